Background: an optimization exercise with open tools, aiming at small area. Do not read the settings as production practice. At most, simulation tests tie the RTL to the original design; equivalence was not proved. The runs stand in the order in which they began. Some may have run side by side, so a run need not build on the results above it, and the first need not be the original design. The series may have gaps, and a smaller design here may also do less where the tests do not look. Function not checked in run 2: the RTL went through the layout flow alone. Power and IR drop assume default switching activity.

==> design.v <==
module mapic_acq (
    input  wire        clk,
    input  wire        rst,
    input  wire        us_tick,
    input  wire        cin_valid,
    input  wire [7:0]  cin_data,
    input  wire        cin_last,
    output wire        cin_ready,
    output wire        cout_valid,
    output wire [7:0]  cout_data,
    output wire        cout_last,
    input  wire        cout_ready,
    output wire        sout_valid,
    output wire [7:0]  sout_data,
    output wire        sout_last,
    input  wire [11:0] adc_data,
    input  wire        trig_in,
    input  wire        rate_in,
    output wire        bus_req,
    output wire [1:0]  bus_op,
    output wire [6:0]  bus_addr,
    output wire [7:0]  bus_wdata,
    input  wire        bus_ack,
    input  wire        bus_present,
    input  wire [7:0]  bus_rdata,
    output wire        pol_out,
    output wire        tp_out,
    output wire        clr_out,
    output wire        idle,
    output wire [2:0]  fault_code,
    output wire [7:0]  bus_err_cnt
);
    localparam [4:0] S_IDLE     = 5'b00000,
                     S_RXPAY    = 5'b00001,
                     S_DRAIN    = 5'b00010,    
                     S_DRAIN_I  = 5'b00011,    
                     S_RD_GAIN  = 5'b00100,
                     S_RD_THR   = 5'b00101,
                     S_SCAN     = 5'b00110,
                     S_WRITE    = 5'b00111,
                     S_DECODE   = 5'b01000,
                     S_PAYDONE  = 5'b01001,
                     S_SETTLE   = 5'b01010,
                     S_TXWAIT   = 5'b01011,
                     S_RATE     = 5'b01100,
                     S_RATE_END = 5'b01101,
                     S_STR_1ST  = 5'b10000,
                     S_STR_NEXT = 5'b10001,
                     S_STR_FILL = 5'b10010,
                     S_STR_SEND = 5'b10011,
                     S_BURST    = 5'b10100,
                     S_BURST_Q  = 5'b10101,
                     S_H_UNK    = 5'b11001,
                     S_H_SHORT  = 5'b11101,
                     S_H_OVF    = 5'b11110;
    localparam [2:0] K_P2 = 3'd0, K_RATE = 3'd1, K_LGET = 3'd2, K_BURST = 3'd3,
                     K_WRG = 3'd4, K_WRT = 3'd5, K_STRM = 3'd6, K_LSET = 3'd7;
    reg  [4:0]  state;
    reg  [2:0]  op;
    reg  [7:0]  buserr;
    reg         pol, tpen;
    reg  [3:0]  rx_cnt;            
    reg         rx_new;            
    reg  [63:0] label;
    reg         lbl_set;           
    reg  [63:0] a;
    reg  [47:0] b;
    reg         tx_busy;
    reg  [4:0]  tx_idx;            
    reg         trig_q, t_pend;
    reg  [1:0]  t_cnt;             
    reg  [1:0]  dq;
    reg  [1:0]  pc2;               
    reg  [11:0] bb [0:15];
    reg         rate_q, r_pend;
    reg  [1:0]  clr_cnt;           
    integer k;
    wire halted = (state[4:3] == 2'b11);
    wire rx_state = (state[4:2] == 3'b000);
    assign cin_ready = rx_state;
    wire rx_fire  = cin_valid && rx_state;
    wire rx_end   = rx_fire && cin_last;
    wire [3:0] rx_len = rx_cnt;
    wire [3:0] rx_pos = rx_new ? 4'd0 : rx_cnt;
    wire [3:0] rx_pos_next = rx_pos[3] ? 4'd8 : rx_pos + 4'd1;
    wire rx_store = rx_fire && !state[1];    
    wire [15:0] opc = a[15:0];
    wire        in_str   = (state[4:2] == 3'b100);
    wire        str_send = (state == S_STR_SEND);
    wire [31:0] s_left   = a[31:0];
    wire        sl_hi0   = (s_left[31:1] == 31'd0);
    wire        s_none   = sl_hi0 && !s_left[0];
    wire        s_pair   = !(sl_hi0 && s_left[0]);
    wire [19:0] t_us     = a[51:32];
    wire [15:0] t_sec    = b[39:24];
    wire [4:0]  t_p      = b[44:40];
    wire        dec2     = str_send && s_pair;
    wire [63:0] a_dec    = a - {62'd0, dec2, !dec2};
    wire [11:0] w_cnt    = a[63:52];
    wire [11:0] w_dec    = w_cnt - 12'd1;
    wire [4:0]  t_k      = str_send ? {3'd0, tx_idx[3], tx_idx[3]} : (t_p + {4'd0, us_tick});
    wire [19:0] us_sum   = t_us + {15'd0, t_k};
    wire        us_wrap  = (us_sum[19:6] == 14'h3D09);
    wire [19:0] tk_us    = us_wrap ? {14'd0, us_sum[5:0]} : us_sum;
    wire [15:0] tk_sec   = t_sec + {15'd0, us_wrap};
    wire t_insvc  = (t_cnt != 2'd0);
    wire t_edge   = trig_in && !trig_q;
    wire t_entry  = (state == S_BURST) && !t_insvc && (t_edge || t_pend);
    wire t_ovf    = t_entry && dq[1];
    wire in_burst = (state[4:1] == 4'b1010);
    wire defer_go = in_burst && (dq != 2'd0) && !t_insvc && !tx_busy;
    wire burst_reached = (a == 64'd0);
    wire r_insvc = (clr_cnt != 2'd0);
    wire r_edge  = rate_in && !rate_q;
    wire r_entry = (state == S_RATE) && !r_insvc && (r_edge || r_pend);
    wire r_wrap  = (a[30:0] == 31'h2AAAAAAA) && (a[33:32] == 2'd1);
    always @(posedge clk) begin
        if (rst) begin
            state   <= S_IDLE;
            buserr  <= 8'd0;
            pol     <= 1'b0;
            tpen    <= 1'b0;
            rx_cnt  <= 4'd0;
            rx_new  <= 1'b1;
            lbl_set <= 1'b0;
            tx_busy <= 1'b0;
            tx_idx  <= 5'd0;
            trig_q  <= 1'b0;
            t_pend  <= 1'b0;
            t_cnt   <= 2'd0;
            dq      <= 2'd0;
            pc2     <= 2'd0;
            rate_q  <= 1'b0;
            r_pend  <= 1'b0;
            clr_cnt <= 2'd0;
        end else begin
            trig_q <= trig_in;
            rate_q <= rate_in;
            if (rx_fire) begin
                rx_cnt <= rx_pos_next;
                rx_new <= cin_last;
            end
            if (tx_busy && cout_ready) begin
                if (cout_last) begin
                    tx_busy <= 1'b0;
                    tx_idx  <= 5'd0;
                end else begin
                    tx_idx  <= tx_idx + 5'd1;
                end
            end
            if (t_entry) begin
                t_pend <= 1'b0;
                t_cnt  <= 2'd1;
                pc2    <= pc2 + 2'd1;
            end else if (t_insvc) begin
                if (t_edge)
                    t_pend <= 1'b1;
                t_cnt <= t_cnt + 2'd1;
            end
            if (defer_go && pc2 == 2'd2)
                tx_busy <= 1'b1;
            case ({t_entry, defer_go})
                2'b10:   dq <= dq + 2'd1;
                2'b01:   dq <= dq - 2'd1;
                default: dq <= dq;
            endcase
            if (r_entry) begin
                r_pend  <= 1'b0;
                clr_cnt <= 2'd2;
            end else if (r_insvc) begin
                if (r_edge)
                    r_pend <= 1'b1;
                if (us_tick)
                    clr_cnt <= clr_cnt - 2'd1;
            end
            case (state)
            S_IDLE: if (rx_end) state <= S_DECODE;
            S_DECODE: begin
                if (rx_len < 4'd2) begin
                    state <= S_H_SHORT;
                end else begin
                    case (opc)
                    16'h0000: state <= S_RD_GAIN;
                    16'h0200: state <= S_SCAN;
                    16'h0001, 16'h0101, 16'h0002, 16'h0102, 16'h0107:
                              state <= S_RXPAY;
                    16'h0004: begin pol  <= 1'b0; state <= S_IDLE; end
                    16'h0104: begin pol  <= 1'b1; state <= S_IDLE; end
                    16'h0006: begin tpen <= 1'b0; state <= S_IDLE; end
                    16'h0106: begin tpen <= 1'b1; state <= S_IDLE; end
                    16'h0105: state <= S_RATE;
                    16'h0007: begin tx_busy <= 1'b1; state <= S_TXWAIT; end
                    default:  state <= S_H_UNK;
                    endcase
                end
            end
            S_RXPAY: if (rx_end) state <= S_PAYDONE;
            S_PAYDONE: begin
                if (op[2] ? (op[1] ? (op[0] ? !rx_len[3] : (rx_len < 4'd4)) : (rx_len == 4'd0))
                          : !rx_len[3]) begin
                    state <= S_H_SHORT;
                end else begin
                    case (op)
                    K_WRG, K_WRT:     state <= S_WRITE;
                    K_STRM, K_BURST:  state <= S_DRAIN;
                    default: begin     
                        lbl_set <= 1'b1;
                        state   <= S_IDLE;
                    end
                    endcase
                end
            end
            S_DRAIN: if (!rx_fire && rx_new) begin
                state <= op[2] ? S_STR_1ST : S_BURST;
                pc2   <= 2'd0;
            end
            S_DRAIN_I: if (!rx_fire && rx_new) state <= S_IDLE;
            S_RD_GAIN: if (bus_ack) begin
                if (!bus_present) begin
                    buserr <= buserr + 8'd1;
                    state  <= S_IDLE;
                end else begin
                    state  <= S_RD_THR;
                end
            end
            S_RD_THR: if (bus_ack) begin
                if (!bus_present) begin
                    buserr <= buserr + 8'd1;
                    state  <= S_IDLE;
                end else begin
                    tx_busy <= 1'b1;
                    state   <= S_TXWAIT;
                end
            end
            S_SCAN: if (bus_ack && a[6:0] == 7'h01) begin
                tx_busy <= 1'b1;
                state   <= S_TXWAIT;
            end
            S_WRITE: if (bus_ack) begin
                if (!bus_present) begin
                    buserr <= buserr + 8'd1;
                    state  <= S_IDLE;
                end else begin
                    state  <= S_SETTLE;
                end
            end
            S_SETTLE: if (us_tick && w_cnt == 12'd1) state <= S_IDLE;
            S_TXWAIT: if (!tx_busy) state <= S_IDLE;
            S_STR_1ST, S_STR_NEXT: begin
                tx_idx <= 5'd0;
                if (s_none)
                    state <= S_IDLE;
                else
                    state <= s_pair ? S_STR_FILL : S_STR_SEND;
            end
            S_STR_FILL: if (us_tick && t_p == 5'd2) state <= S_STR_SEND;
            S_STR_SEND: begin
                tx_idx <= tx_idx + 5'd1;
                if (tx_idx[3:0] == 4'd15)
                    state <= S_STR_NEXT;
            end
            S_BURST: if (burst_reached && !t_insvc && !t_entry && !defer_go && !tx_busy)
                state <= S_BURST_Q;
            S_BURST_Q: if (dq == 2'd0 && !tx_busy)
                state <= S_DRAIN_I;
            S_RATE: if (w_cnt == 12'd0 && !r_insvc && !r_entry)
                state <= S_RATE_END;
            S_RATE_END: begin
                tx_busy <= 1'b1;
                state   <= S_TXWAIT;
            end
            default: ;    
            endcase
            if (t_ovf) begin
                state   <= S_H_OVF;
                tx_busy <= 1'b0;
            end
        end
    end
    always @(posedge clk) begin
        if (state == S_DECODE) begin
            case (opc)
            16'h0001: op <= K_WRG;
            16'h0101: op <= K_WRT;
            16'h0002: op <= K_STRM;
            16'h0102: op <= K_BURST;
            16'h0107: op <= K_LSET;
            16'h0105: op <= K_RATE;
            16'h0007: op <= K_LGET;
            default:  op <= K_P2;
            endcase
        end
    end
    always @(posedge clk) begin
        if (rx_store) begin
            case (rx_pos)
            4'd0: a[7:0]   <= cin_data;
            4'd1: a[15:8]  <= cin_data;
            4'd2: a[23:16] <= cin_data;
            4'd3: a[31:24] <= cin_data;
            4'd4: a[39:32] <= cin_data;
            4'd5: a[47:40] <= cin_data;
            4'd6: a[55:48] <= cin_data;
            4'd7: a[63:56] <= cin_data;
            default: ;
            endcase
        end
        case (state)
        S_DECODE: begin
            if (opc == 16'h0200) begin            
                a[6:0]   <= 7'h7F;
                a[9:8]   <= 2'd0;
                a[31:16] <= 16'hFFFF;
            end else begin                        
                a[31:0]  <= 32'hFFFFFFFF;
                a[33:32] <= 2'd1;
                a[63:52] <= 12'd3000;
            end
        end
        S_RD_GAIN: if (bus_ack) a[23:16] <= ~bus_rdata;
        S_RD_THR:  if (bus_ack) a[31:24] <= ~bus_rdata;
        S_SCAN: if (bus_ack) begin
            if (bus_present) begin
                if (a[9:8] == 2'd0) a[23:16] <= ~{1'b0, a[6:0]};
                if (a[9:8] == 2'd1) a[31:24] <= ~{1'b0, a[6:0]};
                if (a[9:8] != 2'd2) a[9:8]   <= a[9:8] + 2'd1;
            end
            a[6:0] <= a_dec[6:0];
        end
        S_WRITE:  a[63:52] <= 12'd2000;
        S_SETTLE: if (us_tick) a[63:52] <= w_dec;
        S_RATE: begin
            if (w_cnt != 12'd0 && us_tick)
                a[63:52] <= w_dec;
            if (r_entry) begin
                if (r_wrap) begin
                    a[30:0]  <= 31'h7FFFFFFF;
                    a[33:32] <= 2'd1;
                end else if (a[33:32] == 2'd2) begin
                    a[30:0]  <= a_dec[30:0];
                    a[33:32] <= 2'd0;
                end else begin
                    a[33:32] <= a[33:32] + 2'd1;
                end
            end
        end
        S_STR_1ST:  a[51:32] <= 20'd0;
        S_STR_NEXT: a[51:32] <= tk_us;
        S_STR_SEND: if (tx_idx[3:0] == 4'd15) a[31:0] <= a_dec[31:0];
        S_BURST:    if (t_entry && !burst_reached) a <= a_dec;
        default: ;
        endcase
    end
    always @(posedge clk) begin
        if (t_entry)
            b[11:0] <= adc_data;
        else if (t_insvc) begin
            case (t_cnt)
                2'd1:    b[23:12] <= adc_data;
                2'd2:    b[35:24] <= adc_data;
                default: b[47:36] <= adc_data;
            endcase
        end
        case (state)
        S_STR_1ST: begin
            b[11:0]  <= adc_data;
            b[39:24] <= 16'd0;
            b[44:40] <= 5'd0;
        end
        S_STR_NEXT: begin
            b[11:0]  <= adc_data;
            b[39:24] <= tk_sec;
            b[44:40] <= 5'd0;
        end
        S_STR_FILL: if (us_tick) begin
            if (t_p == 5'd2) b[23:12] <= adc_data;
            b[44:40] <= t_p + 5'd1;
        end
        S_STR_SEND: if (us_tick) b[44:40] <= t_p + 5'd1;
        default: ;
        endcase
    end
    always @(posedge clk) begin
        if (state == S_PAYDONE && op == K_LSET)
            label <= a;
    end
    always @(posedge clk) begin
        if (rst) begin
            for (k = 0; k < 16; k = k + 1) bb[k] <= 12'd0;
        end else if (defer_go) begin
            bb[{pc2, 2'd0}] <= b[11:0];
            bb[{pc2, 2'd1}] <= b[23:12];
            bb[{pc2, 2'd2}] <= b[35:24];
            bb[{pc2, 2'd3}] <= b[47:36];
        end
    end
    wire [1:0]  tx_kind = op[1:0];
    wire [1:0]  rsel    = {tx_idx[1] | (tx_kind == 2'd0), tx_idx[0]};
    wire [7:0]  lbyte   = label[tx_idx[2:0]*8 +: 8];
    wire [11:0] bword   = bb[tx_idx[4:1]];
    reg  [7:0]  tx_byte;
    always @(*) begin
        case (tx_kind)
            2'd0, 2'd1: tx_byte = ~a[rsel*8 +: 8];
            2'd2:       tx_byte = lbl_set ? lbyte : 8'd0;
            default:    tx_byte = tx_idx[0] ? {4'd0, bword[11:8]} : bword[7:0];
        endcase
    end
    reg cl;
    always @(*) begin
        case (tx_kind)
            2'd0:    cl = (tx_idx == 5'd1);
            2'd1:    cl = (tx_idx == 5'd3);
            2'd2:    cl = (tx_idx == 5'd7);
            default: cl = (tx_idx == 5'd31);
        endcase
    end
    assign cout_valid = tx_busy;
    assign cout_data  = tx_byte;
    assign cout_last  = cl;
    wire [11:0] s_adc = tx_idx[3] ? b[23:12] : b[11:0];
    reg  [7:0]  s_byte;
    always @(*) begin
        case (tx_idx[2:0])
            3'd0:    s_byte = tk_sec[7:0];
            3'd1:    s_byte = tk_sec[15:8];
            3'd2:    s_byte = 8'd0;
            3'd3:    s_byte = 8'd0;
            3'd4:    s_byte = s_adc[7:0];
            3'd5:    s_byte = {tk_us[3:0], s_adc[11:8]};
            3'd6:    s_byte = tk_us[11:4];
            default: s_byte = tk_us[19:12];
        endcase
    end
    assign sout_valid = str_send;
    assign sout_data  = (tx_idx[3] && !s_pair) ? 8'd0 : s_byte;
    assign sout_last  = (tx_idx[3:0] == 4'd15);
    assign bus_req    = (state[4:2] == 3'b001);
    assign bus_op     = {state[1] & state[0], !state[1]};
    assign bus_addr   = (state[1:0] == 2'b10) ? a[6:0] :
                        (state[1:0] == 2'b00 || (state[1:0] == 2'b11 && op == K_WRG)) ? 7'h2D : 7'h2C;
    assign bus_wdata  = a[7:0];
    assign pol_out    = pol;
    assign tp_out     = tpen;
    assign clr_out    = r_insvc;
    assign idle       = (state == S_IDLE);
    assign fault_code = halted ? state[2:0] : 3'd0;
    assign bus_err_cnt = buserr;
endmodule
==> run.sh <==
#!/bin/bash
# synth_recipe.tcl (not shown) runs the flow's synth.tcl, then flattens the netlist and writes it again
# the make line also repeats each setting of config.mk as NAME=value (left out here)
make -C /OpenROAD-flow-scripts/flow DESIGN_CONFIG=/design/flow/config.mk WORK_HOME=/design/flow/orfs CLKGATE_MAP_FILE= SYNTH_SCRIPT=/design/flow/synth_recipe.tcl finish
==> config.mk <==
export PLATFORM = sky130hd
export DESIGN_NAME = mapic_acq
export DESIGN_NICKNAME = mapic_acq
export VERILOG_FILES = /design/flow/design.v
export SDC_FILE = /design/flow/constraint.sdc
export NUM_CORES = 4
export LEC_CHECK = 0
export CAP_MARGIN = 20
export CORE_MARGIN = 2
export CORE_UTILIZATION = 40
export SLEW_MARGIN = 20
==> constraint.sdc <==
create_clock -name core_clock -period 18.0 [get_ports {clk}]
set_input_delay 3.6000 -clock core_clock [delete_from_list [all_inputs] [get_ports {clk}]]
set_output_delay 3.6000 -clock core_clock [all_outputs]
set_load 0.01 [all_outputs]
==> flow_summary.yaml, run 1 <==
critical_path:
  worst_path_most_repeated_cell: "sky130_fd_sc_hd__ha_1"
  timing.reg2reg.setup_slack_ns: 11.69
  crit_path_max_fanout: 10
  critPathBufInv: 2
  crit_arrival_ns: 10.34
  path_delay_family: "compound AO/OA/AOI/OAI gates"
  required_ns: 14.40
  worst_path_max_delay_cell: "sky130_fd_sc_hd__a311oi_1"
  timing.reg2reg.worst_path_depth: 14
  worstSetupStartpoint: "us_tick"
  timing.critical_path.from_type: "input port"
  path_class: "in2out"
  cp_cell_sequence: "clkdlybuf4s50_1 > ha_1 > ha_1 > nand3_1 > xor2_1 > nor2_1 > ha_1 > a21oi_1 > o21ai_1 > a311oi_1 > nand2_1 > nor4_1 > ha_1 > ha_1 > nand2_1 > or4_1 > a31oi_1 > a21oi_1 > o211ai_1 > o31ai_1 > nor4_1 > clkdlybuf4s50_1"
  rr_startpoint: "a[8]"
  cpPeakStageDelay_ns: 0.76
  critical_path.endpoint_type: "output pin"
  regToRegEndpoint: "a[38]"
sta:
  slew-limit-headroom_pct: 24.7
  fin_worst_skew_ns: 0.0580
  final_max_slew_viol_count: 0
  finalHoldViolCount: 0
  maxClockFrequency_mhz: 71.8
  layout_worst_path_cycle_share_pct: 77.4
  post-route-min-period_ns: 13.94
  grt_setup_unrepaired: "false"
  totalNegativeSetupSlack_ns: 0
  setup-violations-final: 0
  worst_pin_slew_ns: 1.12
power:
  power_density_mw_per_mm2: 129
  power.static_leakage_nw: 9.81
  vdd_drop_max_mv: 0.146
  power.total_w: 0.00342
floorplan:
  io_pins: 92
  fp.coreArea_mm2: 0.0577
  chipWidth_um: 245
  fp.dieArea_mm2: 0.0603
  initial_utilization_pct: 40.4
  die_h_um: 245
  fp-row-count: 88
logic_synthesis:
  ys_async_sr_fraction_pct: 0
  post_synth_num_cell_types: 94
  synthAdderAreaFrac_pct: 2.15
  ys_warn_count: 1
  postSynthCellCount: 2149
  mappedNetlistArea_mm2: 0.0233
  postSynthAreaPerCell_um2: 10.9
  total_of_flip_flops_plus_latches_after_synthesis: 414
  synth_comb_area_leader: "simple AND/OR/NAND/NOR gates"
  synth_compound_gate_area_share_pct: 11.5
  synth_xor_area_share_pct: 3.08
  synth_enable_flop_cells: 290
  syn_nets: 2225
  ys_seq_area_share_pct: 48.0
  yosys-mux-area-fraction_pct: 11.8
  synthFlopType: "sky130_fd_sc_hd__edfxtp_1"
  synth_simple_gate_area_share_pct: 19.5
route:
  drc: 0
  ant_nets: 0
  num_vias: 18600
  drt-pass1-iter-count: 6
  viasPerCell: 6.27
  detailedRoute.firstIterationViolations: 2171
  route.detailed.wl_per_inst_um: 26.3
  route.final.wire_length_mm: 77.9
clock_network:
  cts_tree: "built"
  ctsHoldBuffers: 0
  postCtsSetupRepairBufs: 0
  cts.reportedPaths.clkPinSlew_ns: 0.06
  clock_tree_root_driver_cell: "sky130_fd_sc_hd__clkbuf_16"
  count_of_instances_resized_after_the_clock_tree_is_built: 0
  numClockSinks: 414
  clk_lat_worst_skew_ns: 0.62
  ctsLongestPathBuffers: 3
  numCtsBuffers: 46
  cts.htree.levels: 2
global_routing:
  globalRoute.totalOverflow: 0
  grt_start_max_net_pins: 136
  grt_pass1_vias: 18200
  antenna_violations_before_repair: 2
  grt_pass1_wl_mm: 118
  grt_usage_pct: 25.8
min_path:
  min_delay_worst_endpoint: "lbl_set"
  timing.hold.worst.class: "reg2reg"
  holdPathStages: 2
  hp-start: "lbl_set"
place:
  detailed_place_hpwl_mm: 54.1
  gp_congestion: 0.949
  io_buffers: 91
status:
  run_status: "timing/DRC/antenna clean"
finish:
  fin_nets: 2239
  areaGrowthSynthToFinish_pct: 13.3
  diodes: 0
  layout-drive-gt1-share_pct: 12.6
job:
  maxCapViolations: 0
-- worst max path at each step --
stage	endpoint	slack [ns]	cells past startpoint
final	sout_data[2]	4.06	22
after CTS	sout_data[2]	4.25	22
after global routing	sout_data[2]	3.73	22
after detailed placement	sout_data[2]	4.28	22
after floorplan	sout_data[2]	6.64	21
after global placement	sout_data[2]	4.35	22
-- power breakdown --
part	switching, W	leakage (nW)	internal, W
logic	0.000622	5.18	0.000425
registers	0.000228	3.87	0.00116
clock network	0.000413	0.770	0.000568
total	0.00126	9.81	0.00216
-- registers in the layout, summed over array words and instances, names as in the netlist, 2 cells and up, named ones only --
signal / flops
bb: 192
a: 64
label: 64
b: 48
buserr: 8
state: 5
tx_idx: 5
rx_cnt: 4
op: 3
clr_cnt: 2
dq: 2
pc2: 2
t_cnt: 2
-- cell usage after synthesis (54+ instances only) --
| library cell | instances | area [um2] |
|---|---|---|
| sky130_fd_sc_hd__a21oi_1 | 75 | 375 |
| sky130_fd_sc_hd__and2_1 | 66 | 413 |
| sky130_fd_sc_hd__and3_1 | 162 | 1010 |
| sky130_fd_sc_hd__clkbuf_1 | 125 | 469 |
| sky130_fd_sc_hd__dfxtp_1 | 124 | 2480 |
| sky130_fd_sc_hd__edfxtp_1 | 290 | 8710 |
| sky130_fd_sc_hd__mux2i_1 | 54 | 541 |
| sky130_fd_sc_hd__mux4_2 | 84 | 1890 |
| sky130_fd_sc_hd__nand2_1 | 177 | 664 |
| sky130_fd_sc_hd__nand3_1 | 57 | 285 |
| sky130_fd_sc_hd__nor2_1 | 105 | 394 |
| sky130_fd_sc_hd__nor3_1 | 65 | 325 |
| sky130_fd_sc_hd__o21ai_0 | 78 | 390 |
-- through the flow --
| stage | area [um2] | setup slack, ns | util (%) | instances | hold WS [ns] |
|---|---|---|---|---|---|
| finish | 26400 | 4.06 | 45.8 | 2966 | 0.487 |
| global route | 26400 | 3.73 | 45.8 | 2966 | 0.503 |
| CTS | 26400 | 4.25 | 45.8 | 2966 | 0.479 |
| detailed placement | 24800 | 4.28 | 43.0 | 2880 | 0.471 |
| global placement | 24800 | 4.35 | 43.0 | 2880 | 0.451 |
| floorplan | 23300 | 6.64 | - | 2149 | 0.406 |
-- routing by layer --
| metal | track usage (%) | wire (um) |
|---|---|---|
| met5 | 0 | 10 |
| met4 | 9.20 | 2930 |
| met3 | 4.94 | 6530 |
| met2 | 40.0 | 35100 |
| met1 | 35.9 | 33400 |
-- area by class of cell --
class / instances / area (um2)
Inverter: 49 / 184
Multi-Input combinational cell: 1516 / 11300
Tap cell: 765 / 957
Clock buffer: 65 / 1300
Clock inverter: 21 / 282
Timing Repair Buffer: 136 / 1250
Fill cell: 5413 / 31300
Sequential cell: 414 / 11200
-- cell families after synthesis --
family / after synthesis
buffers and inverters: 219
adders and majority gates: 39
AOI/OAI and AO/OA: 391
DFF: 414
and+or+nand+nor: 837
muxes: 167
xor gates and xnor gates: 82
-- worst reg2reg max path, delay by kind of cell, from the launching register on --
family          cells  cell delay, ns
compound gates      3            0.84
fa+ha+maj           2            0.51
flops               1            0.54
simple gates        9            4.26
-- layout by cell type, fill, tap and decap left out, types with 25 or more instances in the layout --
| cell | netlist | final |
|---|---|---|
| sky130_fd_sc_hd__edfxtp_1 | 290 | 290 |
| sky130_fd_sc_hd__inv_1 | 43 | 43 |
| sky130_fd_sc_hd__nand2b_1 | 25 | 25 |
| sky130_fd_sc_hd__o211ai_1 | 34 | 34 |
| sky130_fd_sc_hd__ha_1 | 36 | 36 |
| sky130_fd_sc_hd__nor2_1 | 105 | 104 |
| sky130_fd_sc_hd__and3_1 | 162 | 161 |
| sky130_fd_sc_hd__mux2i_1 | 54 | 54 |
| sky130_fd_sc_hd__buf_4 | 14 | 44 |
| sky130_fd_sc_hd__xor2_1 | 40 | 40 |
| sky130_fd_sc_hd__nand2_1 | 177 | 176 |
| sky130_fd_sc_hd__nand4_1 | 29 | 29 |
| sky130_fd_sc_hd__nor2b_1 | 25 | 25 |
| sky130_fd_sc_hd__nand3_1 | 57 | 57 |
| sky130_fd_sc_hd__nor3_1 | 65 | 65 |
| sky130_fd_sc_hd__and2_1 | 66 | 66 |
| sky130_fd_sc_hd__xnor2_1 | 42 | 42 |
| sky130_fd_sc_hd__clkdlybuf4s50_1 | 0 | 90 |
| sky130_fd_sc_hd__mux2_2 | 29 | 29 |
| sky130_fd_sc_hd__clkbuf_16 | 0 | 46 |
| sky130_fd_sc_hd__nor4_1 | 35 | 33 |
| sky130_fd_sc_hd__a21oi_1 | 75 | 75 |
| sky130_fd_sc_hd__mux4_2 | 84 | 84 |
| sky130_fd_sc_hd__o21ai_0 | 78 | 78 |
| sky130_fd_sc_hd__dfxtp_1 | 124 | 121 |
==> run 2: changes to the inputs <==
--- a/design.v
+++ b/design.v
@@ -74,5 +74,5 @@
     reg  [11:0] bb [0:15];
+    reg  [3:0]  bb_set;            
     reg         rate_q, r_pend;
     reg  [1:0]  clr_cnt;           
-    integer k;
     wire halted = (state[4:3] == 2'b11);
@@ -387,5 +387,9 @@
     always @(posedge clk) begin
-        if (rst) begin
-            for (k = 0; k < 16; k = k + 1) bb[k] <= 12'd0;
-        end else if (defer_go) begin
+        if (rst)
+            bb_set <= 4'd0;
+        else if (defer_go)
+            bb_set[pc2] <= 1'b1;
+    end
+    always @(posedge clk) begin
+        if (defer_go) begin
             bb[{pc2, 2'd0}] <= b[11:0];
@@ -405,3 +409,4 @@
             2'd2:       tx_byte = lbl_set ? lbyte : 8'd0;
-            default:    tx_byte = tx_idx[0] ? {4'd0, bword[11:8]} : bword[7:0];
+            default:    tx_byte = !bb_set[tx_idx[4:3]] ? 8'd0 :
+                                  tx_idx[0] ? {4'd0, bword[11:8]} : bword[7:0];
         endcase
==> flow/run.sh (new file) <==
#!/bin/bash
# Standard ORFS layout, with the combinational logic of the standard synthesis re-mapped
# by ABC for area before floorplanning. Registers (names, count, cell types) are untouched.
set -euo pipefail
WORK=$(pwd)
RES=$WORK/orfs/results/$FLOW_PLATFORM/mapic_acq/base
YOSYS=${YOSYS_EXE:-$FLOW_HOME/../tools/install/yosys/bin/yosys}
LIB=$FLOW_HOME/platforms/$FLOW_PLATFORM/lib/sky130_fd_sc_hd__tt_025C_1v80.lib

bash standard.sh synth > $WORK/synth_std.log 2>&1
cp $RES/1_2_yosys.v $WORK/1_2_yosys_std.v
LIB=$LIB IN=$WORK/1_2_yosys_std.v OUT=$WORK/1_2_yosys_reabc.v SCRIPT=$WORK/flow/area.abc \
  $YOSYS -c $WORK/flow/reabc.tcl > $WORK/reabc.log 2>&1
cp $WORK/1_2_yosys_reabc.v $RES/1_2_yosys.v
rm -f $RES/1_synth.odb $RES/1_synth.sdc
bash standard.sh > $WORK/layout.log 2>&1
==> flow/area.abc (new file) <==
&get -n
&st
&dc2
&syn3
&dch -f
&nf -a -R 1000
&put
==> flow/reabc.tcl (new file) <==
# Re-map the combinational cells of the standard synthesis netlist; keep every register cell.
yosys read_liberty -ignore_miss_func $::env(LIB)
yosys blackbox sky130_fd_sc_hd__dfxtp_1 sky130_fd_sc_hd__edfxtp_1 sky130_fd_sc_hd__conb_1
yosys read_verilog $::env(IN)
yosys hierarchy -top mapic_acq
yosys flatten
yosys opt_clean
set dont {}
foreach c {probe_p_8 probec_p_8 lpflow_*} { lappend dont -dont_use sky130_fd_sc_hd__$c }
yosys abc -liberty $::env(LIB) {*}$dont -script $::env(SCRIPT)
yosys opt_clean -purge
yosys setundef -zero
yosys hilomap -singleton -hicell sky130_fd_sc_hd__conb_1 HI -locell sky130_fd_sc_hd__conb_1 LO
yosys insbuf -buf sky130_fd_sc_hd__buf_4 A X
yosys splitnets
yosys opt_clean -purge
yosys write_verilog -noattr -nohex -nodec $::env(OUT)
# check the written netlist on its own, with the library's cells as black boxes
yosys design -reset
yosys read_liberty -lib -ignore_miss_func $::env(LIB)
yosys read_verilog $::env(OUT)
yosys hierarchy -top mapic_acq
yosys stat -liberty $::env(LIB)
yosys check -assert -mapped
==> standard.sh (new file) <==
#!/bin/bash
# synth_recipe.tcl (not shown) runs the flow's synth.tcl, then flattens the netlist and writes it again
# the make line also repeats each setting of config.mk as NAME=value (left out here)
make -C /OpenROAD-flow-scripts/flow DESIGN_CONFIG=/design/flow/config.mk WORK_HOME=/design/flow/orfs CLKGATE_MAP_FILE= SYNTH_SCRIPT=/design/flow/synth_recipe.tcl "${@:-finish}"
removed: run.sh
==> run 2 against run 1 <==
  * Largest power group unchanged
  * Area after synthesis decreased by 14%
  * Clock power down 3.6%
  * Hold slack worse by 0.017 ns
  * Sequential power is 3% lower
  * Still clean
  * Highest routed layer unchanged
  * Critical path depth grew 6
  * Largest cell class is now sequential cells
==> flow_summary.yaml, run 2 <==
sta:
  fin_worst_skew_ns: 0.0366
  worst_pin_slew_ns: 1.23
  post-route-min-period_ns: 15.10
  setup-violations-final: 0
  slew-limit-headroom_pct: 16.9
  grt_setup_unrepaired: "false"
  totalNegativeSetupSlack_ns: 0
  finalWorstSetupSlack_ns: 2.90
  final_max_slew_viol_count: 0
  finalHoldViolCount: 0
  layout_worst_path_cycle_share_pct: 83.9
  maxClockFrequency_mhz: 66.2
  holdWs_ns: 0.470
route:
  detailedRoute.firstIterationViolations: 2030
  route.detailed.wl_per_inst_um: 25.2
  num_vias: 16200
  route.final.wire_length_mm: 66.3
  viasPerCell: 6.16
  drc: 0
  ant_nets: 0
  drt-pass1-iter-count: 6
clock_network:
  cts_tree: "built"
  cts.htree.levels: 2
  count_of_instances_resized_after_the_clock_tree_is_built: 0
  clock_tree_root_driver_cell: "sky130_fd_sc_hd__clkbuf_16"
  postCtsSetupRepairBufs: 0
  ctsHoldBuffers: 0
  cts.reportedPaths.clkPinSlew_ns: 0.06
  ctsLongestPathBuffers: 3
  numClockSinks: 418
  numCtsBuffers: 45
  clk_lat_worst_skew_ns: 0.60
finish:
  layout-drive-gt1-share_pct: 8.89
  areaGrowthSynthToFinish_pct: 17.3
  fin_nets: 1971
  most-common-layout-cells: "sky130_fd_sc_hd__edfxtp_1, sky130_fd_sc_hd__nand2_1, sky130_fd_sc_hd__nor2_1, sky130_fd_sc_hd__dfxtp_1, sky130_fd_sc_hd__a21oi_1"
  diodes: 0
  top_regs: "bb: 192 flops, a: 64 flops, label: 64 flops"
  final_instance_count_excl_fillers: 2632
  largest_register_ff_count: 192
  nFillCells: 4482
  registers.top_by_ff_count: "bb"
  layout_commonest_cell: "sky130_fd_sc_hd__edfxtp_1"
critical_path:
  timing.critical_path.from_type: "input port"
  required_ns: 14.40
  worst_path_most_repeated_cell: "sky130_fd_sc_hd__nor2_1"
  crit_arrival_ns: 11.50
  crit_path_to: "sout_data[7]"
  crit_path_max_fanout: 12
  path_delay_family: "simple AND/OR/NAND/NOR gates"
  critical_path.endpoint_type: "output pin"
  path_depth: 28
  critPathBufInv: 2
  worstSetupStartpoint: "us_tick"
  timing.reg2reg.worst_path_depth: 25
  timing.reg2reg.setup_slack_ns: 10.02
  cpPeakStageDelay_ns: 0.82
  rr_startpoint: "state[3]"
  worst_path_max_delay_cell: "sky130_fd_sc_hd__clkdlybuf4s50_1"
  regToRegEndpoint: "b[39]"
  path_class: "in2out"
floorplan:
  initial_utilization_pct: 40.6
  fp.coreArea_mm2: 0.0492
  fp-row-count: 81
  chipWidth_um: 227
  die_h_um: 227
  fp.dieArea_mm2: 0.0517
  io_pins: 92
status:
  run_status: "timing/DRC/antenna clean"
power:
  vdd_drop_max_mv: 0.0680
  power.total_w: 0.00295
  power.static_leakage_nw: 7.58
  power_density_mw_per_mm2: 126
logic_synthesis:
  postSynthCellCount: 1774
  syn_nets: 1812
  ys_warn_count: 1
  postSynthAreaPerCell_um2: 11.3
  mappedNetlistArea_mm2: 0.0200
place:
  detailed_place_hpwl_mm: 46.3
  gp_congestion: 0.943
  dpl.cell_count: 2550
  io_buffers: 91
  pre_cts_slack_ns: 3.08
global_routing:
  grt_pass1_vias: 15300
  grt_usage_pct: 25.7
  globalRoute.totalOverflow: 0
  grt_start_max_net_pins: 65
  antenna_violations_before_repair: 2
  grt_pass1_wl_mm: 99.2
job:
  maxCapViolations: 0
min_path:
  timing.hold.worst.class: "reg2reg"
-- run 2: power by group --
group / internal (W) / total (W) / switching, W
combinational: 0.000257 / 0.000651 / 0.000394
sequential: 0.00116 / 0.00135 / 0.000187
clock: 0.000535 / 0.000947 / 0.000412
total: 0.00195 / 0.00295 / 0.000994
-- run 2: cell type report --
type                       count  area [um2]  share of cell area (%)
sequential                   418       11300                    48.1
clock buffer                  55        1210                    5.19
clock inverter                27         312                    1.33
tap                          664         831                    3.55
multi-input combinational   1311        8490                    36.3
timing repair buffer         128        1190                    5.07
inverter                      29         109                   0.465
-- run 2: per-layer routing --
metal	share of wire [%]	global-route usage [%]	wire length, um	up-vias
li1	-	-	-	7233
met1	43	36.6	28300	8010
met2	45	40.3	30100	803
met3	8.7	4.32	5740	150
met4	3.1	8.08	2080	4
met5	0.036	0	24	-
-- run 2: worst min-delay path by stage --
stage | start | end | slack, ns | cells after the start
global route | bb_set[2] | bb_set[2] | 0.50 | 2
finish | bb_set[2] | bb_set[2] | 0.47 | 2
detailed placement | bb_set[2] | bb_set[2] | 0.46 | 2
floorplan | bb_set[2] | bb_set[2] | 0.41 | 2
global placement | bb_set[0] | bb_set[0] | 0.45 | 2
CTS | bb_set[2] | bb_set[2] | 0.47 | 2
-- run 2: worst reg2reg max path, delay by kind of cell (launching register included) --
kind	cells	cell delay [ns]
AO/OA/AOI/OAI	2	0.28
flip-flops	1	0.68
adder cells (fa/ha/maj)	3	0.75
XOR/XNOR	1	0.22
buffers and inverters	2	0.81
AND/OR/NAND/NOR	17	4.97
-- run 2: stage by stage --
step	instance area [um2]	util [%]
floorplan	20000	-
global placement	21900	44.5
detailed placement	21900	44.6
CTS	23400	47.7
global route	23400	47.7
finish	23400	47.7
==> run 3: changes to the inputs <==
--- a/design.v
+++ b/design.v
@@ -308,12 +308,6 @@
         case (state)
-        S_DECODE: begin
-            if (opc == 16'h0200) begin            
-                a[6:0]   <= 7'h7F;
-                a[9:8]   <= 2'd0;
-                a[31:16] <= 16'hFFFF;
-            end else begin                        
-                a[31:0]  <= 32'hFFFFFFFF;
-                a[33:32] <= 2'd1;
-                a[63:52] <= 12'd3000;
-            end
+        S_DECODE: begin                           
+            a[31:0]  <= 32'hFFFFFFFF;
+            a[35:32] <= 4'b0001;
+            a[63:52] <= 12'd3000;
         end
@@ -323,5 +317,5 @@
             if (bus_present) begin
-                if (a[9:8] == 2'd0) a[23:16] <= ~{1'b0, a[6:0]};
-                if (a[9:8] == 2'd1) a[31:24] <= ~{1'b0, a[6:0]};
-                if (a[9:8] != 2'd2) a[9:8]   <= a[9:8] + 2'd1;
+                if (a[35:34] == 2'd0) a[23:16] <= ~{1'b0, a[6:0]};
+                if (a[35:34] == 2'd1) a[31:24] <= ~{1'b0, a[6:0]};
+                if (a[35:34] != 2'd2) a[35:34] <= a[35:34] + 2'd1;
             end
--- a/flow/run.sh
+++ b/flow/run.sh
@@ -1,4 +1,7 @@
 #!/bin/bash
-# Standard ORFS layout, with the combinational logic of the standard synthesis re-mapped
-# by ABC for area before floorplanning. Registers (names, count, cell types) are untouched.
+# Standard ORFS layout, except:
+#  - the combinational logic of the standard synthesis is re-mapped by ABC for area
+#    before floorplanning (registers: names, count and cell types untouched);
+#  - port buffers use the smallest buffer cell;
+#  - the clock tree uses small clock buffers in small clusters and no dummy loads.
 set -euo pipefail
@@ -15,2 +18,5 @@
 rm -f $RES/1_synth.odb $RES/1_synth.sdc
+
+export BUFFER_PORTS_ARGS="-buffer_cell sky130_fd_sc_hd__buf_1"
+export CTS_ARGS="-sink_clustering_enable -repair_clock_nets -dont_use_dummy_load -buf_list sky130_fd_sc_hd__clkbuf_4 -sink_clustering_size 8 -sink_clustering_max_diameter 50"
 bash standard.sh > $WORK/layout.log 2>&1
==> flow/area.abc (replaced) <==
&get -n
&st
&deepsyn -T 240
&dch -f
&nf -a -R 1000
&put
--- a/config.mk
+++ b/config.mk
@@ -7,5 +7,5 @@
 export LEC_CHECK = 0
-export CAP_MARGIN = 20
+export CAP_MARGIN = 0
 export CORE_MARGIN = 2
 export CORE_UTILIZATION = 40
-export SLEW_MARGIN = 20
+export SLEW_MARGIN = 0
==> run 3 against run 2 <==
  * Still clean on timing, DRC and antenna
  * Clock power down about 50%
  * Critical path depth rose by 4
  * Via count down 6.9%
  * Die area down 7.4%
  * Area after synthesis shrank 7.5%
  * Clock skew rose by 0.068 ns
  * Largest power group unchanged
  * Worst setup slack improved by 1.8 ns
  * Register-to-register slack hardly changed
  * Largest cell class unchanged
  * Hold slack got worse by 0.034 ns
  * Combinational power decreased by 33%
==> flow_summary.yaml, run 3 <==
status:
  run_status: "timing/DRC/antenna clean"
sta:
  layout_worst_path_cycle_share_pct: 74.0
  worst_pin_slew_ns: 1.17
  holdWs_ns: 0.436
  fin_worst_skew_ns: 0.105
  grt_setup_unrepaired: "false"
  setup-violations-final: 0
  finalHoldViolCount: 0
  post-route-min-period_ns: 13.31
  slew-limit-headroom_pct: 21.8
  totalNegativeSetupSlack_ns: 0
  maxClockFrequency_mhz: 75.1
  finalWorstSetupSlack_ns: 4.69
  final_max_slew_viol_count: 0
route:
  drt-pass1-iter-count: 9
  detailedRoute.firstIterationViolations: 1790
  route.final.wire_length_mm: 62.7
  ant_nets: 0
  route.detailed.wl_per_inst_um: 26.0
  viasPerCell: 6.24
  num_vias: 15100
  drc: 0
clock_network:
  numCtsBuffers: 61
  cts.reportedPaths.clkPinSlew_ns: 0.09
  numClockSinks: 418
  ctsHoldBuffers: 0
  cts.htree.levels: 2
  ctsLongestPathBuffers: 3
  clock_tree_root_driver_cell: "sky130_fd_sc_hd__clkbuf_4"
  cts_tree: "built"
  clk_lat_worst_skew_ns: 0.88
  postCtsSetupRepairBufs: 0
  count_of_instances_resized_after_the_clock_tree_is_built: 0
min_path:
  hp-start: "a[61]"
  timing.hold.worst.class: "reg2reg"
power:
  seq_power_share_pct: 58.6
  power_report.internal_total_w: 0.00144
  power.share.clock_pct: 21.5
  power.total_w: 0.00220
  power.static_leakage_nw: 6.40
  power_density_mw_per_mm2: 108
  power.net_switching_w: 0.000760
  share_comb_of_total_power_pct: 19.9
  power_switching_share_pct: 34.6
  vdd_drop_max_mv: 0.0675
critical_path:
  cpPeakStageDelay_ns: 0.45
  crit_path_max_fanout: 10
  critical_path.endpoint_type: "output pin"
  worst_path_most_repeated_cell: "sky130_fd_sc_hd__nor2_1"
  crit_arrival_ns: 9.71
  worstSetupStartpoint: "us_tick"
  required_ns: 14.40
  timing.critical_path.from_type: "input port"
  path_delay_family: "simple AND/OR/NAND/NOR gates"
  critPathBufInv: 4
  worst_path_max_delay_cell: "sky130_fd_sc_hd__nor2b_1"
  path_class: "in2out"
  rr_startpoint: "state[4]"
finish:
  top_regs: "bb: 192 flops, a: 64 flops, label: 64 flops"
  areaGrowthSynthToFinish_pct: 9.71
  largest_register_ff_count: 192
  nFillCells: 4406
  multi_input_comb_area_mm2: 0.00700
  layout_commonest_cell: "sky130_fd_sc_hd__edfxtp_1"
  layout-drive-gt1-share_pct: 6.39
  most-common-layout-cells: "sky130_fd_sc_hd__edfxtp_1, sky130_fd_sc_hd__nand2_1, sky130_fd_sc_hd__nor2_1, sky130_fd_sc_hd__dfxtp_1, sky130_fd_sc_hd__o21ai_0"
  regArea_mm2: 0.0113
  final_core_utilization_pct: 44.6
  fin_nets: 1854
  registers.top_by_ff_count: "bb"
global_routing:
  grt_pass1_vias: 14700
  globalRoute.totalOverflow: 0
  grt_pass1_wl_mm: 93.9
  grt_usage_pct: 26.3
  grt_start_max_net_pins: 50
  antenna_violations_before_repair: 1
place:
  io_buffers: 91
  detailed_place_hpwl_mm: 43.9
  pre_cts_slack_ns: 4.81
  gp_congestion: 0.929
logic_synthesis:
  syn_nets: 1675
  postSynthAreaPerCell_um2: 11.3
  mappedNetlistArea_mm2: 0.0185
  ys_warn_count: 1
  postSynthCellCount: 1637
floorplan:
  chipWidth_um: 219
  fp-row-count: 78
  fp.dieArea_mm2: 0.0479
  io_pins: 92
  die_h_um: 219
  initial_utilization_pct: 40.6
  fp.coreArea_mm2: 0.0455
job:
  maxCapViolations: 0
run 3: power by group through the flow:
stage	clock network (W)	logic [W]	registers (W)
6_report	0.000472	0.000437	0.00129
5_1_grt	0.000514	0.000477	0.00130
4_1_cts	0.000479	0.000431	0.00128
3_5_place_dp	0	0.000429	0.00131
3_3_place_gp	0	0.000424	0.00130
2_1_floorplan	0	0.000278	0.00124
run 3: final timing paths:
kind / to / slack [ns] / cells after the start
setup reg to reg: a[62] / 10.02 / 30
setup / recovery: sout_data[7] / 4.69 / 32
hold reg to reg: label[61] / 0.44 / 0
hold / removal: label[61] / 0.44 / 0
run 3: area by class of cell:
type / count / area share, %
multi-input combinational: 1168 / 34.5
tap: 600 / 3.70
antenna: 1 / 0.0123
sequential: 418 / 55.6
timing repair buffer: 132 / 3.21
clock buffer: 61 / 2.26
inverter: 35 / 0.648
run 3: routing by layer:
metal / track usage [%] / part of all wire [%] / wire [um] / vias to the layer above
met1: 35.6 / 41 / 25800 / 7299
met2: 41.7 / 46 / 28600 / 862
met5: 0 / 0 / 0 / -
met3: 4.56 / 9.1 / 5730 / 143
li1: - / - / - / 6773
met4: 11.2 / 4.1 / 2540 / 0
run 3: stage by stage:
step	cells	cell area, um2
4_1_cts	2414	20300
5_1_grt	2415	20300
3_3_place_gp	2353	19800
6_report	2415	20300
2_1_floorplan	1637	18500
3_5_place_dp	2353	19800
==> run 4: changes to the inputs <==
--- a/design.v
+++ b/design.v
@@ -61,4 +61,2 @@
     reg         pol, tpen;
-    reg  [3:0]  rx_cnt;            
-    reg         rx_new;            
     reg  [63:0] label;
@@ -69,4 +67,5 @@
     reg  [4:0]  tx_idx;            
-    reg         trig_q, t_pend;
-    reg  [1:0]  t_cnt;             
+    reg         trig_q, rate_q;
+    reg  [1:0]  svc;               
+    reg         pend;              
     reg  [1:0]  dq;
@@ -75,4 +74,2 @@
     reg  [3:0]  bb_set;            
-    reg         rate_q, r_pend;
-    reg  [1:0]  clr_cnt;           
     wire halted = (state[4:3] == 2'b11);
@@ -82,4 +79,5 @@
     wire rx_end   = rx_fire && cin_last;
-    wire [3:0] rx_len = rx_cnt;
-    wire [3:0] rx_pos = rx_new ? 4'd0 : rx_cnt;
+    wire [3:0] rx_len = tx_idx[3:0];
+    wire       rx_mid = tx_idx[4];
+    wire [3:0] rx_pos = rx_mid ? tx_idx[3:0] : 4'd0;
     wire [3:0] rx_pos_next = rx_pos[3] ? 4'd8 : rx_pos + 4'd1;
@@ -105,5 +103,5 @@
     wire [15:0] tk_sec   = t_sec + {15'd0, us_wrap};
-    wire t_insvc  = (t_cnt != 2'd0);
+    wire t_insvc  = (svc != 2'd0);
     wire t_edge   = trig_in && !trig_q;
-    wire t_entry  = (state == S_BURST) && !t_insvc && (t_edge || t_pend);
+    wire t_entry  = (state == S_BURST) && !t_insvc && (t_edge || pend);
     wire t_ovf    = t_entry && dq[1];
@@ -112,5 +110,5 @@
     wire burst_reached = (a == 64'd0);
-    wire r_insvc = (clr_cnt != 2'd0);
+    wire r_insvc = (svc != 2'd0);
     wire r_edge  = rate_in && !rate_q;
-    wire r_entry = (state == S_RATE) && !r_insvc && (r_edge || r_pend);
+    wire r_entry = (state == S_RATE) && !r_insvc && (r_edge || pend);
     wire r_wrap  = (a[30:0] == 31'h2AAAAAAA) && (a[33:32] == 2'd1);
@@ -122,4 +120,2 @@
             tpen    <= 1'b0;
-            rx_cnt  <= 4'd0;
-            rx_new  <= 1'b1;
             lbl_set <= 1'b0;
@@ -128,4 +124,4 @@
             trig_q  <= 1'b0;
-            t_pend  <= 1'b0;
-            t_cnt   <= 2'd0;
+            pend    <= 1'b0;
+            svc     <= 2'd0;
             dq      <= 2'd0;
@@ -133,4 +129,2 @@
             rate_q  <= 1'b0;
-            r_pend  <= 1'b0;
-            clr_cnt <= 2'd0;
         end else begin
@@ -139,4 +133,3 @@
             if (rx_fire) begin
-                rx_cnt <= rx_pos_next;
-                rx_new <= cin_last;
+                tx_idx <= {!cin_last, rx_pos_next};
             end
@@ -151,9 +144,19 @@
             if (t_entry) begin
-                t_pend <= 1'b0;
-                t_cnt  <= 2'd1;
-                pc2    <= pc2 + 2'd1;
-            end else if (t_insvc) begin
-                if (t_edge)
-                    t_pend <= 1'b1;
-                t_cnt <= t_cnt + 2'd1;
+                pend <= 1'b0;
+                svc  <= 2'd1;
+                pc2  <= pc2 + 2'd1;
+            end else if (r_entry) begin
+                pend <= 1'b0;
+                svc  <= 2'd2;
+            end else if (svc != 2'd0) begin
+                if (state == S_RATE) begin
+                    if (r_edge)
+                        pend <= 1'b1;
+                    if (us_tick)
+                        svc <= svc - 2'd1;
+                end else begin
+                    if (t_edge)
+                        pend <= 1'b1;
+                    svc <= svc + 2'd1;
+                end
             end
@@ -166,11 +169,2 @@
             endcase
-            if (r_entry) begin
-                r_pend  <= 1'b0;
-                clr_cnt <= 2'd2;
-            end else if (r_insvc) begin
-                if (r_edge)
-                    r_pend <= 1'b1;
-                if (us_tick)
-                    clr_cnt <= clr_cnt - 2'd1;
-            end
             case (state)
@@ -178,2 +172,3 @@
             S_DECODE: begin
+                tx_idx <= 5'd0;
                 if (rx_len < 4'd2) begin
@@ -212,3 +207,4 @@
             end
-            S_DRAIN: if (!rx_fire && rx_new) begin
+            S_DRAIN: if (!rx_fire && !rx_mid) begin
+                tx_idx <= 5'd0;
                 state <= op[2] ? S_STR_1ST : S_BURST;
@@ -216,3 +212,3 @@
             end
-            S_DRAIN_I: if (!rx_fire && rx_new) state <= S_IDLE;
+            S_DRAIN_I: if (!rx_fire && !rx_mid) state <= S_IDLE;
             S_RD_GAIN: if (bus_ack) begin
@@ -351,3 +347,3 @@
         else if (t_insvc) begin
-            case (t_cnt)
+            case (svc)
                 2'd1:    b[23:12] <= adc_data;
@@ -443,3 +439,3 @@
     assign tp_out     = tpen;
-    assign clr_out    = r_insvc;
+    assign clr_out    = (state == S_RATE) && r_insvc;
     assign idle       = (state == S_IDLE);
==> flow/area.abc (replaced) <==
&get -n
&st
&deepsyn -T 600
&dch -f
&nf -a -R 1000
&put
==> run 4 against run 3 <==
  * Clock skew rose by 0.012 ns
  * Non-clock buffer count increased by 7
  * First-iteration DRC count increased by 2.4%
  * Largest power group unchanged
  * Combinational power rose by 54%
  * Power rose by 12%
  * Utilization down 0.20 points
  * Highest routed layer unchanged
  * Via count rose by 1.4%
  * Area after synthesis down 1.4%
==> flow_summary.yaml, run 4 <==
min_path:
  hp-start: "bb_set[0]"
  min_delay_worst_endpoint: "bb_set[0]"
  holdPathStages: 2
  timing.hold.worst.class: "reg2reg"
global_routing:
  grt_start_max_net_pins: 65
  grt_pass1_vias: 14600
  grt_pass1_wl_mm: 96.4
  globalRoute.totalOverflow: 0
  antenna_violations_before_repair: 1
  grt_usage_pct: 27.7
sta:
  holdWs_ns: 0.482
  post-route-min-period_ns: 13.33
  grt_setup_unrepaired: "false"
  final_max_slew_viol_count: 0
  fin_worst_skew_ns: 0.117
  maxClockFrequency_mhz: 75.0
  finalWorstSetupSlack_ns: 4.67
  totalNegativeSetupSlack_ns: 0
  layout_worst_path_cycle_share_pct: 74.1
  slew-limit-headroom_pct: 25.1
  finalHoldViolCount: 0
  setup-violations-final: 0
  worst_pin_slew_ns: 1.11
finish:
  registers.top_by_ff_count: "bb"
  fin_nets: 1879
  nFillCells: 4376
  top_regs: "bb: 192 flops, a: 64 flops, label: 64 flops"
  most-common-layout-cells: "sky130_fd_sc_hd__edfxtp_1, sky130_fd_sc_hd__nand2_1, sky130_fd_sc_hd__nor2_1, sky130_fd_sc_hd__a21oi_1, sky130_fd_sc_hd__o21ai_0"
  layout_commonest_cell: "sky130_fd_sc_hd__edfxtp_1"
  largest_register_ff_count: 192
  finalInstanceArea_mm2: 0.0200
  areaGrowthSynthToFinish_pct: 10.0
  layout-drive-gt1-share_pct: 6.36
power:
  power.share.clock_pct: 18.6
  vdd_drop_max_mv: 0.0753
  power_density_mw_per_mm2: 123
  power_switching_share_pct: 38.3
  power.net_switching_w: 0.000946
  seq_power_share_pct: 54.2
  share_comb_of_total_power_pct: 27.2
  power.static_leakage_nw: 6.47
  power_report.internal_total_w: 0.00152
  power.total_w: 0.00247
clock_network:
  count_of_instances_resized_after_the_clock_tree_is_built: 0
  postCtsSetupRepairBufs: 0
  cts.htree.levels: 2
  cts_tree: "built"
  clk_lat_worst_skew_ns: 0.87
  numCtsBuffers: 59
  ctsHoldBuffers: 0
  cts.reportedPaths.clkPinSlew_ns: 0.10
  numClockSinks: 406
  clock_tree_root_driver_cell: "sky130_fd_sc_hd__clkbuf_4"
  ctsLongestPathBuffers: 3
place:
  gp_congestion: 0.969
  io_buffers: 91
  detailed_place_hpwl_mm: 45.5
  pre_cts_slack_ns: 4.84
  total_cell_area_at_the_placement_stage_mm2: 0.0196
critical_path:
  critical_path.endpoint_type: "output pin"
  crit_arrival_ns: 9.73
  worstSetupStartpoint: "us_tick"
  required_ns: 14.40
  timing.critical_path.from_type: "input port"
  rr_startpoint: "state[4]"
  crit_path_max_fanout: 11
  timing.reg2reg.worst_path_depth: 27
  path_class: "in2out"
  timing.reg2reg.setup_slack_ns: 10.97
  regToRegEndpoint: "a[10]"
logic_synthesis:
  postSynthCellCount: 1657
  syn_nets: 1695
  ys_warn_count: 1
  postSynthAreaPerCell_um2: 11.0
  mappedNetlistArea_mm2: 0.0182
floorplan:
  initial_utilization_pct: 40.3
  chipWidth_um: 217
  die_h_um: 217
  fp.coreArea_mm2: 0.0452
  fp-row-count: 78
  fp.dieArea_mm2: 0.0473
  io_pins: 92
job:
  maxCapViolations: 0
route:
  viasPerCell: 6.26
  num_vias: 15300
  ant_nets: 0
  route.final.wire_length_mm: 65.8
  route.detailed.wl_per_inst_um: 26.9
  drt-pass1-iter-count: 8
  detailedRoute.firstIterationViolations: 1833
  drc: 0
status:
  run_status: "timing/DRC/antenna clean"
run 4: worst max path at each step:
stage | to | slack (ns)
6_report | sout_data[6] | 4.67
5_1_grt | sout_data[6] | 4.29
4_1_cts | sout_data[6] | 4.81
3_5_place_dp | sout_data[6] | 4.84
3_3_place_gp | sout_data[6] | 5.01
2_1_floorplan | sout_data[7] | 6.22
run 4: power by group through the flow:
stage	combinational [W]	sequential, W	clock [W]
4_1_cts	0.000657	0.00133	0.000468
6_report	0.000672	0.00134	0.000460
5_1_grt	0.000727	0.00135	0.000502
2_1_floorplan	0.000410	0.00128	0
3_3_place_gp	0.000651	0.00135	0
3_5_place_dp	0.000653	0.00135	0
run 4: per-stage QoR:
stage | util, % | cells
final | 44.4 | 2441
after floorplan | - | 1657
after global routing | 44.4 | 2440
after CTS | 44.4 | 2439
after global placement | 43.4 | 2380
after detailed placement | 43.4 | 2380
run 4: routing by layer:
layer,routed length [um],vias to the layer above,global-route usage [%]
li1,-,6802,-
met1,27200,7443,38.3
met2,29400,885,42.9
met3,6560,152,5.40
met4,2570,0,11.3
met5,0,-,0
run 4: worst max-delay path, stage by stage:
cell	delay, ns
sky130_fd_sc_hd__buf_1	0.23
sky130_fd_sc_hd__maj3_1	0.41
sky130_fd_sc_hd__xnor2_1	0.13
sky130_fd_sc_hd__o22ai_1	0.35
sky130_fd_sc_hd__mux2i_1	0.34
sky130_fd_sc_hd__clkinv_1	0.10
sky130_fd_sc_hd__maj3_1	0.37
sky130_fd_sc_hd__nand2b_1	0.11
sky130_fd_sc_hd__a21oi_1	0.09
sky130_fd_sc_hd__o21ai_0	0.35
sky130_fd_sc_hd__xnor2_1	0.15
sky130_fd_sc_hd__nor2b_1	0.56
sky130_fd_sc_hd__and3_1	0.33
sky130_fd_sc_hd__nand3_1	0.16
sky130_fd_sc_hd__nor2_1	0.29
sky130_fd_sc_hd__nand3_1	0.19
sky130_fd_sc_hd__nor2_1	0.25
sky130_fd_sc_hd__nand3_1	0.18
sky130_fd_sc_hd__nor2_1	0.32
sky130_fd_sc_hd__nand4_1	0.21
sky130_fd_sc_hd__xnor2_1	0.20
sky130_fd_sc_hd__o21ai_0	0.17
sky130_fd_sc_hd__a21oi_1	0.07
sky130_fd_sc_hd__nor3_1	0.37
sky130_fd_sc_hd__buf_1	0.21
run 4: layout make-up:
| class | count | area (um2) | area share, % |
|---|---|---|---|
| sequential | 406 | 11000 | 55.0 |
| multi-input combinational | 1200 | 6980 | 34.8 |
| clock buffer | 59 | 443 | 2.21 |
| timing repair buffer | 139 | 702 | 3.50 |
| tap | 600 | 751 | 3.74 |
| antenna | 2 | 5.00 | 0.0250 |
| inverter | 35 | 131 | 0.655 |
==> run 5: changes to the inputs <==
--- a/design.v
+++ b/design.v
@@ -95,3 +95,10 @@
     wire        dec2     = str_send && s_pair;
-    wire [63:0] a_dec    = a - {62'd0, dec2, !dec2};
+    wire [64:0] a_brw;
+    assign a_brw[0] = !dec2;
+    assign a_brw[1] = dec2 | (a_brw[0] & !a[0]);
+    genvar gi;
+    generate for (gi = 1; gi < 64; gi = gi + 1) begin : g_brw
+        assign a_brw[gi + 1] = a_brw[gi] & !a[gi];
+    end endgenerate
+    wire [63:0] a_dec    = a ^ a_brw[63:0];
     wire [11:0] w_cnt    = a[63:52];
==> run 5 against run 4 <==
  * Largest power group unchanged
  * Critical endpoint is now sout_data[5]
  * Clock skew is 0.058 ns lower
  * Sequential share of layout area is 0.68 points higher
  * Largest cell class unchanged
  * Clock power is 0.9% lower
  * Sequential power is 3% lower
  * Wire length is 7.3% lower
==> flow_summary.yaml, run 5 <==
route:
  drt-pass1-iter-count: 8
  num_vias: 14800
  drc: 0
  wl_met3_mm: 6.86
  detailedRoute.firstIterationViolations: 1922
  route.final.wire_length_mm: 61.0
  top_signal_layer_used: "met5"
  ant_nets: 0
  route.detailed.wl_per_inst_um: 25.5
  drt-met1-wl_mm: 25.2
  viasPerCell: 6.19
  wl_met2_mm: 26.8
power:
  vdd_drop_max_mv: 0.0529
  power_switching_share_pct: 37.0
  power_report.internal_total_w: 0.00149
  power_density_mw_per_mm2: 119
  power.share.clock_pct: 19.3
  seq_power_share_pct: 55.3
  share_comb_of_total_power_pct: 25.4
  power.static_leakage_nw: 6.39
  power.net_switching_w: 0.000873
floorplan:
  fp.dieArea_mm2: 0.0468
  io_pins: 92
  die_h_um: 216
  chipWidth_um: 216
  fp-row-count: 77
  initial_utilization_pct: 40.7
  fp.coreArea_mm2: 0.0443
clock_network:
  clk_lat_worst_skew_ns: 0.82
  count_of_instances_resized_after_the_clock_tree_is_built: 0
  cts_tree: "built"
  ctsLongestPathBuffers: 3
  numClockSinks: 406
  cts.htree.levels: 2
  numCtsBuffers: 59
  ctsHoldBuffers: 0
  cts.reportedPaths.clkPinSlew_ns: 0.09
  postCtsSetupRepairBufs: 0
  clock_tree_root_driver_cell: "sky130_fd_sc_hd__clkbuf_4"
finish:
  layout-drive-gt1-share_pct: 6.24
  top_regs: "bb: 192 flops, a: 64 flops, label: 64 flops"
  registers.top_by_ff_count: "bb"
  nFillCells: 4319
  areaGrowthSynthToFinish_pct: 9.86
  layout_commonest_cell: "sky130_fd_sc_hd__edfxtp_1"
  final_core_utilization_pct: 44.7
  finalInstanceArea_mm2: 0.0198
  most-common-layout-cells: "sky130_fd_sc_hd__edfxtp_1, sky130_fd_sc_hd__nand2_1, sky130_fd_sc_hd__nor2_1, sky130_fd_sc_hd__a21oi_1, sky130_fd_sc_hd__dfxtp_1"
  largest_register_ff_count: 192
  fin_nets: 1834
sta:
  slew-limit-headroom_pct: 26.1
  final_max_slew_viol_count: 0
  post-route-min-period_ns: 12.92
  finalHoldViolCount: 0
  fin_worst_skew_ns: 0.0591
  grt_setup_unrepaired: "false"
  maxClockFrequency_mhz: 77.4
  totalNegativeSetupSlack_ns: 0
  worst_pin_slew_ns: 1.10
  setup-violations-final: 0
  finalWorstSetupSlack_ns: 5.08
  layout_worst_path_cycle_share_pct: 71.8
job:
  maxCapViolations: 0
global_routing:
  grt_usage_pct: 25.6
  globalRoute.totalOverflow: 0
  grt_pass1_wl_mm: 90.0
  antenna_violations_before_repair: 4
  grt_pass1_vias: 14200
  grt_start_max_net_pins: 65
logic_synthesis:
  postSynthAreaPerCell_um2: 11.2
  ys_warn_count: 1
  syn_nets: 1654
  mappedNetlistArea_mm2: 0.0180
  postSynthCellCount: 1616
min_path:
  timing.hold.worst.class: "reg2reg"
place:
  pre_cts_slack_ns: 5.19
  detailed_place_hpwl_mm: 42.5
  gp_congestion: 0.937
  io_buffers: 91
  total_cell_area_at_the_placement_stage_mm2: 0.0194
critical_path:
  worst_path_max_delay_cell: "sky130_fd_sc_hd__maj3_1"
  cp_cell_sequence: "buf_1 > maj3_1 > xnor2_1 > o22ai_1 > nand2_1 > o21ai_0 > maj3_1 > maj3_1 > maj3_1 > nand2_1 > xor2_1 > nor2b_1 > and3_1 > nand3_1 > nor2_1 > and2_0 > and3_1 > nand3_1 > nor2_1 > nand3_1 > xor2_1 > or3_1 > a31oi_1 > buf_1"
  path_class: "in2out"
  timing.critical_path.from_type: "input port"
  path_delay_family: "simple AND/OR/NAND/NOR gates"
  worst_path_most_repeated_cell: "sky130_fd_sc_hd__maj3_1"
  required_ns: 14.40
  crit_path_max_fanout: 9
  crit_arrival_ns: 9.32
  critical_path.endpoint_type: "output pin"
  cpPeakStageDelay_ns: 0.40
  critPathBufInv: 2
status:
  run_status: "timing/DRC/antenna clean"
-- run 5: power groups by stage --
stage | sequential (W) | combinational, W | clock, W
finish | 0.00130 | 0.000599 | 0.000456
detailed placement | 0.00132 | 0.000586 | 0
floorplan | 0.00125 | 0.000366 | 0
global placement | 0.00132 | 0.000583 | 0
global route | 0.00132 | 0.000647 | 0.000500
CTS | 0.00130 | 0.000589 | 0.000465
-- run 5: worst paths after layout --
| kind | from | to | slack [ns] | cells past startpoint |
|---|---|---|---|---|
| max reg2reg | a[6] | a[20] | 11.47 | 23 |
| min reg2reg | bb_set[3] | bb_set[3] | 0.49 | 2 |
| min | bb_set[3] | bb_set[3] | 0.49 | 2 |
| max | us_tick | sout_data[5] | 5.08 | 24 |
-- run 5: metal layers --
layer  GRT usage [%]  vias up
met5               0        -
met4            9.22        2
met3            6.37      129
met2            38.3      838
met1            36.2     7173
li1                -     6646
-- run 5: final cells by class --
type                       instances  area, um2  share of cell area, %
sequential                       406      11000                   55.7
multi-input combinational       1169       6820                   34.4
tap                              592        741                   3.74
timing repair buffer             135        672                   3.39
clock buffer                      59        443                   2.24
inverter                          25       93.8                  0.474
antenna                            2       5.00                 0.0253
-- run 5: stage by stage --
stage                     hold slack [ns]  std cells  total power (W)
after global placement              0.451       2327          0.00190
after detailed placement            0.461       2327          0.00191
after global routing                0.509       2388          0.00246
after floorplan                     0.428       1616          0.00162
final                               0.485       2388          0.00236
after CTS                           0.484       2386          0.00235
-- run 5: worst min-delay path: stages, from the launching register on --
cell,delay [ns]
sky130_fd_sc_hd__dfxtp_1,0.34
sky130_fd_sc_hd__nor2_1,0.05
sky130_fd_sc_hd__nor2_1,0.07
==> run 6: changes to the inputs <==
==> flow/run.sh (replaced) <==
#!/bin/bash
# Standard ORFS layout, except:
#  - the combinational logic of the standard synthesis is re-mapped by ABC for area
#    (deep AIG synthesis from a few random seeds, the smallest result kept) before
#    floorplanning; registers (names, count, cell types) are untouched;
#  - port buffers use the smallest buffer cell;
#  - the clock tree uses small clock buffers in small clusters and no dummy loads.
set -euo pipefail
WORK=$(pwd)
RES=$WORK/orfs/results/$FLOW_PLATFORM/mapic_acq/base
YOSYS=${YOSYS_EXE:-$FLOW_HOME/../tools/install/yosys/bin/yosys}
LIB=$FLOW_HOME/platforms/$FLOW_PLATFORM/lib/sky130_fd_sc_hd__tt_025C_1v80.lib

bash standard.sh synth > $WORK/synth_std.log 2>&1
cp $RES/1_2_yosys.v $WORK/1_2_yosys_std.v

pids=()
for s in 1 2 3 4; do
  sed "s/SEED/$s/" $WORK/flow/area.abc > $WORK/area_$s.abc
  LIB=$LIB IN=$WORK/1_2_yosys_std.v OUT=$WORK/1_2_yosys_reabc_$s.v SCRIPT=$WORK/area_$s.abc \
    $YOSYS -c $WORK/flow/reabc.tcl > $WORK/reabc_$s.log 2>&1 &
  pids+=($!)
done
best=""; best_area=""
for i in 0 1 2 3; do
  s=$((i + 1))
  if wait ${pids[$i]}; then
    area=$(grep "Chip area" $WORK/reabc_$s.log | tail -1 | awk '{print $NF}')
    echo "seed $s: area $area" >> $WORK/reabc_pick.log
    if [[ -n "$area" ]] && { [[ -z "$best" ]] || awk "BEGIN{exit !($area < $best_area)}"; }; then
      best=$s; best_area=$area
    fi
  else
    echo "seed $s: failed" >> $WORK/reabc_pick.log
  fi
done
[[ -n "$best" ]]
echo "picked seed $best ($best_area)" >> $WORK/reabc_pick.log
cp $WORK/1_2_yosys_reabc_$best.v $WORK/1_2_yosys_reabc.v
cp $WORK/1_2_yosys_reabc.v $RES/1_2_yosys.v
rm -f $RES/1_synth.odb $RES/1_synth.sdc

export BUFFER_PORTS_ARGS="-buffer_cell sky130_fd_sc_hd__buf_1"
export CTS_ARGS="-sink_clustering_enable -repair_clock_nets -dont_use_dummy_load -buf_list sky130_fd_sc_hd__clkbuf_4 -sink_clustering_size 7 -sink_clustering_max_diameter 45"
bash standard.sh > $WORK/layout.log 2>&1
==> flow/area.abc (replaced) <==
&get -n
&st
&deepsyn -T 600 -S SEED
&dch -f
&nf -a -R 1000 -C 32 -F 8 -A 6
&put
==> run 6 against run 5 <==
  * Area after synthesis is 1.2% lower
  * Clock power is 9.9% higher
  * Critical path depth is 4 higher
  * Sequential share of layout area is 0.51 points higher
  * Sequential cell count stayed put
  * Final cell count is 1.3% lower
  * Sequential power hardly changed
  * First-iteration DRC count is 8.0% higher
  * Die area is 1.1% lower
  * Combinational power is 0.7% lower
==> flow_summary.yaml, run 6 <==
status:
  run_status: "timing/DRC/antenna clean"
clock_network:
  cts.reportedPaths.clkPinSlew_ns: 0.08
  cts_tree: "built"
  numClockSinks: 406
  ctsLongestPathBuffers: 3
  ctsHoldBuffers: 0
  clk_lat_worst_skew_ns: 0.79
  count_of_instances_resized_after_the_clock_tree_is_built: 0
  postCtsSetupRepairBufs: 0
  numCtsBuffers: 73
  clock_tree_root_driver_cell: "sky130_fd_sc_hd__clkbuf_4"
  cts.htree.levels: 3
power:
  power_density_mw_per_mm2: 123
  power.static_leakage_nw: 6.35
  power.total_w: 0.00242
  vdd_drop_max_mv: 0.0614
global_routing:
  grt_start_max_net_pins: 65
  grt_pass1_wl_mm: 92.4
  globalRoute.totalOverflow: 0
  grt_usage_pct: 26.6
  grt_pass1_vias: 14100
  antenna_violations_before_repair: 1
critical_path:
  timing.reg2reg.setup_slack_ns: 9.16
  crit_path_max_fanout: 9
  rr_startpoint: "state[4]"
  critPathBufInv: 3
  cpPeakStageDelay_ns: 0.41
  required_ns: 14.40
  path_class: "in2out"
  worstSetupStartpoint: "us_tick"
  timing.critical_path.from_type: "input port"
  crit_arrival_ns: 9.46
  critical_path.endpoint_type: "output pin"
  worst_path_max_delay_cell: "sky130_fd_sc_hd__maj3_1"
  path_delay_family: "simple AND/OR/NAND/NOR gates"
  worst_path_most_repeated_cell: "sky130_fd_sc_hd__nor2_1"
floorplan:
  fp.coreArea_mm2: 0.0441
  die_h_um: 215
  fp-row-count: 77
  initial_utilization_pct: 40.4
  fp.dieArea_mm2: 0.0462
  chipWidth_um: 215
  io_pins: 92
sta:
  slew-limit-headroom_pct: 23.2
  worst_pin_slew_ns: 1.14
  maxClockFrequency_mhz: 76.6
  post-route-min-period_ns: 13.06
  grt_setup_unrepaired: "false"
  finalHoldViolCount: 0
  totalNegativeSetupSlack_ns: 0
  layout_worst_path_cycle_share_pct: 72.6
  setup-violations-final: 0
  final_max_slew_viol_count: 0
  fin_worst_skew_ns: 0.119
route:
  drc: 0
  ant_nets: 0
  route.detailed.wl_per_inst_um: 26.4
  viasPerCell: 6.27
  drt-pass1-iter-count: 7
  route.final.wire_length_mm: 62.3
  detailedRoute.firstIterationViolations: 2075
  num_vias: 14800
finish:
  areaGrowthSynthToFinish_pct: 10.2
  final_instance_count_excl_fillers: 2356
  regArea_mm2: 0.0110
  fin_nets: 1803
  multi_input_comb_area_mm2: 0.00657
  largest_register_ff_count: 192
  nFillCells: 4223
  layout_commonest_cell: "sky130_fd_sc_hd__edfxtp_1"
  top_regs: "bb: 192 flops, a: 64 flops, label: 64 flops"
  registers.top_by_ff_count: "bb"
  final_core_utilization_pct: 44.5
  finalInstanceArea_mm2: 0.0196
  most-common-layout-cells: "sky130_fd_sc_hd__edfxtp_1, sky130_fd_sc_hd__nor2_1, sky130_fd_sc_hd__nand2_1, sky130_fd_sc_hd__o21ai_0, sky130_fd_sc_hd__dfxtp_1"
  layout-drive-gt1-share_pct: 6.64
job:
  maxCapViolations: 0
place:
  total_cell_area_at_the_placement_stage_mm2: 0.0191
  io_buffers: 91
  gp_congestion: 0.965
  dpl.cell_count: 2282
  detailed_place_hpwl_mm: 42.8
min_path:
  timing.hold.worst.class: "reg2reg"
  hp-start: "a[43]"
logic_synthesis:
  postSynthCellCount: 1580
  mappedNetlistArea_mm2: 0.0178
  syn_nets: 1618
  postSynthAreaPerCell_um2: 11.3
  ys_warn_count: 1
run 6: cell types whose count changed in the layout (fill, tap and decap cells not counted), moves of 8 or more:
cell	before	now
sky130_fd_sc_hd__o22ai_1	68	56
sky130_fd_sc_hd__buf_4	44	35
sky130_fd_sc_hd__clkbuf_4	59	73
sky130_fd_sc_hd__o21ai_0	86	132
sky130_fd_sc_hd__a21oi_1	116	106
sky130_fd_sc_hd__o221ai_1	13	33
sky130_fd_sc_hd__nand4_1	21	13
sky130_fd_sc_hd__nor2_1	155	163
sky130_fd_sc_hd__and2_0	25	11
sky130_fd_sc_hd__nand2_1	178	145
sky130_fd_sc_hd__clkinv_1	25	33
run 6: cell type report:
type | instances | share of cell area [%]
sequential | 406 | 56.2
multi-input combinational | 1125 | 33.5
tap | 592 | 3.77
timing repair buffer | 126 | 3.08
clock buffer | 73 | 2.79
inverter | 33 | 0.631
antenna | 1 | 0.0128
run 6: power breakdown:
| group | switching [W] | internal (W) |
|---|---|---|
| logic | 0.000394 | 0.000201 |
| registers | 0.000187 | 0.00114 |
| clock network | 0.000315 | 0.000186 |
| total | 0.000895 | 0.00153 |
run 6: per-stage QoR:
step	setup WS (ns)	hold slack (ns)
6_report	4.94	0.472
4_1_cts	5.07	0.459
3_5_place_dp	5.11	0.465
5_1_grt	4.36	0.462
3_3_place_gp	5.27	0.458
2_1_floorplan	5.95	0.425
run 6: worst paths after layout:
path,to,cells past startpoint
worst max-delay path,sout_data[6],28
worst min-delay path,label[43],0
worst max register to register,a[62],35
worst min register to register,label[43],0
run 6: metal layers:
layer  track usage [%]  up-vias  routed length (um)
li1                  -     6580                   -
met1              37.1     7230               26100
met2              41.2      823               28400
met3              4.97      141                5580
met4              10.5        0                2160
met5                 0        -                   0
==> run 7: changes to the inputs <==
==> flow/area.abc (replaced) <==
&get -n
&st
&deepsyn -T 1200 -S SEED
&dch -f
&nf -a -R 1000 -C 32 -F 8 -A 6
&put
==> run 7 against run 6 <==
  * Global-route usage rose by 0.12 points
  * Clock skew fell by 0.024 ns
  * Critical path depth fell by 4
  * Sequential cell count did not move
  * Clock power fell by 2%
  * Non-clock buffer count rose by 20
  * First-iteration DRC count fell by 17%
  * Design area rose by 0.93%
  * Maximum frequency fell by 1.4%
  * Still clean on timing, DRC and antenna
  * Worst setup slack got worse by 0.19 ns
  * Area after synthesis rose by 0.34%
==> flow_summary.yaml, run 7 <==
route:
  route.detailed.wl_per_inst_um: 26.7
  drt-pass1-iter-count: 9
  drc: 0
  detailedRoute.firstIterationViolations: 1717
  num_vias: 14900
  route.final.wire_length_mm: 63.0
  ant_nets: 0
  viasPerCell: 6.31
sta:
  final_max_slew_viol_count: 0
  totalNegativeSetupSlack_ns: 0
  post-route-min-period_ns: 13.25
  worst_pin_slew_ns: 1.28
  finalWorstSetupSlack_ns: 4.75
  grt_setup_unrepaired: "false"
  finalHoldViolCount: 0
  fin_worst_skew_ns: 0.0950
  setup-violations-final: 0
  maxClockFrequency_mhz: 75.5
  slew-limit-headroom_pct: 14.0
  layout_worst_path_cycle_share_pct: 73.6
place:
  gp_congestion: 0.953
  dpl.cell_count: 2288
  pre_cts_slack_ns: 4.92
  io_buffers: 91
  detailed_place_hpwl_mm: 42.6
clock_network:
  count_of_instances_resized_after_the_clock_tree_is_built: 0
  numClockSinks: 406
  ctsLongestPathBuffers: 3
  cts.htree.levels: 3
  postCtsSetupRepairBufs: 0
  cts.reportedPaths.clkPinSlew_ns: 0.07
  numCtsBuffers: 69
  clock_tree_root_driver_cell: "sky130_fd_sc_hd__clkbuf_4"
  cts_tree: "built"
  clk_lat_worst_skew_ns: 0.81
  ctsHoldBuffers: 0
logic_synthesis:
  syn_nets: 1604
  postSynthAreaPerCell_um2: 11.4
  mappedNetlistArea_mm2: 0.0179
  ys_warn_count: 1
  postSynthCellCount: 1566
floorplan:
  io_pins: 92
  fp-row-count: 77
  fp.coreArea_mm2: 0.0441
  chipWidth_um: 215
  initial_utilization_pct: 40.5
  die_h_um: 215
  fp.dieArea_mm2: 0.0464
finish:
  largest_register_ff_count: 192
  registers.top_by_ff_count: "bb"
  final_instance_count_excl_fillers: 2359
  final_core_utilization_pct: 44.9
  most-common-layout-cells: "sky130_fd_sc_hd__edfxtp_1, sky130_fd_sc_hd__nand2_1, sky130_fd_sc_hd__nor2_1, sky130_fd_sc_hd__o21ai_0, sky130_fd_sc_hd__dfxtp_1"
  layout-drive-gt1-share_pct: 7.48
  fin_nets: 1805
  layout_commonest_cell: "sky130_fd_sc_hd__edfxtp_1"
  areaGrowthSynthToFinish_pct: 10.8
  top_regs: "bb: 192 flops, a: 64 flops, label: 64 flops"
critical_path:
  crit_arrival_ns: 9.65
  timing.critical_path.from_type: "input port"
  timing.reg2reg.setup_slack_ns: 8.92
  required_ns: 14.40
  critPathBufInv: 3
  path_class: "in2out"
  worst_path_max_delay_cell: "sky130_fd_sc_hd__nor4_1"
  path_delay_family: "simple AND/OR/NAND/NOR gates"
  critical_path.endpoint_type: "output pin"
  cpPeakStageDelay_ns: 0.69
  cp_cell_sequence: "buf_1 > maj3_1 > maj3_1 > a21oi_1 > o21ai_0 > nand2_1 > clkinv_1 > maj3_1 > maj3_1 > nand3_1 > nand2_1 > nor4_1 > and3_1 > nand3_1 > nor2_1 > nand3_1 > nor2_1 > nand3_1 > nor2_1 > nand4_1 > nor2_1 > xnor2_1 > o221ai_1 > buf_1"
  crit_path_max_fanout: 11
power:
  vdd_drop_max_mv: 0.0440
  power_density_mw_per_mm2: 122
  power.total_w: 0.00241
  power.static_leakage_nw: 6.35
global_routing:
  grt_start_max_net_pins: 65
  grt_pass1_vias: 14200
  globalRoute.totalOverflow: 0
  grt_pass1_wl_mm: 92.2
  antenna_violations_before_repair: 1
  grt_usage_pct: 26.7
job:
  maxCapViolations: 0
min_path:
  timing.hold.worst.class: "reg2reg"
status:
  run_status: "timing/DRC/antenna clean"
-- run 7: per-layer routing --
metal  vias to the layer above  routed length, um  GRT usage (%)
met4                         0               2680           12.2
met2                       868              27900           41.2
met5                         -                  0              0
met3                       159               6670           6.51
li1                       6610                  -              -
met1                      7239              25700           35.8
-- run 7: through the flow --
stage | cell area, um2 | hold WS, ns
2_1_floorplan | 17900 | 0.432
3_3_place_gp | 19300 | 0.451
3_5_place_dp | 19300 | 0.464
4_1_cts | 19800 | 0.475
5_1_grt | 19800 | 0.498
6_report | 19800 | 0.474
-- run 7: cell type report --
cell class,instances,area [um2]
fillers,4239,24300
multi-input cells,1107,6620
diodes,2,5.00
flip-flops and latches,406,11000
clock buffers,69,518
inverters,37,139
repair buffers,146,754
well taps,592,741
-- run 7: path summary, 6_finish.rpt --
kind                                start      endpoint  cells after the start
worst min register to register  bb_set[1]     bb_set[1]                      1
worst max register to register   state[4]         a[63]                     26
worst max-delay path              us_tick  sout_data[7]                     24
worst min-delay path            bb_set[1]     bb_set[1]                      1
-- run 7: where the power goes --
| group | internal, W | switching [W] | leakage [nW] |
|---|---|---|---|
| Sequential | 0.00112 | 0.000138 | 3.53 |
| Clock | 0.000176 | 0.000312 | 0.317 |
| Combinational | 0.000214 | 0.000446 | 2.50 |
-- run 7: worst register-to-register path, stage by stage, from the launching register on --
cell                       delay (ns)
sky130_fd_sc_hd__dfxtp_1         0.58
sky130_fd_sc_hd__clkinv_1        0.21
sky130_fd_sc_hd__nor3_1          1.04
sky130_fd_sc_hd__nand2_1         0.74
sky130_fd_sc_hd__clkinv_1        0.38
sky130_fd_sc_hd__nor2_1          0.12
sky130_fd_sc_hd__maj3_1          0.40
sky130_fd_sc_hd__maj3_1          0.41
sky130_fd_sc_hd__nand3_1         0.20
sky130_fd_sc_hd__nand2_1         0.18
sky130_fd_sc_hd__nor4_1          0.69
sky130_fd_sc_hd__or2_0           0.41
sky130_fd_sc_hd__o21ai_0         0.23
sky130_fd_sc_hd__nor4_1          0.43
sky130_fd_sc_hd__nand2b_1        0.17
sky130_fd_sc_hd__or2_0           0.30
sky130_fd_sc_hd__nor2_1          0.21
sky130_fd_sc_hd__a21oi_1         0.15
sky130_fd_sc_hd__nor2_1          0.21
sky130_fd_sc_hd__nand2_1         0.14
sky130_fd_sc_hd__or3_1           0.37
sky130_fd_sc_hd__nor2_1          0.22
sky130_fd_sc_hd__nand2_1         0.12
sky130_fd_sc_hd__or3_1           0.38
sky130_fd_sc_hd__nor3_1          0.29
sky130_fd_sc_hd__a21oi_1         0.11
sky130_fd_sc_hd__a211o_1         0.26

[static timing again, ports no longer ideal]
Ports are ideal in the flow. The routed layouts listed here were re-timed in OpenROAD.
Step 1 (the two cells are an assumption about what drives the block):
set clk [get_ports {clk}]
set_driving_cell -lib_cell sky130_fd_sc_hd__clkbuf_16 $clk
set_driving_cell -lib_cell sky130_fd_sc_hd__buf_2 [delete_from_list [all_inputs] $clk]
Step 2 adds t to the input delays and takes it off the output delays; t is the mean of the earliest and latest rising clock arrival at the registers after step 1. Input paths then give back, and output paths get back, about the clock's delay inside the block.
a / b / c = ideal ports / drivers / drivers and shift; a / b = the first two.
| run | t, ns | setup slack, ns | hold slack, ns | latest minus earliest clock arrival (ns) |
|---|---|---|---|---|
| run 1 | 0.655 | 4.064 / 3.952 / 3.952 | 0.487 / 0.487 / 0.487 | 0.058 / 0.058 |
| run 2 | 0.647 | 2.895 / 2.856 / 2.856 | 0.470 / 0.470 / 0.470 | 0.042 / 0.042 |
| run 3 | 0.871 | 4.686 / 4.661 / 4.661 | 0.436 / 0.436 / 0.436 | 0.123 / 0.123 |
| run 4 | 0.865 | 4.667 / 4.618 / 4.618 | 0.482 / 0.482 / 0.482 | 0.116 / 0.116 |
| run 5 | 0.849 | 5.079 / 5.034 / 5.034 | 0.485 / 0.485 / 0.485 | 0.060 / 0.059 |
| run 6 | 0.782 | 4.939 / 4.906 / 4.906 | 0.472 / 0.472 / 0.472 | 0.122 / 0.122 |
| run 7 | 0.809 | 4.750 / 4.730 / 4.730 | 0.474 / 0.474 / 0.474 | 0.095 / 0.095 |
After both steps every run listed still meets setup and hold. The setup slack of run 1, which loses most, moves by -0.112 ns with the drivers and by -0.112 ns with both steps.
